Background: an optimization exercise with open tools, aiming at small area, a short achievable clock period and few clock cycles. Do not read the settings as production practice. Function was checked by simulation only, so behaviour that the tests miss may differ from the original. Runs are listed by start time; runs that overlapped did not see each other's results, and the first one shown may already differ from the original design. Not every run is shown, and edits may drop behaviour that the tests do not exercise. Power is estimated from default activity; no workload was simulated.

--- flow/run.sh ---
#!/bin/bash
# synth_recipe.tcl (not shown) runs the flow's synth.tcl, then flattens the netlist and writes it again
# the make line also repeats each setting of config.mk as NAME=value (left out here)
make -C /OpenROAD-flow-scripts/flow DESIGN_CONFIG=/design/flow/config.mk WORK_HOME=/design/flow/orfs CLKGATE_MAP_FILE= SYNTH_SCRIPT=/design/flow/synth_recipe.tcl finish
--- flow/config.mk ---
export PLATFORM = sky130hd
export DESIGN_NAME = ringcore
export DESIGN_NICKNAME = ringcore
export VERILOG_FILES = /design/flow/design.v
export SDC_FILE = /design/flow/constraint.sdc
export NUM_CORES = 4
export LEC_CHECK = 0
export CAP_MARGIN = 20
export CORE_MARGIN = 2
export CORE_UTILIZATION = 45
export PLACE_DENSITY = 0.6
export SLEW_MARGIN = 20
--- flow/constraint.sdc ---
create_clock -name core_clock -period 10.0 [get_ports {clk}]
set_input_delay 2.0000 -clock core_clock [delete_from_list [all_inputs] [get_ports {clk}]]
set_output_delay 2.0000 -clock core_clock [all_outputs]
set_load 0.01 [all_outputs]
--- flow/design.v ---
module ringcore #(
    parameter RX_CAP       = 32,
    parameter RX_AW        = 5,
    parameter TX_CAP       = 128,
    parameter TX_AW        = 7,
    parameter CHUNK        = 64,
    parameter ACC_CAP      = 258,
    parameter TOKEN_MARKER = 8'hAA,
    parameter DATA_MARKER  = 8'hBB
) (
    input  wire        clk,
    input  wire        rst,
    input  wire        in_valid,
    output wire        in_ready,
    input  wire [31:0] in_data,
    input  wire        in_sub_ok,
    output reg         rsp_valid,
    output reg  [7:0]  rsp_status,
    output reg  [31:0] rsp_value,
    output reg         rdat_valid,
    output reg  [7:0]  rdat_byte,
    output reg         ntf_valid,
    output reg  [3:0]  ntf_tag,
    output reg  [23:0] ntf_a,
    output reg  [23:0] ntf_b,
    output reg         pay_valid,
    output reg  [7:0]  pay_byte,
    output reg         sub_valid,
    output reg  [7:0]  sub_byte,
    output reg         sub_last
);
    localparam OP_RX_READY    = 4'h1;
    localparam OP_TX_DONE     = 4'h2;
    localparam OP_TX_ABORT    = 4'h3;
    localparam OP_RX_STOPPED  = 4'h4;
    localparam OP_APP_WRITE   = 4'h5;
    localparam OP_APP_READ    = 4'h6;
    localparam OP_FEED        = 4'h7;
    localparam OP_RX_REARM    = 4'h8;
    localparam OP_STATUS_READ = 4'h9;
    localparam ST_OK        = 8'h00;
    localparam ST_INVALID   = 8'h01;
    localparam ST_FULL      = 8'h02;
    localparam ST_OVERFLOW  = 8'h03;
    localparam ST_CKSUM     = 8'h04;
    localparam ST_ILLEGAL   = 8'h06;
    localparam ST_IGNORED   = 8'h07;
    localparam N_FRAME_TOKEN  = 4'h1;
    localparam N_FRAME_DATA   = 4'h2;
    localparam N_TX_COMPLETED = 4'h3;
    localparam N_TX_ABORTED   = 4'h4;
    localparam N_SUBMIT_FAIL  = 4'h5;
    localparam N_RX_HALTED    = 4'h6;
    localparam N_RX_TRUNC     = 4'h7;
    localparam N_ACC_OVF      = 4'h8;
    localparam P_IDLE = 2'd0;
    localparam P_LEN  = 2'd1;
    localparam P_PAY  = 2'd2;
    localparam S_HDR  = 3'd0;    
    localparam S_OVFN = 3'd1;    
    localparam S_DATA = 3'd2;    
    localparam S_EMIT = 3'd3;    
    localparam S_KICK = 3'd4;    
    localparam S_SUB  = 3'd5;    
    localparam S_READ = 3'd6;    
    localparam S_RSP  = 3'd7;    
    localparam M_DROP = 2'd0;
    localparam M_RX   = 2'd1;
    localparam M_TX   = 2'd2;
    localparam M_FEED = 2'd3;
    reg [7:0]       rx_mem [0:RX_CAP-1];
    reg [RX_AW-1:0] rx_head;
    reg [RX_AW:0]   rx_cnt;
    reg [7:0]       tx_mem [0:TX_CAP-1];
    reg [TX_AW-1:0] tx_head;
    reg [TX_AW:0]   tx_cnt;
    reg [1:0]  pstate;
    reg [7:0]  plen;
    reg [7:0]  pcnt;
    reg [7:0]  psum;            
    reg [7:0]  pbuf [0:254];
    reg        in_flight;
    reg        rx_halted;
    reg        spurious;
    reg [2:0]  state;
    reg [3:0]  op;
    reg [23:0] arg;
    reg        sub_ok;
    reg [1:0]  mode;
    reg        parse_en;        
    reg [23:0] remain;          
    reg [7:0]  wr_left;         
    reg [15:0] nfr;
    reg [15:0] nck;
    reg        done_ntf;        
    reg [7:0]  rsp_st_q;
    reg [31:0] rsp_val_q;
    reg [7:0]  idx;             
    reg [7:0]  last_idx;        
    reg [7:0]  emit_len;        
    assign in_ready = (state == S_HDR) || (state == S_DATA);
    wire [3:0]  h_op  = in_data[3:0];
    wire [3:0]  h_rsv = in_data[7:4];
    wire [23:0] h_arg = in_data[31:8];
    wire        h_has_data = (h_op == OP_RX_READY) || (h_op == OP_APP_WRITE) ||
                             (h_op == OP_FEED);
    wire [23:0] h_ndata = h_has_data ? h_arg : 24'd0;
    wire        h_illegal = (h_op == 4'h0) || (h_op >= 4'hA) || (h_rsv != 4'h0) ||
                            (((h_op == OP_TX_DONE) || (h_op == OP_TX_ABORT) ||
                              (h_op == OP_RX_REARM)) && (h_arg != 24'd0)) ||
                            ((h_op == OP_STATUS_READ) && (h_arg[23:2] != 22'd0));
    wire [8:0]  acc_occ = (pstate == P_IDLE) ? 9'd0 :
                          (pstate == P_LEN)  ? 9'd1 : (9'd2 + {1'b0, pcnt});
    wire        feed_fits = ({16'd0, acc_occ} + {1'b0, h_arg}) <= ACC_CAP;
    wire [RX_AW:0] rx_room = RX_CAP - rx_cnt;
    wire [TX_AW:0] tx_room = TX_CAP - tx_cnt;
    wire [23:0] rx_acc = (h_arg < {{(23-RX_AW){1'b0}}, rx_room}) ? h_arg :
                         {{(23-RX_AW){1'b0}}, rx_room};
    wire [23:0] tx_acc = (h_arg < {{(23-TX_AW){1'b0}}, tx_room}) ? h_arg :
                         {{(23-TX_AW){1'b0}}, tx_room};
    wire [31:0] status_word = {8'h00, pcnt, plen, 3'b000, spurious, pstate,
                               rx_halted, in_flight};
    reg  [31:0] status_sel;
    always @(*) begin
        case (h_arg[1:0])
            2'd0:    status_sel = status_word;
            2'd1:    status_sel = {{(31-RX_AW){1'b0}}, rx_cnt};
            2'd2:    status_sel = {{(31-TX_AW){1'b0}}, tx_cnt};
            default: status_sel = {23'd0, acc_occ};
        endcase
    end
    wire [23:0] rd_k = (h_arg < {{(23-RX_AW){1'b0}}, rx_cnt}) ? h_arg :
                       {{(23-RX_AW){1'b0}}, rx_cnt};
    wire [TX_AW:0] kick_k = (tx_cnt < CHUNK) ? tx_cnt : CHUNK;
    wire [7:0]     kick_last = kick_k - 1'b1;
    wire [7:0] din = in_data[7:0];
    wire       beat = in_valid && in_ready;
    wire [2:0] after_data = ((op == OP_APP_WRITE) && !in_flight) ? S_KICK : S_RSP;
    wire [RX_AW-1:0] rx_wr_ptr = rx_head + rx_cnt[RX_AW-1:0];
    wire [TX_AW-1:0] tx_wr_ptr = tx_head + tx_cnt[TX_AW-1:0];
    wire parse_now = beat && (state == S_DATA) &&
                     ((mode == M_FEED) || ((mode == M_RX) && parse_en));
    wire pay_byte_now = (pstate == P_PAY) && (pcnt != plen);
    wire cksum_good   = (psum == din);
    always @(posedge clk) begin
        if (rst) begin
            state      <= S_HDR;
            rx_head    <= {RX_AW{1'b0}};
            rx_cnt     <= {(RX_AW+1){1'b0}};
            tx_head    <= {TX_AW{1'b0}};
            tx_cnt     <= {(TX_AW+1){1'b0}};
            pstate     <= P_IDLE;
            plen       <= 8'd0;
            pcnt       <= 8'd0;
            psum       <= 8'd0;
            in_flight  <= 1'b0;
            rx_halted  <= 1'b0;
            spurious   <= 1'b0;
            op         <= 4'd0;
            arg        <= 24'd0;
            sub_ok     <= 1'b0;
            mode       <= M_DROP;
            parse_en   <= 1'b0;
            remain     <= 24'd0;
            wr_left    <= 8'd0;
            nfr        <= 16'd0;
            nck        <= 16'd0;
            done_ntf   <= 1'b0;
            rsp_st_q   <= 8'd0;
            rsp_val_q  <= 32'd0;
            idx        <= 8'd0;
            last_idx   <= 8'd0;
            emit_len   <= 8'd0;
            rsp_valid  <= 1'b0;
            rsp_status <= 8'd0;
            rsp_value  <= 32'd0;
            rdat_valid <= 1'b0;
            rdat_byte  <= 8'd0;
            ntf_valid  <= 1'b0;
            ntf_tag    <= 4'd0;
            ntf_a      <= 24'd0;
            ntf_b      <= 24'd0;
            pay_valid  <= 1'b0;
            pay_byte   <= 8'd0;
            sub_valid  <= 1'b0;
            sub_byte   <= 8'd0;
            sub_last   <= 1'b0;
        end else begin
            rsp_valid  <= 1'b0;
            rdat_valid <= 1'b0;
            ntf_valid  <= 1'b0;
            pay_valid  <= 1'b0;
            sub_valid  <= 1'b0;
            sub_last   <= 1'b0;
            case (state)
            S_HDR: if (in_valid) begin
                op        <= h_op;
                arg       <= h_arg;
                sub_ok    <= in_sub_ok;
                remain    <= h_ndata;
                mode      <= M_DROP;
                parse_en  <= 1'b0;
                wr_left   <= 8'd0;
                nfr       <= 16'd0;
                nck       <= 16'd0;
                done_ntf  <= 1'b0;
                rsp_st_q  <= ST_OK;
                rsp_val_q <= 32'd0;
                state     <= (h_ndata != 24'd0) ? S_DATA : S_RSP;
                if (h_illegal) begin
                    rsp_st_q <= ST_ILLEGAL;
                end else begin
                    case (h_op)
                    OP_RX_READY: begin
                        if (rx_halted) begin
                            rsp_st_q <= ST_IGNORED;
                        end else if (h_arg == 24'd0) begin
                            rsp_st_q <= ST_INVALID;
                        end else begin
                            mode      <= M_RX;
                            parse_en  <= feed_fits;
                            wr_left   <= rx_acc[7:0];
                            rsp_st_q  <= (rx_acc == h_arg) ? ST_OK : ST_FULL;
                            rsp_val_q <= {8'd0, rx_acc};
                            if (rx_acc != h_arg) begin
                                ntf_valid <= 1'b1;
                                ntf_tag   <= N_RX_TRUNC;
                                ntf_a     <= h_arg;
                                ntf_b     <= rx_acc;
                                if (!feed_fits)
                                    state <= S_OVFN;
                            end else if (!feed_fits) begin
                                ntf_valid <= 1'b1;
                                ntf_tag   <= N_ACC_OVF;
                                ntf_a     <= h_arg;
                                ntf_b     <= 24'd0;
                            end
                        end
                    end
                    OP_TX_DONE: begin
                        if (!in_flight) begin
                            spurious <= 1'b1;
                            rsp_st_q <= ST_IGNORED;
                        end else begin
                            in_flight <= 1'b0;
                            done_ntf  <= 1'b1;
                            state     <= S_KICK;
                        end
                    end
                    OP_TX_ABORT: begin
                        if (!in_flight) begin
                            spurious <= 1'b1;
                            rsp_st_q <= ST_IGNORED;
                        end else begin
                            in_flight <= 1'b0;
                            ntf_valid <= 1'b1;
                            ntf_tag   <= N_TX_ABORTED;
                            ntf_a     <= 24'd0;
                            ntf_b     <= 24'd0;
                        end
                    end
                    OP_RX_STOPPED: begin
                        rx_halted <= 1'b1;
                        ntf_valid <= 1'b1;
                        ntf_tag   <= N_RX_HALTED;
                        ntf_a     <= h_arg;
                        ntf_b     <= 24'd0;
                    end
                    OP_APP_WRITE: begin
                        if (h_arg == 24'd0) begin
                            rsp_st_q <= ST_INVALID;
                        end else begin
                            mode      <= M_TX;
                            wr_left   <= tx_acc[7:0];
                            rsp_st_q  <= (tx_acc == h_arg) ? ST_OK : ST_FULL;
                            rsp_val_q <= {8'd0, tx_acc};
                        end
                    end
                    OP_APP_READ: begin
                        rsp_val_q <= {8'd0, rd_k};
                        if (rd_k != 24'd0) begin
                            idx      <= 8'd0;
                            last_idx <= rd_k[7:0] - 8'd1;
                            state    <= S_READ;
                        end
                    end
                    OP_FEED: begin
                        if (h_arg != 24'd0) begin
                            if (feed_fits) begin
                                mode <= M_FEED;
                            end else begin
                                rsp_st_q <= ST_OVERFLOW;
                            end
                        end
                    end
                    OP_RX_REARM: begin
                        rx_halted <= 1'b0;
                    end
                    OP_STATUS_READ: begin
                        rsp_val_q <= status_sel;
                    end
                    default: ;
                    endcase
                end
            end
            S_OVFN: begin
                ntf_valid <= 1'b1;
                ntf_tag   <= N_ACC_OVF;
                ntf_a     <= arg;
                ntf_b     <= 24'd0;
                state     <= S_DATA;
            end
            S_DATA: if (in_valid) begin
                remain <= remain - 24'd1;
                if (mode == M_RX && wr_left != 8'd0) begin
                    rx_mem[rx_wr_ptr] <= din;
                    rx_cnt  <= rx_cnt + 1'b1;
                    wr_left <= wr_left - 8'd1;
                end
                if (mode == M_TX && wr_left != 8'd0) begin
                    tx_mem[tx_wr_ptr] <= din;
                    tx_cnt  <= tx_cnt + 1'b1;
                    wr_left <= wr_left - 8'd1;
                end
                if (remain == 24'd1)
                    state <= after_data;
                if (parse_now) begin
                    case (pstate)
                    P_IDLE: begin
                        if (din == TOKEN_MARKER) begin
                            ntf_valid <= 1'b1;
                            ntf_tag   <= N_FRAME_TOKEN;
                            ntf_a     <= 24'd0;
                            ntf_b     <= 24'd0;
                            nfr       <= nfr + 16'd1;
                        end else if (din == DATA_MARKER) begin
                            pstate <= P_LEN;
                        end
                    end
                    P_LEN: begin
                        plen   <= din;
                        pcnt   <= 8'd0;
                        psum   <= 8'd0;
                        pstate <= P_PAY;
                    end
                    default: begin
                        if (pay_byte_now) begin
                            pbuf[pcnt] <= din;
                            pcnt <= pcnt + 8'd1;
                            psum <= psum + din;
                        end else begin
                            if (cksum_good) begin
                                ntf_valid <= 1'b1;
                                ntf_tag   <= N_FRAME_DATA;
                                ntf_a     <= {16'd0, plen};
                                ntf_b     <= {16'd0, din};
                                nfr       <= nfr + 16'd1;
                                if (plen != 8'd0) begin
                                    idx      <= 8'd0;
                                    emit_len <= plen;
                                    state    <= S_EMIT;
                                end
                            end else begin
                                nck <= nck + 16'd1;
                            end
                            pstate <= P_IDLE;
                            plen   <= 8'd0;
                            pcnt   <= 8'd0;
                            psum   <= 8'd0;
                        end
                    end
                    endcase
                end
            end
            S_EMIT: begin
                pay_valid <= 1'b1;
                pay_byte  <= pbuf[idx];
                idx       <= idx + 8'd1;
                if (idx == emit_len - 8'd1)
                    state <= (remain == 24'd0) ? after_data : S_DATA;
            end
            S_KICK: begin
                if (tx_cnt == {(TX_AW+1){1'b0}}) begin
                    state <= S_RSP;
                end else begin
                    idx      <= 8'd0;
                    last_idx <= kick_last;
                    state    <= S_SUB;
                end
            end
            S_SUB: begin
                sub_valid <= 1'b1;
                sub_byte  <= tx_mem[tx_head];
                sub_last  <= (idx == last_idx);
                tx_head   <= tx_head + 1'b1;
                tx_cnt    <= tx_cnt - 1'b1;
                idx       <= idx + 8'd1;
                if (idx == last_idx) begin
                    if (sub_ok) begin
                        in_flight <= 1'b1;
                    end else begin
                        ntf_valid <= 1'b1;
                        ntf_tag   <= N_SUBMIT_FAIL;
                        ntf_a     <= 24'd0;
                        ntf_b     <= 24'd0;
                    end
                    state <= S_RSP;
                end
            end
            S_READ: begin
                rdat_valid <= 1'b1;
                rdat_byte  <= rx_mem[rx_head];
                rx_head    <= rx_head + 1'b1;
                rx_cnt     <= rx_cnt - 1'b1;
                idx        <= idx + 8'd1;
                if (idx == last_idx)
                    state <= S_RSP;
            end
            S_RSP: begin
                rsp_valid <= 1'b1;
                if (op == OP_FEED && mode == M_FEED) begin
                    rsp_status <= (nck != 16'd0) ? ST_CKSUM : ST_OK;
                    rsp_value  <= {nck, nfr};
                end else begin
                    rsp_status <= rsp_st_q;
                    rsp_value  <= rsp_val_q;
                end
                if (done_ntf) begin
                    ntf_valid <= 1'b1;
                    ntf_tag   <= N_TX_COMPLETED;
                    ntf_a     <= 24'd0;
                    ntf_b     <= 24'd0;
                end
                state <= S_HDR;
            end
            default: state <= S_HDR;
            endcase
        end
    end
endmodule
==> results of run 1 <==
flip-flops by register name (all words and copies together) (netlist names), 6 cells and up:
signal,cells
emit_len,8
ntf_a,24
remain,24
arg,24
rdat_byte,8
plen,8
ntf_b,24
tx_head,7
tx_mem,1024
pay_byte,8
sub_byte,8
idx,8
rsp_val_q,24
rsp_value,32
rx_cnt,6
pcnt,8
rx_mem,256
wr_left,8
tx_cnt,8
nck,16
pbuf,2040
nfr,16
last_idx,8
psum,8
worst max-delay path, delay by kind of cell:
kind                     cells  cell delay (ps)
XOR/XNOR                     1              120
adder cells (fa/ha/maj)      1              600
AND/OR/NAND/NOR              4             1300
buffers and inverters        2             1220
AO/OA/AOI/OAI                3             1110
worst paths after layout:
kind / from / end / slack, ps / cells after the start
max: in_data[12] / ntf_b[16]$_SDFFE_PP0P_ / 4400 / 11
min: rx_head[1]$_SDFFE_PP0P_ / rx_head[1]$_SDFFE_PP0P_ / 450 / 2
max reg2reg: tx_head[1]$_SDFFE_PP0P_ / tx_mem[121][0]$_DFFE_PP_ / 4500 / 10
min reg2reg: rx_head[1]$_SDFFE_PP0P_ / rx_head[1]$_SDFFE_PP0P_ / 450 / 2
report_power, final:
| group | internal (mW) | total [mW] | switching [mW] |
|---|---|---|---|
| registers | 16.8 | 17.0 | 0.240 |
| logic | 1.72 | 4.18 | 2.46 |
| clock network | 8.02 | 13.9 | 5.92 |
| total | 26.5 | 35.1 | 8.61 |
metrics by stage:
step           worst slack, ps  hold slack (ps)
3_3_place_gp              3651            439.5
4_1_cts                   4533            454.7
3_5_place_dp              3538            446.0
5_1_grt                   4217            469.4
2_1_floorplan             5305            424.4
6_report                  4397            454.6
synthesized netlist by cell type, drive strengths merged, types with 50 or more instances:
| library cell | number |
|---|---|
| a211oi | 88 |
| a21oi | 225 |
| a22oi | 86 |
| buf | 199 |
| clkbuf | 274 |
| dfxtp | 323 |
| edfxtp | 3320 |
| ha | 72 |
| inv | 67 |
| mux2i | 108 |
| mux4 | 1011 |
| nand2 | 312 |
| nand3 | 116 |
| nor2 | 709 |
| nor3 | 64 |
| o21ai | 110 |
| xnor2 | 97 |
| xor2 | 50 |
final cells by class:
cell class                      count  share of cell area [%]
Tap cell                         4325                   3.278
Sequential cell                  3643                   64.33
Timing Repair Buffer              312                   1.786
Inverter                           69                  0.1599
Clock inverter                    219                   1.313
Clock buffer                      474                   6.088
Multi-Input combinational cell   3564                   23.04
Antenna cell                        4                0.006063
layer usage:
layer	vias up	part of all wire (%)	global-route usage, %
li1	32080	-	-
met1	41300	42	33.90
met2	3293	48	37.41
met3	523	7.4	4.058
met4	0	2.5	5.706
met5	-	0	0
logic make-up (layout without fill, tap and decap cells):
| group | Yosys count | in the layout |
|---|---|---|
| buf+inv | 542 | 1074 |
| flops | 3643 | 3643 |
| simple gates | 1439 | 1439 |
| fa+ha+maj | 78 | 78 |
| other cells | 1 | 9 |
| mux | 1131 | 1131 |
| xor+xnor | 148 | 148 |
| compound gates | 763 | 763 |
==> impl_metrics.csv, run 1 <==
group,metric,value,unit
worst_setup_path,critical_path.cell_chain,"clkdlybuf4s50_1, ha_1, and2_1, a32o_1, o21ai_0, xor2_1, a311oi_1, nand4b_2, buf_4, nand2_1, and3_1",
floorplanning,die_w,574.5,um
sta,setup-tns-final,0,ps
layout,design_area,165100,sq um
yosys,yosys_most_used_dff,"edfxtp_1",
grt,grtUsageTotal,23.49,%
yosys,ys_ff_latch,3643,
yosys,netlist_instances,7745,
hold_path,hp-class,"reg -> reg",
routing,drc,0,
yosys,synth_comb_area_leader,"multiplexers",
routing,detail-route-antenna-nets,0,
yosys,syn_avg_cell_area,18.91,sq um
clock_tree,clkLatencyLatePin,970,ps
sta,timing.final.max_slew_violations,0,
layout,nets,8083,
placement,gp_congestion,0.8919,
worst_setup_path,crit_fanout,35,
floorplanning,die_area,330100,sq um
clock_tree,cts_max_level,5,
floorplanning,num_rows,209,
worst_setup_path,cp-end-kind,"flip-flop",
clock_tree,cts_resized,0,
yosys,post_synth_instance_area,146500,sq um
layout,syn_to_final_growth,12.72,%
worst_setup_path,cp_data_required_time,10790,ps
placement,dp_hpwl,243000,um
grt,grt_pass1_vias,77120,
worst_setup_path,crit_slowest_cell,"clkdlybuf4s50_1",
yosys,yosys.area.top_type,"edfxtp_1",
floorplanning,core,324000,sq um
sta,rsz0062_at_grt,"false",
placement,place_area,152900,sq um
yosys,synth_edf_count,3320,
pwr,power,35.14,mW
grt,grt_pass1_wl,566500,um
clock_tree,cts_buffers,379,
pwr,powerDensity,212.8,nW/um^2
worst_setup_path,critPathMaxStageDelay,870,ps
clock_tree,cts_buffer_depth,4,
routing,drt_first_pass_iters,7,
clock_tree,post_cts_buffers,0,
yosys,synthSimpleGateAreaFrac,4.404,%
routing,drt_wl_total,391600,um
placement,io_buffer_count,153,
sta,fin_crit_sh,56.03,%
worst_setup_path,startpoint_type,"input pin",
yosys,synthMuxAreaShare,16.38,%
sta,clock_skew,88.27,ps
sta,post-route-min-period,5603,ps
layout,layout_common_cells,"3320 x edfxtp_1, 1011 x mux4_2, 699 x nor2_1, 386 x clkbuf_16, 311 x dfxtp_1",
layout,nFillCells,25600,
yosys,netlist.area_leader.share,68.07,%
sta,worstMarginPinSlew,1266,ps
layout,post-route-util,50.95,%
clock_tree,ctsHoldBuffers,0,
pwr,p_leak,49.73,nW
sta,max_freq,178.5,MHz
run,cap_violations,0,
grt,globalRouteOverflowTotal,0,
worst_setup_path,worstSetupPathType,"in -> reg",
grt,antenna_found_initial,9,
floorplanning,start_util,45.21,%
sta,setup_viol_count_final,0,
sta,maxSlewHeadroom,15.39,%
routing,via_per_inst,6.121,
yosys,synth_compound_area_share,3.524,%
sta,hold_viol,0,
routing,vias,77190,
clock_tree,cts-root-buf,"clkbuf_16",
grt,grt_start_max_net_pins,199,
layout,layout-drive-gt1-share,21.82,%
clock_tree,clock-sinks,3643,
routing,drt_iter0_drc,10030,
worst_setup_path,crit_arrival,6400,ps
clock_tree,clk_pin_slew,60,ps
layout,final_common_cell,"edfxtp_1",
yosys,ys_async_sr_fraction,0,%
routing,wl_per_cell,31.06,um
yosys,synth_cell_types,95,
yosys,synth_fa_ha_area_share,0.6971,%
floorplanning,ios,159,
pwr,ir_drop,150.8,uV
floorplanning,die_h,574.5,um
yosys,synth-xor-area-share,0.8944,%
layout,multiInputGateArea,38040,sq um
yosys,yosysSeqAreaShare,72.48,%
yosys,netlist_top_cells_area,"edfxtp_1 68%, mux4_2 16%, dfxtp_1 4.4%",
layout,ff_latch_area,106200,sq um
yosys,synth_warnings,1,
clock_tree,cts_tree,"built",
layout,fin_cells,12610,
placement,dp_cells,11910,
outcome,status,"finished clean",
Testbench counts, summed over its fixed seeds: cycles 87,930.
==> run 2, diff against run 1 <==
==> flow/design.v (replaced) <==
module ringcore #(
    parameter RX_CAP       = 32,
    parameter RX_AW        = 5,
    parameter TX_CAP       = 128,
    parameter TX_AW        = 7,
    parameter CHUNK        = 64,
    parameter ACC_CAP      = 258,
    parameter TOKEN_MARKER = 8'hAA,
    parameter DATA_MARKER  = 8'hBB
) (
    input  wire        clk,
    input  wire        rst,
    input  wire        in_valid,
    output wire        in_ready,
    input  wire [31:0] in_data,
    input  wire        in_sub_ok,
    output reg         rsp_valid,
    output wire [7:0]  rsp_status,
    output wire [31:0] rsp_value,
    output reg         rdat_valid,
    output reg  [7:0]  rdat_byte,
    output reg         ntf_valid,
    output reg  [3:0]  ntf_tag,
    output reg  [23:0] ntf_a,
    output wire [23:0] ntf_b,
    output reg         pay_valid,
    output reg  [7:0]  pay_byte,
    output reg         sub_valid,
    output reg  [7:0]  sub_byte,
    output reg         sub_last
);
    localparam OP_RX_READY    = 4'h1;
    localparam OP_TX_DONE     = 4'h2;
    localparam OP_TX_ABORT    = 4'h3;
    localparam OP_RX_STOPPED  = 4'h4;
    localparam OP_APP_WRITE   = 4'h5;
    localparam OP_APP_READ    = 4'h6;
    localparam OP_FEED        = 4'h7;
    localparam OP_RX_REARM    = 4'h8;
    localparam OP_STATUS_READ = 4'h9;
    localparam ST_OK        = 3'h0;
    localparam ST_INVALID   = 3'h1;
    localparam ST_FULL      = 3'h2;
    localparam ST_OVERFLOW  = 3'h3;
    localparam ST_CKSUM     = 3'h4;
    localparam ST_ILLEGAL   = 3'h6;
    localparam ST_IGNORED   = 3'h7;
    localparam N_FRAME_TOKEN  = 4'h1;
    localparam N_FRAME_DATA   = 4'h2;
    localparam N_TX_COMPLETED = 4'h3;
    localparam N_TX_ABORTED   = 4'h4;
    localparam N_SUBMIT_FAIL  = 4'h5;
    localparam N_RX_HALTED    = 4'h6;
    localparam N_RX_TRUNC     = 4'h7;
    localparam N_ACC_OVF      = 4'h8;
    localparam P_IDLE = 2'd0;
    localparam P_LEN  = 2'd1;
    localparam P_PAY  = 2'd2;
    reg         m_v, s_v;
    reg  [32:0] m_d, s_d;           
    wire        pop;                
    wire        m_load = !m_v || pop;
    wire        acc    = in_valid && !s_v;
    assign in_ready = !s_v;
    always @(posedge clk) begin
        if (!s_v)
            s_d <= {in_sub_ok, in_data};
        if (m_load)
            m_d <= s_v ? s_d : {in_sub_ok, in_data};
        if (rst) begin
            m_v <= 1'b0;
            s_v <= 1'b0;
        end else if (m_load) begin
            m_v <= s_v || acc;
            s_v <= 1'b0;
        end else begin
            s_v <= s_v || acc;
        end
    end
    reg [7:0]       rx_mem [0:RX_CAP-1];
    reg [RX_AW-1:0] rx_wp;          
    reg [RX_AW:0]   rx_cnt;         
    reg [7:0]       tx_mem [0:TX_CAP-1];
    reg [TX_AW-1:0] tx_wp;
    reg [TX_AW:0]   tx_cnt;         
    reg [1:0]  pstate;
    reg [7:0]  plen;
    reg [7:0]  pcnt;
    reg        pmore;               
    reg [7:0]  psum;
    reg [8:0]  acc_rm;              
    reg [7:0]  pbuf [0:255];        
    reg [7:0]  pb_wp;               
    reg [7:0]  pb_end;              
    reg        in_flight;
    reg        rx_halted;
    reg        spurious;
    reg        dph;                 
    reg [23:0] remain;              
    reg        rem1;                
    reg        m_rx, m_tx, m_parse, m_feed;
    reg [7:0]  wr_left;
    reg [8:0]  nfr;
    reg [7:0]  nck;              
    reg [2:0]  c_st;                
    reg [7:0]  c_val;               
    reg        c_kick;              
    reg        c_sok;
    reg [6:0]  c_kick_k;
    reg [TX_AW:0] c_tx_rest;        
    reg        hdr2;                
    reg [2:0]  rsp_st;
    reg [23:0] rsp_val_lo;
    assign rsp_status = {5'd0, rsp_st};
    assign rsp_value  = {8'd0, rsp_val_lo};
    reg [7:0]  ntf_b_lo;
    assign ntf_b = {16'd0, ntf_b_lo};
    reg [5:0]       rd_pend;        
    reg [RX_AW-1:0] rd_rp;
    reg [TX_AW-1:0] sb_rp;
    reg [6:0]       sb_cur;         
    reg [6:0]       sb_q0, sb_q1;   
    reg             sb_q0v, sb_q1v;
    reg [7:0]       pb_rp;
    wire        sok   = m_d[32];
    wire [31:0] w     = m_d[31:0];
    wire [3:0]  h_op  = w[3:0];
    wire [23:0] h_arg = w[31:8];
    wire        rsv0  = (w[7:4] == 4'h0);
    wire        arg0  = (h_arg == 24'd0);
    wire        arg_hi0 = (h_arg[23:9] == 15'd0);
    wire        h_has_data = (h_op == OP_RX_READY) || (h_op == OP_APP_WRITE) ||
                             (h_op == OP_FEED);
    wire        h_legal = rsv0 && (
                    (h_op == OP_RX_READY) || (h_op == OP_APP_WRITE) ||
                    (h_op == OP_FEED) || (h_op == OP_RX_STOPPED) ||
                    (h_op == OP_APP_READ) ||
                    (((h_op == OP_TX_DONE) || (h_op == OP_TX_ABORT) ||
                      (h_op == OP_RX_REARM)) && arg0) ||
                    ((h_op == OP_STATUS_READ) && (h_arg[23:2] == 22'd0)));
    wire        is_rxr  = h_legal && (h_op == OP_RX_READY);
    wire        is_done = h_legal && (h_op == OP_TX_DONE);
    wire        is_abrt = h_legal && (h_op == OP_TX_ABORT);
    wire        is_stop = h_legal && (h_op == OP_RX_STOPPED);
    wire        is_wr   = h_legal && (h_op == OP_APP_WRITE);
    wire        is_rd   = h_legal && (h_op == OP_APP_READ);
    wire        is_feed = h_legal && (h_op == OP_FEED);
    wire        is_rarm = h_legal && (h_op == OP_RX_REARM);
    wire        is_stat = h_legal && (h_op == OP_STATUS_READ);
    wire        feed_fits = arg_hi0 && (h_arg[8:0] <= acc_rm);
    wire [RX_AW:0] rx_room = RX_CAP - rx_cnt;
    wire [TX_AW:0] tx_room = TX_CAP - tx_cnt;
    wire        rx_le = (h_arg[23:RX_AW+1] == 0) && (h_arg[RX_AW:0] <= rx_room);
    wire        tx_le = (h_arg[23:TX_AW+1] == 0) && (h_arg[TX_AW:0] <= tx_room);
    wire [RX_AW:0] rx_a = rx_le ? h_arg[RX_AW:0] : rx_room;
    wire [TX_AW:0] tx_a = tx_le ? h_arg[TX_AW:0] : tx_room;
    wire        rx_rd_lt = (h_arg[23:RX_AW+1] == 0) && (h_arg[RX_AW:0] < rx_cnt);
    wire [RX_AW:0] rd_k = rx_rd_lt ? h_arg[RX_AW:0] : rx_cnt;
    wire [TX_AW:0] tx_after = tx_cnt + (h_legal ? tx_a : {(TX_AW+1){1'b0}});
    wire [6:0]     wr_kick_k = tx_after[TX_AW:6] != 0 ? 7'd64 : {1'b0, tx_after[5:0]};
    wire [6:0]     dn_kick_k = tx_cnt[TX_AW:6] != 0 ? 7'd64 : {1'b0, tx_cnt[5:0]};
    wire [8:0]  acc_occ = (pstate == P_IDLE) ? 9'd0 :
                          (pstate == P_LEN)  ? 9'd1 : (9'd2 + {1'b0, pcnt});
    reg  [23:0] stat_v;
    always @(*) begin
        case (h_arg[1:0])
            2'd0:    stat_v = {pcnt, plen, 3'b000, spurious, pstate, rx_halted, in_flight};
            2'd1:    stat_v = {{(23-RX_AW){1'b0}}, rx_cnt};
            2'd2:    stat_v = {{(23-TX_AW){1'b0}}, tx_cnt};
            default: stat_v = {15'd0, acc_occ};
        endcase
    end
    wire hdr  = m_v && !dph;
    wire dat  = m_v && dph;
    wire [7:0] din = w[7:0];
    wire rx_go    = is_rxr && !rx_halted && !arg0;
    wire two_rx   = rx_go && !rx_le && !feed_fits;
    wire done_kick = is_done && in_flight && (tx_cnt != 0);
    wire two_dn   = done_kick && !sok;
    wire two_ntf  = two_rx || two_dn;
    wire sb_full  = sb_q1v;
    wire wr_kick_now = dat && rem1 && c_kick;
    wire stall = (hdr && two_ntf && !hdr2) ||
                 (hdr && done_kick && sb_full) ||
                 (wr_kick_now && sb_full);
    assign pop = m_v && !stall;
    wire hdr_go = hdr && !stall;
    wire dat_go = dat && !stall;
    wire parse_go  = dat_go && m_parse;
    wire tok       = (pstate == P_IDLE) && (din == TOKEN_MARKER);
    wire cks       = (pstate == P_PAY) && !pmore;
    wire cks_good  = cks && (psum == din);
    wire pay_wr    = parse_go && (pstate == P_PAY) && pmore;
    wire [8:0] nfr_n = nfr + {8'd0, tok || cks_good};
    wire [7:0] nck_n = nck + {7'd0, cks && !cks_good};
    wire kick_go  = (hdr_go && done_kick) || (dat_go && rem1 && c_kick);
    wire [6:0] kick_k = hdr ? dn_kick_k : c_kick_k;
    always @(posedge clk) begin
        if (dat_go && m_rx && wr_left != 8'd0)
            rx_mem[rx_wp] <= din;
        if (dat_go && m_tx && wr_left != 8'd0)
            tx_mem[tx_wp] <= din;
        if (pay_wr)
            pbuf[pb_wp] <= din;
    end
    always @(posedge clk) begin
        if (rst) begin
            rx_wp      <= {RX_AW{1'b0}};
            rx_cnt     <= {(RX_AW+1){1'b0}};
            tx_wp      <= {TX_AW{1'b0}};
            tx_cnt     <= {(TX_AW+1){1'b0}};
            pstate     <= P_IDLE;
            plen       <= 8'd0;
            pcnt       <= 8'd0;
            pmore      <= 1'b0;
            psum       <= 8'd0;
            acc_rm     <= ACC_CAP;
            pb_wp      <= 8'd0;
            pb_end     <= 8'd0;
            in_flight  <= 1'b0;
            rx_halted  <= 1'b0;
            spurious   <= 1'b0;
            dph        <= 1'b0;
            remain     <= 24'd0;
            rem1       <= 1'b0;
            m_rx       <= 1'b0;
            m_tx       <= 1'b0;
            m_parse    <= 1'b0;
            m_feed     <= 1'b0;
            wr_left    <= 8'd0;
            nfr        <= 9'd0;
            nck        <= 8'd0;
            c_st       <= 3'd0;
            c_val      <= 8'd0;
            c_kick     <= 1'b0;
            c_sok      <= 1'b0;
            c_kick_k   <= 7'd0;
            c_tx_rest  <= {(TX_AW+1){1'b0}};
            hdr2       <= 1'b0;
            rsp_valid  <= 1'b0;
            rsp_st     <= 3'd0;
            rsp_val_lo <= 24'd0;
            ntf_valid  <= 1'b0;
            ntf_tag    <= 4'd0;
            ntf_a      <= 24'd0;
            ntf_b_lo   <= 8'd0;
        end else begin
            rsp_valid <= 1'b0;
            ntf_valid <= 1'b0;
            if (hdr && two_ntf && !hdr2) begin
                hdr2      <= 1'b1;
                ntf_valid <= 1'b1;
                if (two_rx) begin
                    ntf_tag  <= N_RX_TRUNC;
                    ntf_a    <= h_arg;
                    ntf_b_lo <= rx_a;
                end else begin
                    ntf_tag  <= N_SUBMIT_FAIL;
                    ntf_a    <= 24'd0;
                    ntf_b_lo <= 8'd0;
                end
            end
            if (hdr_go) begin
                hdr2    <= 1'b0;
                remain  <= h_arg;
                rem1    <= (h_arg == 24'd1);
                dph     <= h_has_data && !arg0;
                m_rx    <= 1'b0;
                m_tx    <= 1'b0;
                m_parse <= 1'b0;
                m_feed  <= 1'b0;
                wr_left <= 8'd0;
                nfr     <= 9'd0;
                nck     <= 8'd0;
                c_kick  <= 1'b0;
                c_sok   <= sok;
                c_st    <= ST_OK;
                c_val   <= 8'd0;
                rsp_valid  <= !(h_has_data && !arg0);
                rsp_st     <= h_legal ? ST_OK : ST_ILLEGAL;
                rsp_val_lo <= 24'd0;
                if (!h_legal) begin
                    c_st <= ST_ILLEGAL;
                end
                if (is_rxr) begin
                    if (rx_halted) begin
                        c_st   <= ST_IGNORED;
                        rsp_st <= ST_IGNORED;
                    end else if (arg0) begin
                        rsp_st <= ST_INVALID;
                    end else begin
                        m_rx    <= 1'b1;
                        m_parse <= feed_fits;
                        wr_left <= rx_a;
                        c_st    <= rx_le ? ST_OK : ST_FULL;
                        c_val   <= rx_a;
                    end
                end
                if (rx_go) begin
                    if (!rx_le) begin
                        ntf_valid <= 1'b1;
                        if (hdr2) begin
                            ntf_tag  <= N_ACC_OVF;
                            ntf_a    <= h_arg;
                            ntf_b_lo <= 8'd0;
                        end else begin
                            ntf_tag  <= N_RX_TRUNC;
                            ntf_a    <= h_arg;
                            ntf_b_lo <= rx_a;
                        end
                    end else if (!feed_fits) begin
                        ntf_valid <= 1'b1;
                        ntf_tag   <= N_ACC_OVF;
                        ntf_a     <= h_arg;
                        ntf_b_lo  <= 8'd0;
                    end
                end
                if (is_done || is_abrt) begin
                    if (!in_flight) begin
                        spurious <= 1'b1;
                        rsp_st   <= ST_IGNORED;
                    end else begin
                        in_flight <= 1'b0;
                        ntf_valid <= 1'b1;
                        ntf_tag   <= is_done ? N_TX_COMPLETED : N_TX_ABORTED;
                        ntf_a     <= 24'd0;
                        ntf_b_lo  <= 8'd0;
                    end
                end
                if (done_kick) begin
                    tx_cnt    <= tx_cnt - dn_kick_k;
                    in_flight <= sok;
                end
                if (is_stop) begin
                    rx_halted <= 1'b1;
                    ntf_valid <= 1'b1;
                    ntf_tag   <= N_RX_HALTED;
                    ntf_a     <= h_arg;
                    ntf_b_lo  <= 8'd0;
                end
                if (is_wr) begin
                    if (arg0) begin
                        rsp_st <= ST_INVALID;
                    end else begin
                        m_tx      <= 1'b1;
                        wr_left   <= tx_a;
                        c_st      <= tx_le ? ST_OK : ST_FULL;
                        c_val     <= tx_a;
                    end
                end
                if ((h_op == OP_APP_WRITE) && !arg0) begin
                    c_kick    <= !in_flight && (tx_after != 0);
                    c_kick_k  <= wr_kick_k;
                    c_tx_rest <= tx_after - wr_kick_k;
                end
                if (is_rd) begin
                    rsp_val_lo <= {18'd0, rd_k};
                    rx_cnt     <= rx_cnt - rd_k;
                end
                if (is_feed && !arg0) begin
                    if (feed_fits) begin
                        m_parse <= 1'b1;
                        m_feed  <= 1'b1;
                    end else begin
                        c_st <= ST_OVERFLOW;
                    end
                end
                if (is_rarm)
                    rx_halted <= 1'b0;
                if (is_stat)
                    rsp_val_lo <= stat_v;
            end
            if (dat_go) begin
                remain <= remain - 24'd1;
                rem1   <= (remain == 24'd2);
                if (rem1) begin
                    dph        <= 1'b0;
                    rsp_valid  <= 1'b1;
                    if (m_feed) begin
                        rsp_st     <= (nck_n != 8'd0) ? ST_CKSUM : ST_OK;
                        rsp_val_lo <= {nck_n, 7'd0, nfr_n};
                    end else begin
                        rsp_st     <= c_st;
                        rsp_val_lo <= {16'd0, c_val};
                    end
                end
                if (m_rx && wr_left != 8'd0) begin
                    rx_wp   <= rx_wp + 1'b1;
                    rx_cnt  <= rx_cnt + 1'b1;
                    wr_left <= wr_left - 8'd1;
                end
                if (m_tx && wr_left != 8'd0) begin
                    tx_wp   <= tx_wp + 1'b1;
                    tx_cnt  <= tx_cnt + 1'b1;
                    wr_left <= wr_left - 8'd1;
                end
                if (rem1 && c_kick) begin
                    tx_cnt    <= c_tx_rest;
                    in_flight <= c_sok;
                    if (!c_sok) begin
                        ntf_valid <= 1'b1;
                        ntf_tag   <= N_SUBMIT_FAIL;
                        ntf_a     <= 24'd0;
                        ntf_b_lo  <= 8'd0;
                    end
                end
                if (m_parse) begin
                    nfr <= nfr_n;
                    nck <= nck_n;
                    case (pstate)
                    P_IDLE: begin
                        if (din == TOKEN_MARKER) begin
                            ntf_valid <= 1'b1;
                            ntf_tag   <= N_FRAME_TOKEN;
                            ntf_a     <= 24'd0;
                            ntf_b_lo  <= 8'd0;
                        end else if (din == DATA_MARKER) begin
                            pstate <= P_LEN;
                            acc_rm <= ACC_CAP - 1;
                        end
                    end
                    P_LEN: begin
                        plen   <= din;
                        pcnt   <= 8'd0;
                        pmore  <= (din != 8'd0);
                        psum   <= 8'd0;
                        pstate <= P_PAY;
                        acc_rm <= ACC_CAP - 2;
                        pb_wp  <= pb_end;
                    end
                    default: begin
                        if (pmore) begin
                            pcnt   <= pcnt + 8'd1;
                            pmore  <= (pcnt + 8'd1 != plen);
                            psum   <= psum + din;
                            acc_rm <= acc_rm - 9'd1;
                            pb_wp  <= pb_wp + 8'd1;
                        end else begin
                            if (cks_good) begin
                                ntf_valid <= 1'b1;
                                ntf_tag   <= N_FRAME_DATA;
                                ntf_a     <= {16'd0, plen};
                                ntf_b_lo  <= din;
                                pb_end    <= pb_wp;
                            end
                            pstate <= P_IDLE;
                            plen   <= 8'd0;
                            pcnt   <= 8'd0;
                            pmore  <= 1'b0;
                            psum   <= 8'd0;
                            acc_rm <= ACC_CAP;
                        end
                    end
                    endcase
                end
            end
        end
    end
    wire rd_go = (rd_pend != 6'd0);
    always @(posedge clk) begin
        rdat_byte <= rx_mem[rd_rp];
        if (rst) begin
            rd_pend    <= 6'd0;
            rd_rp      <= {RX_AW{1'b0}};
            rdat_valid <= 1'b0;
        end else begin
            rdat_valid <= rd_go;
            if (rd_go)
                rd_rp <= rd_rp + 1'b1;
            rd_pend <= rd_pend - {5'd0, rd_go} +
                       ((hdr_go && is_rd) ? rd_k : 6'd0);
        end
    end
    wire sb_go   = (sb_cur != 7'd0);
    wire sb_next = !sb_go || (sb_cur == 7'd1);    
    always @(posedge clk) begin
        sub_byte <= tx_mem[sb_rp];
        if (rst) begin
            sb_rp     <= {TX_AW{1'b0}};
            sb_cur    <= 7'd0;
            sb_q0     <= 7'd0;
            sb_q1     <= 7'd0;
            sb_q0v    <= 1'b0;
            sb_q1v    <= 1'b0;
            sub_valid <= 1'b0;
            sub_last  <= 1'b0;
        end else begin
            sub_valid <= sb_go;
            sub_last  <= (sb_cur == 7'd1);
            if (sb_go)
                sb_rp <= sb_rp + 1'b1;
            if (sb_next && sb_q0v) begin
                sb_cur <= sb_q0;
                if (kick_go && !sb_q1v) begin
                    sb_q0  <= kick_k;
                    sb_q0v <= 1'b1;
                end else begin
                    sb_q0  <= sb_q1;
                    sb_q0v <= sb_q1v;
                end
                sb_q1v <= 1'b0;
                if (kick_go && sb_q1v) begin
                    sb_q1  <= kick_k;
                    sb_q1v <= 1'b1;
                end
            end else begin
                sb_cur <= sb_go ? sb_cur - 7'd1 : 7'd0;
                if (kick_go) begin
                    if (!sb_q0v) begin
                        sb_q0  <= kick_k;
                        sb_q0v <= 1'b1;
                    end else begin
                        sb_q1  <= kick_k;
                        sb_q1v <= 1'b1;
                    end
                end
            end
        end
    end
    wire pb_go = (pb_rp != pb_end);
    always @(posedge clk) begin
        pay_byte <= pbuf[pb_rp];
        if (rst) begin
            pb_rp     <= 8'd0;
            pay_valid <= 1'b0;
        end else begin
            pay_valid <= pb_go;
            if (pb_go)
                pb_rp <= pb_rp + 8'd1;
        end
    end
endmodule
==> impl_metrics.csv, run 2 <==
group,metric,value,unit
floorplanning,die_area,331600,sq um
routing,via_per_inst,5.976,
sta,max_freq,161.6,MHz
layout,nets,7904,
clock_tree,ctsHoldBuffers,0,
yosys,synth_edf_count,3361,
layout,final_common_cell,"edfxtp_1",
sta,maxSlewHeadroom,22.71,%
hold_path,hp-class,"reg -> reg",
yosys,synth_common_cells,"3361 x edfxtp_1, 1059 x mux4_2, 638 x nor2_1",
grt,grt_start_max_net_pins,209,
routing,detail-route-antenna-nets,0,
sta,worstMarginPinSlew,1159,ps
worst_setup_path,critPathMaxStageDelay,670,ps
sta,setup_viol_count_final,0,
clock_tree,clock-sinks,3703,
sta,post-route-min-period,6188,ps
run,cap_violations,0,
worst_setup_path,reg2reg_depth,19,
worst_setup_path,critical_path.cell_chain,"or4_1, or4_1, xnor2_1, inv_1, ha_1, nand4_1, o21ai_0, and3_1, mux2i_1, nor2_1, ha_1, fa_1, a21o_1, a21oi_1, o21bai_1, a21oi_1, xor2_1, nand2_1, o41ai_1",
yosys,yosys.area.top_type,"edfxtp_1",
clock_tree,cts_buffers,385,
clock_tree,clk_pin_slew,60,ps
layout,layout-drive-gt1-share,22.76,%
sta,fin_crit_sh,61.88,%
worst_setup_path,cp_data_required_time,10830,ps
floorplanning,die_w,575.9,um
grt,grtUsageTotal,21.62,%
routing,wl_met3,22650,um
clock_tree,post_cts_buffers,0,
pwr,ir_drop,167.0,uV
grt,grt_pass1_wl,528200,um
floorplanning,die_h,575.9,um
routing,wl_met1,152500,um
clock_tree,cts_buffer_depth,4,
yosys,post_synth_instance_area,147200,sq um
worst_setup_path,crit_fanout,15,
grt,globalRouteOverflowTotal,0,
worst_setup_path,crit_buf_inv,1,
yosys,yosysSeqAreaShare,73.23,%
sta,rsz0062_at_grt,"false",
worst_setup_path,cp_top_family,"simple AND/OR/NAND/NOR gates",
pwr,powerDensity,209.5,nW/um^2
worst_setup_path,cp-end-kind,"flip-flop",
clock_tree,cts_resized,0,
clock_tree,cts-root-buf,"clkbuf_16",
pwr,p_leak,50.09,nW
layout,regMostFlops,"pbuf",
layout,largest_register_ffs,2048,
worst_setup_path,worstSetupPathType,"reg -> reg",
grt,antenna_found_initial,9,
yosys,syn_avg_cell_area,19.38,sq um
routing,wl_per_cell,29.30,um
placement,dp_hpwl,218600,um
sta,clock_skew,84.99,ps
routing,drt_first_pass_iters,6,
sta,setup-tns-final,0,ps
routing,vias,74160,
worst_setup_path,crit_slowest_cell,"or4_1",
yosys,synth_cell_types,88,
sta,hold_viol,0,
yosys,yosys_most_used_dff,"edfxtp_1",
outcome,status,"finished clean",
placement,gp_congestion,0.8726,
yosys,synth_most_common_cell,"edfxtp_1",
routing,top_layer,"met4",
layout,syn_to_final_growth,12.53,%
yosys,synth_warnings,1,
worst_setup_path,startpoint_type,"flip-flop",
layout,layout_common_cells,"3361 x edfxtp_1, 1059 x mux4_2, 637 x nor2_1, 391 x clkbuf_16, 332 x dfxtp_1",
yosys,netlist_top_cells_area,"edfxtp_1 69%, mux4_2 16%, dfxtp_1 4.7%",
routing,drt_iter0_drc,7431,
grt,grt_pass1_vias,75030,
hold_path,whs_path_depth,2,
yosys,ys_async_sr_fraction,0,%
clock_tree,cts_max_level,5,
worst_setup_path,crit_arrival,7020,ps
floorplanning,num_rows,209,
routing,drc,0,
sta,timing.final.max_slew_violations,0,
placement,io_buffer_count,129,
floorplanning,core,324800,sq um
layout,post-route-util,50.99,%
clock_tree,cts_tree,"built",
yosys,ys_ff_latch,3703,
floorplanning,start_util,45.31,%
routing,wl_met2,178300,um
worst_setup_path,path_depth,19,
routing,drt_wl_total,363600,um
yosys,netlist.area_leader.share,68.58,%
floorplanning,ios,159,
yosys,netlist_instances,7594,
clock_tree,clkLatencyLatePin,940,ps
-- run 2: changes by cell type after synthesis, sizes merged, moves of 38 or more --
cell | before | now
a211oi | 88 | 33
mux2i | 108 | 23
nand2 | 312 | 260
edfxtp | 3320 | 3361
nor2 | 709 | 639
buf | 199 | 140
xnor2 | 97 | 53
mux2 | 12 | 50
clkbuf | 274 | 343
mux4 | 1011 | 1059
-- run 2: layout make-up --
cell class | count | area, sq um
multi-input combinational | 3359 | 37410
timing repair buffer | 251 | 2457
antenna | 8 | 20.02
sequential | 3703 | 107800
inverter | 77 | 289.0
clock inverter | 202 | 1913
clock buffer | 485 | 10310
tap | 4325 | 5411
fill | 25850 | 159200
-- run 2: power by group --
| part | leakage [nW] | switching [mW] | internal (mW) |
|---|---|---|---|
| sequential | 33.0 | 0.171 | 17.0 |
| combinational | 11.1 | 1.85 | 1.77 |
| clock | 5.98 | 5.85 | 8.10 |
| total | 50.1 | 7.86 | 26.8 |
-- run 2: worst register-to-register path: stages, from the launching register on --
cell      delay [ps]
dfxtp_1          530
or4_1            670
or4_1            450
xnor2_1          230
inv_1             70
ha_1             310
nand4_1          140
o21ai_0          520
and3_1           530
mux2i_1          300
nor2_1            70
ha_1             250
fa_1             440
a21o_1           190
a21oi_1          220
o21bai_1         100
a21oi_1          170
xor2_1           330
nand2_1          220
o41ai_1          330
-- run 2: kinds of logic (layout without fill, tap and decap cells) --
| logic type | after synthesis | count (layout) | synth area share (%) |
|---|---|---|---|
| AO/OA/AOI/OAI | 676 | 676 | 3.058 |
| XOR/XNOR | 103 | 103 | 0.6130 |
| adder cells (fa/ha/maj) | 91 | 91 | 0.7940 |
| buffers and inverters | 560 | 1015 | 1.524 |
| flip-flops | 3703 | 3703 | 73.23 |
| multiplexers | 1132 | 1132 | 16.74 |
| other | 2 | 38 | 0.005103 |
| AND/OR/NAND/NOR | 1327 | 1327 | 4.033 |
-- run 2: worst paths after layout --
path	start	to	slack (ps)
worst min register to register	sb_q0[2]$_SDFFE_PP0P_	sb_q0[2]$_SDFFE_PP0P_	460
worst max-delay path	tx_cnt[2]$_SDFF_PP0_	c_kick_k[3]$_SDFFE_PP0P_	3810
worst max register to register	tx_cnt[2]$_SDFF_PP0_	c_kick_k[3]$_SDFFE_PP0P_	3810
worst min-delay path	sb_q0[2]$_SDFFE_PP0P_	sb_q0[2]$_SDFFE_PP0P_	460
-- run 2: stage by stage --
stage	std cells	hold slack (ps)	instance area (sq um)	power, mW	setup slack [ps]
after global placement	11710	442.4	153300	21.11	3959
after CTS	12400	457.2	165500	35.03	3911
after detailed placement	11710	448.4	153300	21.15	3938
after floorplan	7622	428.8	147300	20.03	1118
final	12410	459.0	165600	34.69	3812
after global routing	12410	477.1	165600	35.80	3321
-- run 2: routing by layer --
metal | up-vias | GRT usage (%)
met5 | - | 0
met4 | 0 | 6.033
met3 | 502 | 3.041
met2 | 2646 | 35.32
met1 | 39600 | 30.60
li1 | 31410 | -
Testbench counts for the RTL of run 2, summed over its fixed seeds: cycles 43,904.
==> run 3, diff against run 2 <==
==> flow/design.v (replaced) <==
module ringcore #(
    parameter RX_CAP       = 32,
    parameter RX_AW        = 5,
    parameter TX_CAP       = 128,
    parameter TX_AW        = 7,
    parameter CHUNK        = 64,
    parameter ACC_CAP      = 258,
    parameter TOKEN_MARKER = 8'hAA,
    parameter DATA_MARKER  = 8'hBB
) (
    input  wire        clk,
    input  wire        rst,
    input  wire        in_valid,
    output wire        in_ready,
    input  wire [31:0] in_data,
    input  wire        in_sub_ok,
    output reg         rsp_valid,
    output wire [7:0]  rsp_status,
    output wire [31:0] rsp_value,
    output reg         rdat_valid,
    output reg  [7:0]  rdat_byte,
    output reg         ntf_valid,
    output reg  [3:0]  ntf_tag,
    output reg  [23:0] ntf_a,
    output wire [23:0] ntf_b,
    output reg         pay_valid,
    output reg  [7:0]  pay_byte,
    output reg         sub_valid,
    output reg  [7:0]  sub_byte,
    output reg         sub_last
);
    localparam OP_RX_READY    = 4'h1;
    localparam OP_TX_DONE     = 4'h2;
    localparam OP_TX_ABORT    = 4'h3;
    localparam OP_RX_STOPPED  = 4'h4;
    localparam OP_APP_WRITE   = 4'h5;
    localparam OP_APP_READ    = 4'h6;
    localparam OP_FEED        = 4'h7;
    localparam OP_RX_REARM    = 4'h8;
    localparam OP_STATUS_READ = 4'h9;
    localparam ST_OK        = 3'h0;
    localparam ST_INVALID   = 3'h1;
    localparam ST_FULL      = 3'h2;
    localparam ST_OVERFLOW  = 3'h3;
    localparam ST_CKSUM     = 3'h4;
    localparam ST_ILLEGAL   = 3'h6;
    localparam ST_IGNORED   = 3'h7;
    localparam N_FRAME_TOKEN  = 4'h1;
    localparam N_FRAME_DATA   = 4'h2;
    localparam N_TX_COMPLETED = 4'h3;
    localparam N_TX_ABORTED   = 4'h4;
    localparam N_SUBMIT_FAIL  = 4'h5;
    localparam N_RX_HALTED    = 4'h6;
    localparam N_RX_TRUNC     = 4'h7;
    localparam N_ACC_OVF      = 4'h8;
    localparam P_IDLE = 2'd0;
    localparam P_LEN  = 2'd1;
    localparam P_PAY  = 2'd2;
    reg         m_v, s_v;
    reg  [32:0] m_d, s_d;           
    wire        pop;                
    wire        m_load = !m_v || pop;
    wire        acc    = in_valid && !s_v;
    wire [32:0] nx_d   = s_v ? s_d : {in_sub_ok, in_data};
    reg         in_rdy;             
    assign in_ready = in_rdy;
    wire [3:0]  nx_op  = nx_d[3:0];
    wire [23:0] nx_arg = nx_d[31:8];
    wire        nx_arg0 = (nx_arg == 24'd0);
    wire        nx_rsv0 = (nx_d[7:4] == 4'h0);
    wire        nx_has  = (nx_op == OP_RX_READY) || (nx_op == OP_APP_WRITE) ||
                          (nx_op == OP_FEED);
    wire        nx_l    = nx_rsv0;
    reg         f_rxr, f_done, f_abrt, f_stop, f_wr, f_rd, f_feed, f_rarm, f_stat;
    reg         f_legal, f_dph, f_arg0, f_arg1, f_hi6, f_hi8, f_hi9, f_op5;
    reg         f_aa, f_bb;
    always @(posedge clk) begin
        if (!s_v)
            s_d <= {in_sub_ok, in_data};
        if (m_load) begin
            m_d    <= nx_d;
            f_rxr  <= nx_l && (nx_op == OP_RX_READY);
            f_done <= nx_l && (nx_op == OP_TX_DONE) && nx_arg0;
            f_abrt <= nx_l && (nx_op == OP_TX_ABORT) && nx_arg0;
            f_stop <= nx_l && (nx_op == OP_RX_STOPPED);
            f_wr   <= nx_l && (nx_op == OP_APP_WRITE);
            f_rd   <= nx_l && (nx_op == OP_APP_READ);
            f_feed <= nx_l && (nx_op == OP_FEED);
            f_rarm <= nx_l && (nx_op == OP_RX_REARM) && nx_arg0;
            f_stat <= nx_l && (nx_op == OP_STATUS_READ) && (nx_arg[23:2] == 22'd0);
            f_legal <= nx_l && (
                    (nx_op == OP_RX_READY) || (nx_op == OP_APP_WRITE) ||
                    (nx_op == OP_FEED) || (nx_op == OP_RX_STOPPED) ||
                    (nx_op == OP_APP_READ) ||
                    (((nx_op == OP_TX_DONE) || (nx_op == OP_TX_ABORT) ||
                      (nx_op == OP_RX_REARM)) && nx_arg0) ||
                    ((nx_op == OP_STATUS_READ) && (nx_arg[23:2] == 22'd0)));
            f_dph  <= nx_has && !nx_arg0;
            f_arg0 <= nx_arg0;
            f_arg1 <= (nx_arg == 24'd1);
            f_hi6  <= (nx_arg[23:6] == 18'd0);
            f_hi8  <= (nx_arg[23:8] == 16'd0);
            f_hi9  <= (nx_arg[23:9] == 15'd0);
            f_op5  <= (nx_op == OP_APP_WRITE) && !nx_arg0;
            f_aa   <= (nx_d[7:0] == TOKEN_MARKER);
            f_bb   <= (nx_d[7:0] == DATA_MARKER);
        end
        if (rst) begin
            m_v    <= 1'b0;
            s_v    <= 1'b0;
            in_rdy <= 1'b1;
        end else if (m_load) begin
            m_v    <= s_v || acc;
            s_v    <= 1'b0;
            in_rdy <= 1'b1;
        end else begin
            s_v    <= s_v || acc;
            in_rdy <= !(s_v || acc);
        end
    end
    reg [7:0]       rx_mem [0:RX_CAP-1];
    reg [RX_AW:0]   rx_wp;          
    reg [RX_AW:0]   rx_lh;          
    reg [RX_AW:0]   rx_cnt;         
    reg [RX_AW:0]   rx_room;        
    reg [7:0]       tx_mem [0:TX_CAP-1];
    reg [TX_AW-1:0] tx_wp;
    reg [TX_AW:0]   tx_cnt;         
    reg [TX_AW:0]   tx_room;        
    reg [1:0]  pstate;
    reg [7:0]  plen;
    reg [7:0]  pcnt;
    reg [7:0]  prem;                
    reg        pmore;               
    reg [7:0]  psum;
    reg [8:0]  acc_occ;
    reg [8:0]  acc_rm;              
    reg [7:0]  pbuf [0:255];        
    reg [7:0]  pb_wp;               
    reg [7:0]  pb_end;              
    reg        in_flight;
    reg        rx_halted;
    reg        spurious;
    reg        dph;                 
    reg [23:0] remain;              
    reg        rem1;                
    reg        m_rx, m_tx, m_parse, m_feed;
    reg [7:0]  wr_left;
    reg [8:0]  nfr;
    reg [7:0]  nck;                 
    reg [2:0]  c_st;                
    reg [7:0]  c_val;               
    reg        c_kick;              
    reg        c_sok;
    reg        ntf2;                
    reg [3:0]  ntf2_tag;
    reg [2:0]  rsp_st;
    reg [23:0] rsp_val_lo;
    assign rsp_status = {5'd0, rsp_st};
    assign rsp_value  = {8'd0, rsp_val_lo};
    reg [7:0]  ntf_b_lo;
    assign ntf_b = {16'd0, ntf_b_lo};
    reg [RX_AW:0]   rd_rp;          
    reg [TX_AW-1:0] sb_rp;
    reg [6:0]       sb_cur;         
    reg [6:0]       sb_q0, sb_q1;   
    reg             sb_q0v, sb_q1v;
    reg [7:0]       pb_rp;
    wire        sok   = m_d[32];
    wire [23:0] h_arg = m_d[31:8];
    wire [7:0]  din   = m_d[7:0];
    wire           rx_le   = f_hi6 && (h_arg[5:0] <= rx_room);
    wire [RX_AW:0] rx_a    = rx_le ? h_arg[5:0] : rx_room;
    wire [6:0]     rd_diff = {1'b0, rx_cnt} - {1'b0, h_arg[5:0]};
    wire           rd_le   = f_hi6 && !rd_diff[6];
    wire [RX_AW:0] rd_k    = rd_le ? h_arg[5:0] : rx_cnt;
    wire [RX_AW:0] rx_left = rd_le ? rd_diff[5:0] : 6'd0;
    wire [RX_AW:0] rx_room_rd = rd_le ? rx_room + h_arg[5:0] : RX_CAP;
    wire [RX_AW:0] rx_lh_rd   = rd_le ? rx_lh + h_arg[5:0] : rx_wp;
    wire           tx_le   = f_hi8 && (h_arg[7:0] <= tx_room);
    wire [TX_AW:0] tx_a    = tx_le ? h_arg[7:0] : tx_room;
    wire [6:0]     dn_k    = (tx_cnt[7:6] != 2'b00) ? 7'd64 : {1'b0, tx_cnt[5:0]};
    wire [TX_AW:0] dn_rest = tx_cnt[7] ? 8'd64 : (tx_cnt[6] ? {2'b00, tx_cnt[5:0]} : 8'd0);
    wire [TX_AW:0] dn_room = ((tx_cnt[7:6] == 2'b00) || (tx_cnt == 8'd64)) ? 8'd128 :
                             {2'b01, tx_room[5:0]};
    wire        feed_fits = f_hi9 && (h_arg[8:0] <= acc_rm);
    reg  [23:0] stat_v;
    always @(*) begin
        case (h_arg[1:0])
            2'd0:    stat_v = {pcnt, plen, 3'b000, spurious, pstate, rx_halted, in_flight};
            2'd1:    stat_v = {{(23-RX_AW){1'b0}}, rx_cnt};
            2'd2:    stat_v = {{(23-TX_AW){1'b0}}, tx_cnt};
            default: stat_v = {15'd0, acc_occ};
        endcase
    end
    wire hdr  = m_v && !dph;
    wire dat  = m_v && dph;
    wire sb_full  = sb_q1v;
    wire stall = ntf2 ||
                 (hdr && f_done && in_flight && sb_full) ||
                 (dat && rem1 && c_kick && sb_full);
    assign pop = m_v && !stall;
    wire hdr_go = hdr && !stall;
    wire dat_go = dat && !stall;
    wire wl_nz = (wr_left != 8'd0);
    wire rx_w  = dat_go && m_rx && wl_nz;
    wire tx_w  = dat_go && m_tx && wl_nz;
    wire [TX_AW:0] cw      = tx_cnt + {7'd0, m_tx && wl_nz};
    wire [6:0]     cw_k    = (cw[7:6] != 2'b00) ? 7'd64 : {1'b0, cw[5:0]};
    wire [TX_AW:0] cw_rest = cw[7] ? 8'd64 : (cw[6] ? {2'b00, cw[5:0]} : 8'd0);
    wire [TX_AW:0] rw      = tx_room - {7'd0, m_tx && wl_nz};
    wire [TX_AW:0] cw_room = ((cw[7:6] == 2'b00) || (cw == 8'd64)) ? 8'd128 :
                             {2'b01, rw[5:0]};
    wire           wr_kick = dat_go && rem1 && c_kick && (cw != 8'd0);
    wire dn_kick = hdr_go && f_done && in_flight && (tx_cnt != 8'd0);
    wire       kick_go = dn_kick || wr_kick;
    wire [6:0] kick_k  = dph ? cw_k : dn_k;
    wire parse_go = dat_go && m_parse;
    wire p_idle   = (pstate == P_IDLE);
    wire p_len    = (pstate == P_LEN);
    wire p_pay    = (pstate == P_PAY);
    wire tok      = p_idle && f_aa;
    wire cks      = p_pay && !pmore;
    wire cks_good = cks && (psum == din);
    wire pay_wr   = parse_go && p_pay && pmore;
    wire [8:0] nfr_p1 = nfr + 9'd1;
    wire [7:0] nck_p1 = nck + 8'd1;
    wire [8:0] nfr_n = (tok || cks_good) ? nfr_p1 : nfr;
    wire [7:0] nck_n = (cks && !cks_good) ? nck_p1 : nck;
    always @(posedge clk) begin
        if (rx_w)
            rx_mem[rx_wp[RX_AW-1:0]] <= din;
        if (tx_w)
            tx_mem[tx_wp] <= din;
        if (pay_wr)
            pbuf[pb_wp] <= din;
    end
    always @(posedge clk) begin
        if (rst) begin
            rx_wp      <= {(RX_AW+1){1'b0}};
            rx_lh      <= {(RX_AW+1){1'b0}};
            rx_cnt     <= {(RX_AW+1){1'b0}};
            rx_room    <= RX_CAP;
            tx_wp      <= {TX_AW{1'b0}};
            tx_cnt     <= {(TX_AW+1){1'b0}};
            tx_room    <= TX_CAP;
            pstate     <= P_IDLE;
            plen       <= 8'd0;
            pcnt       <= 8'd0;
            prem       <= 8'd0;
            pmore      <= 1'b0;
            psum       <= 8'd0;
            acc_occ    <= 9'd0;
            acc_rm     <= ACC_CAP;
            pb_wp      <= 8'd0;
            pb_end     <= 8'd0;
            in_flight  <= 1'b0;
            rx_halted  <= 1'b0;
            spurious   <= 1'b0;
            dph        <= 1'b0;
            remain     <= 24'd0;
            rem1       <= 1'b0;
            m_rx       <= 1'b0;
            m_tx       <= 1'b0;
            m_parse    <= 1'b0;
            m_feed     <= 1'b0;
            wr_left    <= 8'd0;
            nfr        <= 9'd0;
            nck        <= 8'd0;
            c_st       <= 3'd0;
            c_val      <= 8'd0;
            c_kick     <= 1'b0;
            c_sok      <= 1'b0;
            ntf2       <= 1'b0;
            ntf2_tag   <= 4'd0;
            rsp_valid  <= 1'b0;
            rsp_st     <= 3'd0;
            rsp_val_lo <= 24'd0;
            ntf_valid  <= 1'b0;
            ntf_tag    <= 4'd0;
            ntf_a      <= 24'd0;
            ntf_b_lo   <= 8'd0;
        end else begin
            rsp_valid <= 1'b0;
            ntf_valid <= 1'b0;
            if (ntf2) begin
                ntf2      <= 1'b0;
                ntf_valid <= 1'b1;
                ntf_tag   <= ntf2_tag;
                ntf_b_lo  <= 8'd0;
            end
            if (hdr_go) begin
                remain  <= h_arg;
                rem1    <= f_arg1;
                dph     <= f_dph;
                m_rx    <= 1'b0;
                m_tx    <= 1'b0;
                m_parse <= 1'b0;
                m_feed  <= 1'b0;
                wr_left <= 8'd0;
                nfr     <= 9'd0;
                nck     <= 8'd0;
                c_kick  <= f_op5 && !in_flight;
                c_sok   <= sok;
                c_st    <= f_legal ? ST_OK : ST_ILLEGAL;
                c_val   <= 8'd0;
                rsp_valid  <= !f_dph;
                rsp_st     <= f_legal ? ST_OK : ST_ILLEGAL;
                rsp_val_lo <= 24'd0;
                if (f_rxr) begin
                    if (rx_halted) begin
                        c_st   <= ST_IGNORED;
                        rsp_st <= ST_IGNORED;
                    end else if (f_arg0) begin
                        rsp_st <= ST_INVALID;
                    end else begin
                        m_rx    <= 1'b1;
                        m_parse <= feed_fits;
                        wr_left <= {2'b00, rx_a};
                        c_st    <= rx_le ? ST_OK : ST_FULL;
                        c_val   <= {2'b00, rx_a};
                        if (!rx_le) begin
                            ntf_valid <= 1'b1;
                            ntf_tag   <= N_RX_TRUNC;
                            ntf_a     <= h_arg;
                            ntf_b_lo  <= {2'b00, rx_a};
                            if (!feed_fits) begin
                                ntf2     <= 1'b1;
                                ntf2_tag <= N_ACC_OVF;
                            end
                        end else if (!feed_fits) begin
                            ntf_valid <= 1'b1;
                            ntf_tag   <= N_ACC_OVF;
                            ntf_a     <= h_arg;
                            ntf_b_lo  <= 8'd0;
                        end
                    end
                end
                if (f_done || f_abrt) begin
                    if (!in_flight) begin
                        spurious <= 1'b1;
                        rsp_st   <= ST_IGNORED;
                    end else begin
                        in_flight <= 1'b0;
                        ntf_valid <= 1'b1;
                        ntf_tag   <= f_done ? N_TX_COMPLETED : N_TX_ABORTED;
                        ntf_a     <= 24'd0;
                        ntf_b_lo  <= 8'd0;
                    end
                end
                if (dn_kick) begin
                    tx_cnt    <= dn_rest;
                    tx_room   <= dn_room;
                    in_flight <= sok;
                    if (!sok) begin
                        ntf_tag  <= N_SUBMIT_FAIL;
                        ntf2     <= 1'b1;
                        ntf2_tag <= N_TX_COMPLETED;
                    end
                end
                if (f_stop) begin
                    rx_halted <= 1'b1;
                    ntf_valid <= 1'b1;
                    ntf_tag   <= N_RX_HALTED;
                    ntf_a     <= h_arg;
                    ntf_b_lo  <= 8'd0;
                end
                if (f_wr) begin
                    if (f_arg0) begin
                        rsp_st <= ST_INVALID;
                    end else begin
                        m_tx    <= 1'b1;
                        wr_left <= tx_a;
                        c_st    <= tx_le ? ST_OK : ST_FULL;
                        c_val   <= tx_a;
                    end
                end
                if (f_rd) begin
                    rsp_val_lo <= {18'd0, rd_k};
                    rx_cnt     <= rx_left;
                    rx_room    <= rx_room_rd;
                    rx_lh      <= rx_lh_rd;
                end
                if (f_feed && !f_arg0) begin
                    if (feed_fits) begin
                        m_parse <= 1'b1;
                        m_feed  <= 1'b1;
                    end else begin
                        c_st <= ST_OVERFLOW;
                    end
                end
                if (f_rarm)
                    rx_halted <= 1'b0;
                if (f_stat)
                    rsp_val_lo <= stat_v;
            end
            if (dat_go) begin
                remain <= remain - 24'd1;
                rem1   <= (remain == 24'd2);
                if (rem1) begin
                    dph       <= 1'b0;
                    rsp_valid <= 1'b1;
                    if (m_feed) begin
                        rsp_st     <= (nck_n != 8'd0) ? ST_CKSUM : ST_OK;
                        rsp_val_lo <= {nck_n, 7'd0, nfr_n};
                    end else begin
                        rsp_st     <= c_st;
                        rsp_val_lo <= {16'd0, c_val};
                    end
                end
                if (rx_w) begin
                    rx_wp   <= rx_wp + 1'b1;
                    rx_cnt  <= rx_cnt + 1'b1;
                    rx_room <= rx_room - 1'b1;
                end
                if (tx_w) begin
                    tx_wp   <= tx_wp + 1'b1;
                    tx_cnt  <= cw;
                    tx_room <= rw;
                end
                if (wl_nz)
                    wr_left <= wr_left - 8'd1;
                if (wr_kick) begin
                    tx_cnt    <= cw_rest;
                    tx_room   <= cw_room;
                    in_flight <= c_sok;
                    if (!c_sok) begin
                        ntf_valid <= 1'b1;
                        ntf_tag   <= N_SUBMIT_FAIL;
                        ntf_a     <= 24'd0;
                        ntf_b_lo  <= 8'd0;
                    end
                end
                if (m_parse) begin
                    nfr <= nfr_n;
                    nck <= nck_n;
                    if (p_idle) begin
                        if (f_aa) begin
                            ntf_valid <= 1'b1;
                            ntf_tag   <= N_FRAME_TOKEN;
                            ntf_a     <= 24'd0;
                            ntf_b_lo  <= 8'd0;
                        end else if (f_bb) begin
                            pstate  <= P_LEN;
                            acc_occ <= 9'd1;
                            acc_rm  <= ACC_CAP - 1;
                        end
                    end else if (p_len) begin
                        plen    <= din;
                        pcnt    <= 8'd0;
                        prem    <= din;
                        pmore   <= (din != 8'd0);
                        psum    <= 8'd0;
                        pstate  <= P_PAY;
                        acc_occ <= 9'd2;
                        acc_rm  <= ACC_CAP - 2;
                        pb_wp   <= pb_end;
                    end else if (pmore) begin
                        pcnt    <= pcnt + 8'd1;
                        prem    <= prem - 8'd1;
                        pmore   <= (prem != 8'd1);
                        psum    <= psum + din;
                        acc_occ <= acc_occ + 9'd1;
                        acc_rm  <= acc_rm - 9'd1;
                        pb_wp   <= pb_wp + 8'd1;
                    end else begin
                        if (cks_good) begin
                            ntf_valid <= 1'b1;
                            ntf_tag   <= N_FRAME_DATA;
                            ntf_a     <= {16'd0, plen};
                            ntf_b_lo  <= din;
                            pb_end    <= pb_wp;
                        end
                        pstate  <= P_IDLE;
                        plen    <= 8'd0;
                        pcnt    <= 8'd0;
                        prem    <= 8'd0;
                        pmore   <= 1'b0;
                        psum    <= 8'd0;
                        acc_occ <= 9'd0;
                        acc_rm  <= ACC_CAP;
                    end
                end
            end
        end
    end
    wire rd_go = (rd_rp != rx_lh);
    always @(posedge clk) begin
        rdat_byte <= rx_mem[rd_rp[RX_AW-1:0]];
        if (rst) begin
            rd_rp      <= {(RX_AW+1){1'b0}};
            rdat_valid <= 1'b0;
        end else begin
            rdat_valid <= rd_go;
            if (rd_go)
                rd_rp <= rd_rp + 1'b1;
        end
    end
    wire sb_go   = (sb_cur != 7'd0);
    wire sb_next = !sb_go || (sb_cur == 7'd1);    
    always @(posedge clk) begin
        sub_byte <= tx_mem[sb_rp];
        if (rst) begin
            sb_rp     <= {TX_AW{1'b0}};
            sb_cur    <= 7'd0;
            sb_q0     <= 7'd0;
            sb_q1     <= 7'd0;
            sb_q0v    <= 1'b0;
            sb_q1v    <= 1'b0;
            sub_valid <= 1'b0;
            sub_last  <= 1'b0;
        end else begin
            sub_valid <= sb_go;
            sub_last  <= (sb_cur == 7'd1);
            if (sb_go)
                sb_rp <= sb_rp + 1'b1;
            if (sb_next && sb_q0v) begin
                sb_cur <= sb_q0;
                if (kick_go && !sb_q1v) begin
                    sb_q0  <= kick_k;
                    sb_q0v <= 1'b1;
                end else begin
                    sb_q0  <= sb_q1;
                    sb_q0v <= sb_q1v;
                end
                sb_q1v <= 1'b0;
                if (kick_go && sb_q1v) begin
                    sb_q1  <= kick_k;
                    sb_q1v <= 1'b1;
                end
            end else begin
                sb_cur <= sb_go ? sb_cur - 7'd1 : 7'd0;
                if (kick_go) begin
                    if (!sb_q0v) begin
                        sb_q0  <= kick_k;
                        sb_q0v <= 1'b1;
                    end else begin
                        sb_q1  <= kick_k;
                        sb_q1v <= 1'b1;
                    end
                end
            end
        end
    end
    wire pb_go = (pb_rp != pb_end);
    always @(posedge clk) begin
        pay_byte <= pbuf[pb_rp];
        if (rst) begin
            pb_rp     <= 8'd0;
            pay_valid <= 1'b0;
        end else begin
            pay_valid <= pb_go;
            if (pb_go)
                pb_rp <= pb_rp + 8'd1;
        end
    end
endmodule
==> flow/flow/run.sh (new file) <==
#!/bin/bash
set -euo pipefail
bash standard.sh SETUP_SLACK_MARGIN=6.5 finish > flow_make.log 2>&1
==> flow/standard.sh (new file) <==
#!/bin/bash
# synth_recipe.tcl (not shown) runs the flow's synth.tcl, then flattens the netlist and writes it again
# the make line also repeats each setting of config.mk as NAME=value (left out here)
make -C /OpenROAD-flow-scripts/flow DESIGN_CONFIG=/design/flow/config.mk WORK_HOME=/design/flow/orfs CLKGATE_MAP_FILE= SYNTH_SCRIPT=/design/flow/synth_recipe.tcl "${@:-finish}"
--- a/flow/config.mk
+++ b/flow/config.mk
@@ -7,6 +7,8 @@
 export LEC_CHECK = 0
 export CAP_MARGIN = 20
 export CORE_MARGIN = 2
-export CORE_UTILIZATION = 45
-export PLACE_DENSITY = 0.6
+export CORE_UTILIZATION = 65
+export CTS_CLUSTER_DIAMETER = 100
+export CTS_CLUSTER_SIZE = 30
+export PLACE_DENSITY = 0.75
 export SLEW_MARGIN = 20
removed: flow/run.sh
==> impl_metrics.csv, run 3 <==
group,metric,value,unit
yosys,synthMuxAreaShare,14.96,%
worst_setup_path,timing.critical_path.to,"pay_byte[5]$_DFF_P_",
sta,timing.final.max_slew_violations,0,
clock_tree,cts_buffers,144,
worst_setup_path,r2r_end,"pay_byte[5]$_DFF_P_",
layout,largest_register_ffs,2048,
routing,via_per_inst,7.104,
placement,dp_hpwl,225800,um
yosys,synthSimpleGateAreaFrac,4.614,%
yosys,synth_fa_ha_area_share,0.6991,%
worst_setup_path,startpoint_type,"flip-flop",
pwr,power,27.77,mW
layout,syn_to_final_growth,8.233,%
floorplanning,num_rows,175,
routing,drc,0,
clock_tree,cts_tree,"built",
pwr,powerDensity,171.9,nW/um^2
yosys,netlist_top_cells_area,"edfxtp_1 68%, mux4_2 13%, dfxtp_1 4.9%",
grt,grtUsageTotal,32.03,%
clock_tree,clkLatencyLatePin,900,ps
routing,drt_iter0_drc,12050,
yosys,synth-xor-area-share,0.5340,%
clock_tree,cts_max_level,4,
worst_setup_path,crit_slowest_cell,"mux4_2",
yosys,yosysSeqAreaShare,72.89,%
placement,dp_cells,11010,
layout,final_common_cell,"edfxtp_1",
yosys,synth_cell_types,88,
worst_setup_path,path_depth,8,
yosys,post_synth_instance_area,149300,sq um
worst_setup_path,crit_buf_inv,2,
layout,regMostFlops,"pbuf",
yosys,synth_most_common_cell,"edfxtp_1",
sta,setup_viol_count_final,0,
worst_setup_path,reg2reg_depth,8,
grt,grt_pass1_vias,78600,
sta,clock_skew,56.65,ps
run,cap_violations,0,
grt,grt_pass1_wl,545600,um
sta,hold_viol,0,
floorplanning,die_area,233500,sq um
placement,dpl_worst_slack,5059,ps
floorplanning,ios,159,
yosys,synth_common_cells,"3380 x edfxtp_1, 858 x mux4_2, 688 x nor2_1",
layout,layout_common_cells,"3380 x edfxtp_1, 858 x mux4_2, 304 x nand2_1, 284 x nor2_2, 268 x nor2_1",
yosys,netlist_instances,8213,
worst_setup_path,worstSetupPathType,"reg -> reg",
sta,setup_slack,6374,ps
sta,post-route-min-period,3626,ps
yosys,ys_async_sr_fraction,0,%
worst_setup_path,critPathMaxStageDelay,570,ps
clock_tree,cts_buffer_depth,3,
yosys,ys_ff_latch,3745,
grt,grt_start_max_net_pins,171,
layout,nFillCells,13600,
floorplanning,die_w,483.2,um
sta,setup-tns-final,0,ps
worst_setup_path,critical_path.cell_chain,"buf_12, buf_12, mux4_2, mux4_2, a22oi_1, o21ai_0, nor3_1, nor3_1",
grt,antenna_found_initial,11,
sta,rsz0062_at_grt,"true",
yosys,netlist.area_leader.share,68.00,%
routing,vias,80610,
layout,fin_cells,11350,
pwr,p_int,21.45,mW
clock_tree,clk_pin_slew,120,ps
layout,layout-drive-gt1-share,25.21,%
sta,maxSlewHeadroom,19.72,%
pwr,p_leak,48.16,nW
sta,fin_crit_sh,36.26,%
clock_tree,cts-root-buf,"clkbuf_16",
pwr,p_sw,6.317,mW
placement,io_buffer_count,129,
routing,detail-route-antenna-nets,0,
floorplanning,die_h,483.2,um
placement,gp_congestion,0.9118,
yosys,synth_warnings,1,
worst_setup_path,cp_top_family,"multiplexers",
floorplanning,core,227900,sq um
worst_setup_path,cp-end-kind,"flip-flop",
yosys,synth_comb_area_leader,"multiplexers",
sta,worstMarginPinSlew,1204,ps
yosys,yosys_most_used_dff,"edfxtp_1",
layout,nets,8364,
worst_setup_path,crit_fanout,44,
worst_setup_path,cp_data_required_time,10740,ps
routing,wl_per_cell,33.15,um
outcome,status,"finished clean",
worst_setup_path,critPathLaunch,"pb_rp[0]$_SDFFE_PP0P_",
clock_tree,ctsHoldBuffers,0,
worst_setup_path,r2r-start,"pb_rp[0]$_SDFFE_PP0P_",
pwr,combPwrFrac,11.4,%
pwr,seqPwrFrac,62.1,%
yosys,synth_edf_count,3380,
hold_path,hp-class,"reg -> reg",
worst_setup_path,crit_arrival,4370,ps
yosys,yosys.area.top_type,"edfxtp_1",
pwr,p_sw_share,22.75,%
sta,max_freq,275.8,MHz
yosys,synth_compound_area_share,4.486,%
routing,drt_first_pass_iters,8,
yosys,syn_avg_cell_area,18.17,sq um
floorplanning,start_util,65.48,%
pwr,clockPowerShare,26.6,%
layout,post-route-util,70.88,%
worst_setup_path,reg2reg_slack,6370,ps
pwr,ir_drop,182.8,uV
routing,drt_wl_total,376100,um
grt,globalRouteOverflowTotal,0,
clock_tree,clock-sinks,3745,
-- run 3: changes by cell type after synthesis, sizes merged, moves of 34 or more --
cell   before  now
nor2      639  688
mux2i      23  243
nand3     121  155
o21ai     109  160
o22ai      17   53
buf       140  208
a21oi     208  270
mux4     1059  858
a22oi      61  114
nand2     260  324
-- run 3: logic make-up after synthesis --
family          after synthesis
simple gates               1524
buf+inv                     617
flops                      3745
mux                        1152
other cells                   1
xor+xnor                     91
compound gates             1002
fa+ha+maj                    81
-- run 3: how the worst min path moves through the flow --
stage                                         from                  endpoint  slack [ps]  cells past startpoint
after floorplan                   f_rarm$_DFFE_PP_    rx_halted$_SDFFE_PP0P_         420                      1
after global placement            f_rarm$_DFFE_PP_    rx_halted$_SDFFE_PP0P_         440                      1
after detailed placement      c_st[2]$_SDFFE_PP0P_      c_st[2]$_SDFFE_PP0P_         440                      2
after CTS                     c_st[2]$_SDFFE_PP0P_      c_st[2]$_SDFFE_PP0P_         460                      2
after global routing      rsp_val_lo[9]$_SDFF_PP0_  rsp_val_lo[9]$_SDFF_PP0_         480                      2
final                         c_st[2]$_SDFFE_PP0P_      c_st[2]$_SDFFE_PP0P_         460                      2
-- run 3: tightest hold or removal path: stages (launching register included) --
cell and delay (ps):
dfxtp_1 330, nand2_1 50, a21oi_1 50
-- run 3: timing repair --
item | 4_1_cts | 5_1_grt
endpoints found under the setup margin | 3600 | 2635
setup buffers | 42 | 46
pin swaps | 12 | 39
gates resized for setup | 1069 | 144
gates cloned | 7 | 5
-- run 3: area by class of cell --
| type | instances | area (sq um) | share of cell area, % |
|---|---|---|---|
| Clock inverter | 11 | 126.4 | 0.07822 |
| Sequential cell | 3745 | 109000 | 67.47 |
| Inverter | 93 | 349.1 | 0.2161 |
| Clock buffer | 221 | 4020 | 2.488 |
| Antenna cell | 4 | 10.01 | 0.006196 |
| Multi-Input combinational cell | 3879 | 40420 | 25.02 |
| Timing Repair Buffer | 384 | 3861 | 2.390 |
| Tap cell | 3009 | 3765 | 2.330 |
-- run 3: layer usage --
| layer | vias to the layer above | GRT usage [%] | wire [um] |
|---|---|---|---|
| met5 | - | 0 | 172 |
| met4 | 18 | 10.48 | 14360 |
| met3 | 778 | 7.145 | 43690 |
| met2 | 5266 | 49.38 | 177500 |
| met1 | 41580 | 46.40 | 140300 |
| li1 | 32960 | - | - |
-- run 3: through the flow --
step | cell area [sq um] | hold slack, ps
final | 161600 | 461.8
after global routing | 161500 | 480.0
after CTS | 160400 | 460.5
after detailed placement | 153600 | 444.6
after global placement | 153600 | 440.0
after floorplan | 149500 | 421.2
-- run 3: power groups by stage --
stage | sequential [mW] | clock (mW) | combinational (mW)
floorplan | 17.7 | 0 | 2.17
global placement | 17.6 | 0 | 3.00
detailed placement | 17.6 | 0 | 3.05
CTS | 17.2 | 7.42 | 3.16
global route | 17.2 | 7.91 | 3.33
finish | 17.2 | 7.38 | 3.15
Testbench counts for the RTL of run 3, summed over its fixed seeds: cycles 43,904.
==> run 4, diff against run 3 <==
--- a/flow/design.v
+++ b/flow/design.v
@@ -498,8 +498,13 @@
     end
     wire sb_go   = (sb_cur != 7'd0);
     wire sb_next = !sb_go || (sb_cur == 7'd1);    
+    reg [7:0] sb_half0, sb_half1;
+    reg       sa_v, sa_last, sa_hi;
     always @(posedge clk) begin
-        sub_byte <= tx_mem[sb_rp];
+        sb_half0 <= tx_mem[{1'b0, sb_rp[5:0]}];
+        sb_half1 <= tx_mem[{1'b1, sb_rp[5:0]}];
+        sa_hi    <= sb_rp[6];
+        sub_byte <= sa_hi ? sb_half1 : sb_half0;
         if (rst) begin
             sb_rp     <= {TX_AW{1'b0}};
             sb_cur    <= 7'd0;
@@ -507,11 +512,15 @@
             sb_q1     <= 7'd0;
             sb_q0v    <= 1'b0;
             sb_q1v    <= 1'b0;
+            sa_v      <= 1'b0;
+            sa_last   <= 1'b0;
             sub_valid <= 1'b0;
             sub_last  <= 1'b0;
         end else begin
-            sub_valid <= sb_go;
-            sub_last  <= (sb_cur == 7'd1);
+            sa_v      <= sb_go;
+            sa_last   <= (sb_cur == 7'd1);
+            sub_valid <= sa_v;
+            sub_last  <= sa_last;
             if (sb_go)
                 sb_rp <= sb_rp + 1'b1;
             if (sb_next && sb_q0v) begin
@@ -543,13 +552,28 @@
         end
     end
     wire pb_go = (pb_rp != pb_end);
+    reg [7:0] pb_q0, pb_q1, pb_q2, pb_q3;
+    reg       pa_v;
+    reg [1:0] pa_hi;
     always @(posedge clk) begin
-        pay_byte <= pbuf[pb_rp];
+        pb_q0 <= pbuf[{2'd0, pb_rp[5:0]}];
+        pb_q1 <= pbuf[{2'd1, pb_rp[5:0]}];
+        pb_q2 <= pbuf[{2'd2, pb_rp[5:0]}];
+        pb_q3 <= pbuf[{2'd3, pb_rp[5:0]}];
+        pa_hi <= pb_rp[7:6];
+        case (pa_hi)
+            2'd0:    pay_byte <= pb_q0;
+            2'd1:    pay_byte <= pb_q1;
+            2'd2:    pay_byte <= pb_q2;
+            default: pay_byte <= pb_q3;
+        endcase
         if (rst) begin
             pb_rp     <= 8'd0;
+            pa_v      <= 1'b0;
             pay_valid <= 1'b0;
         end else begin
-            pay_valid <= pb_go;
+            pa_v      <= pb_go;
+            pay_valid <= pa_v;
             if (pb_go)
                 pb_rp <= pb_rp + 8'd1;
         end
--- a/flow/config.mk
+++ b/flow/config.mk
@@ -8,7 +8,7 @@
 export CAP_MARGIN = 20
 export CORE_MARGIN = 2
 export CORE_UTILIZATION = 65
-export CTS_CLUSTER_DIAMETER = 100
-export CTS_CLUSTER_SIZE = 30
+export CTS_CLUSTER_DIAMETER = 80
+export CTS_CLUSTER_SIZE = 24
 export PLACE_DENSITY = 0.75
 export SLEW_MARGIN = 20
==> impl_metrics.csv, run 4 <==
group,metric,value,unit
sta,hold_viol,0,
sta,timing.final.max_slew_violations,0,
layout,layout_common_cells,"3380 x edfxtp_1, 1101 x mux4_2, 353 x nor2_1, 339 x dfxtp_1, 240 x nand2_1",
grt,grt_start_max_net_pins,246,
routing,drt_iter0_drc,10240,
yosys,ys_async_sr_fraction,0,%
sta,post-route-min-period,3679,ps
worst_setup_path,worstSetupPathType,"reg -> reg",
floorplanning,start_util,65.27,%
yosys,post_synth_instance_area,149900,sq um
hold_path,min_to,"rx_halted$_SDFFE_PP0P_",
clock_tree,clk_pin_slew,100,ps
layout,regMostFlops,"pbuf",
grt,grt_pass1_vias,73820,
clock_tree,cts_max_level,4,
yosys,netlist.area_leader.share,67.70,%
sta,setup_slack,6321,ps
placement,io_buffer_count,129,
yosys,yosys.area.top_type,"edfxtp_1",
sta,rsz0062_at_grt,"true",
floorplanning,die_area,234500,sq um
clock_tree,cts_buffers,181,
layout,layout-drive-gt1-share,27.77,%
yosys,yosys_most_used_dff,"edfxtp_1",
worst_setup_path,cp-end-kind,"flip-flop",
routing,detail-route-antenna-nets,0,
sta,clock_skew,43.77,ps
floorplanning,num_rows,176,
layout,final_common_cell,"edfxtp_1",
clock_tree,cts_tree,"built",
pwr,p_leak,48.26,nW
yosys,synth_edf_count,3380,
grt,antenna_found_initial,10,
routing,drt_first_pass_iters,6,
hold_path,hp-class,"reg -> reg",
yosys,netlist_top_cells_area,"edfxtp_1 68%, mux4_2 17%, dfxtp_1 5.6%",
yosys,synth_common_cells,"3380 x edfxtp_1, 1101 x mux4_2, 716 x nor2_1",
sta,max_freq,271.8,MHz
clock_tree,clock-sinks,3799,
clock_tree,cts-root-buf,"clkbuf_16",
sta,maxSlewHeadroom,4.182,%
placement,gp_congestion,0.8964,
sta,setup_viol_count_final,0,
clock_tree,cts_buffer_depth,3,
worst_setup_path,r2r-start,"ntf2$_SDFF_PP0_",
yosys,synth_cell_types,98,
pwr,powerDensity,178.5,nW/um^2
worst_setup_path,crit_arrival,4200,ps
layout,syn_to_final_growth,8.376,%
routing,wl_per_cell,31.29,um
grt,globalRouteOverflowTotal,0,
yosys,synth_warnings,1,
grt,grtUsageTotal,29.28,%
outcome,status,"finished clean",
routing,drc,0,
floorplanning,die_h,484.3,um
worst_setup_path,reg2reg_depth,7,
hold_path,worstHoldStart,"f_rarm$_DFFE_PP_",
clock_tree,clkLatencyLatePin,900,ps
grt,grt_pass1_wl,504100,um
placement,dpl_worst_slack,5288,ps
floorplanning,ios,159,
yosys,yosysSeqAreaShare,73.30,%
worst_setup_path,cp_data_required_time,10520,ps
layout,largest_register_ffs,2048,
sta,setup-tns-final,0,ps
worst_setup_path,reg2reg_slack,6320,ps
worst_setup_path,r2r_end,"pbuf[137][2]$_DFFE_PP_",
routing,drt_wl_total,341500,um
worst_setup_path,crit_fanout,34,
yosys,ys_ff_latch,3799,
run,cap_violations,0,
sta,worstMarginPinSlew,1434,ps
hold_path,whs_path_depth,1,
yosys,synth_most_common_cell,"edfxtp_1",
routing,vias,75230,
floorplanning,core,229700,sq um
pwr,ir_drop,173.4,uV
sta,fin_crit_sh,36.79,%
placement,dp_hpwl,204000,um
floorplanning,die_w,484.3,um
layout,nFillCells,13480,
yosys,syn_avg_cell_area,19.46,sq um
yosys,netlist_instances,7705,
worst_setup_path,startpoint_type,"flip-flop",
layout,nets,7857,
routing,via_per_inst,6.893,
## run 4: cell types whose count changed after synthesis, sizes merged, moves of 53 or more
| cell | delta |
|---|---|
| mux4 | +243 |
| mux2i | -182 |
| a22oi | -93 |
| a21oi | -64 |
| dfxtp | +54 |
| nand2 | -53 |
## run 4: worst max-delay path, cell delays in order, from the launching register on
cell     delay (ps)
dfxtp_1         490
and3b_1         420
nand3_1         110
buf_4           280
nor4_4          460
and2_2          440
nand2_2         420
nor2_2          640
## run 4: cell families (layout without fill, tap and decap cells)
family	Yosys count	in the layout	share of synthesized area, %
AO/OA/AOI/OAI	553	553	2.293
XOR/XNOR	100	100	0.5842
adder cells (fa/ha/maj)	81	81	0.6960
buffers and inverters	545	690	1.571
flip-flops	3799	3799	73.30
multiplexers	1218	1218	17.37
other	1	37	0.002501
AND/OR/NAND/NOR	1408	1410	4.190
## run 4: power breakdown
group / total [mW] / switching [mW] / internal, mW
combinational: 3.17 / 1.60 / 1.57
clock: 8.31 / 4.77 / 3.54
sequential: 17.5 / 0.173 / 17.3
## run 4: cell type report
class | count | area (sq um) | area share (%)
Inverter | 80 | 300.3 | 0.1848
Sequential cell | 3799 | 110100 | 67.74
Timing Repair Buffer | 287 | 2684 | 1.652
Tap cell | 3026 | 3786 | 2.330
Multi-Input combinational cell | 3391 | 40290 | 24.80
Clock buffer | 293 | 5056 | 3.112
Antenna cell | 8 | 20.02 | 0.01232
Clock inverter | 30 | 282.8 | 0.1740
## run 4: per-layer routing
metal  wire (um)  global-route usage [%]
met5          23                       0
met4        9143                   7.369
met3       29800                   4.554
met2      166500                   46.12
met1      136000                   44.08
## run 4: timing repair
item,CTS,global route
hold buffers,0,0
pin swaps,14,10
setup buffers,24,13
resized for setup,1018,131
setup endpoints to repair,3681,2395
gates cloned,6,0
## run 4: worst max path at each step
stage                     startpoint                endpoint  slack [ps]  cells after the start
floorplan           m_d[6]$_DFFE_PP_       nfr[8]$_SDFF_PP0_        2170                      9
global placement         in_data[30]       f_legal$_DFFE_PP_        5290                      9
detailed placement   ntf2$_SDFF_PP0_   pbuf[57][6]$_DFFE_PP_        5290                      7
CTS                  ntf2$_SDFF_PP0_  pbuf[234][7]$_DFFE_PP_        6380                      7
global route         ntf2$_SDFF_PP0_  pbuf[175][7]$_DFFE_PP_        6330                      7
finish               ntf2$_SDFF_PP0_  pbuf[137][2]$_DFFE_PP_        6320                      7
## run 4: metrics by stage
stage	hold WS [ps]	power, mW	util, %	cells	instance area, sq um
2_1_floorplan	339.0	20.15	-	7733	150100
3_3_place_gp	430.1	20.96	67.18	10540	154300
3_5_place_dp	434.2	21.01	67.19	10540	154300
4_1_cts	446.7	29.12	70.40	10890	161700
5_1_grt	461.3	29.80	70.73	10910	162500
6_report	448.8	29.00	70.74	10910	162500
Testbench counts for the RTL of run 4, summed over its fixed seeds: cycles 43,909.
==> run 5, diff against run 4 <==
--- a/flow/design.v
+++ b/flow/design.v
@@ -56,59 +56,58 @@
     localparam P_IDLE = 2'd0;
     localparam P_LEN  = 2'd1;
     localparam P_PAY  = 2'd2;
+    reg         rst_q;
+    always @(posedge clk)
+        rst_q <= rst;
     reg         m_v, s_v;
     reg  [32:0] m_d, s_d;           
     wire        pop;                
     wire        m_load = !m_v || pop;
-    wire        acc    = in_valid && !s_v;
+    wire        acc    = in_valid && in_rdy;
     wire [32:0] nx_d   = s_v ? s_d : {in_sub_ok, in_data};
     reg         in_rdy;             
     assign in_ready = in_rdy;
     wire [3:0]  nx_op  = nx_d[3:0];
     wire [23:0] nx_arg = nx_d[31:8];
-    wire        nx_arg0 = (nx_arg == 24'd0);
     wire        nx_rsv0 = (nx_d[7:4] == 4'h0);
     wire        nx_has  = (nx_op == OP_RX_READY) || (nx_op == OP_APP_WRITE) ||
                           (nx_op == OP_FEED);
     wire        nx_l    = nx_rsv0;
-    reg         f_rxr, f_done, f_abrt, f_stop, f_wr, f_rd, f_feed, f_rarm, f_stat;
-    reg         f_legal, f_dph, f_arg0, f_arg1, f_hi6, f_hi8, f_hi9, f_op5;
+    reg         f_rxr, f_done_o, f_abrt_o, f_stop, f_wr, f_rd, f_feed, f_rarm_o, f_stat_o;
+    reg         f_lbase, f_has, f_op5r;
+    reg         z_hi, z22_lo;       
     reg         f_aa, f_bb;
+    reg  [7:0]  pb_din_n;           
     always @(posedge clk) begin
         if (!s_v)
             s_d <= {in_sub_ok, in_data};
         if (m_load) begin
             m_d    <= nx_d;
             f_rxr  <= nx_l && (nx_op == OP_RX_READY);
-            f_done <= nx_l && (nx_op == OP_TX_DONE) && nx_arg0;
-            f_abrt <= nx_l && (nx_op == OP_TX_ABORT) && nx_arg0;
+            f_done_o <= nx_l && (nx_op == OP_TX_DONE);
+            f_abrt_o <= nx_l && (nx_op == OP_TX_ABORT);
             f_stop <= nx_l && (nx_op == OP_RX_STOPPED);
             f_wr   <= nx_l && (nx_op == OP_APP_WRITE);
             f_rd   <= nx_l && (nx_op == OP_APP_READ);
             f_feed <= nx_l && (nx_op == OP_FEED);
-            f_rarm <= nx_l && (nx_op == OP_RX_REARM) && nx_arg0;
-            f_stat <= nx_l && (nx_op == OP_STATUS_READ) && (nx_arg[23:2] == 22'd0);
-            f_legal <= nx_l && (
+            f_rarm_o <= nx_l && (nx_op == OP_RX_REARM);
+            f_stat_o <= nx_l && (nx_op == OP_STATUS_READ);
+            f_lbase  <= nx_l && (
                     (nx_op == OP_RX_READY) || (nx_op == OP_APP_WRITE) ||
                     (nx_op == OP_FEED) || (nx_op == OP_RX_STOPPED) ||
-                    (nx_op == OP_APP_READ) ||
-                    (((nx_op == OP_TX_DONE) || (nx_op == OP_TX_ABORT) ||
-                      (nx_op == OP_RX_REARM)) && nx_arg0) ||
-                    ((nx_op == OP_STATUS_READ) && (nx_arg[23:2] == 22'd0)));
-            f_dph  <= nx_has && !nx_arg0;
-            f_arg0 <= nx_arg0;
-            f_arg1 <= (nx_arg == 24'd1);
-            f_hi6  <= (nx_arg[23:6] == 18'd0);
-            f_hi8  <= (nx_arg[23:8] == 16'd0);
-            f_hi9  <= (nx_arg[23:9] == 15'd0);
-            f_op5  <= (nx_op == OP_APP_WRITE) && !nx_arg0;
+                    (nx_op == OP_APP_READ));
+            f_has    <= nx_has;
+            f_op5r   <= (nx_op == OP_APP_WRITE);
+            z_hi     <= (nx_arg[23:12] == 12'd0);
+            z22_lo   <= (nx_arg[11:2] == 10'd0);
             f_aa   <= (nx_d[7:0] == TOKEN_MARKER);
             f_bb   <= (nx_d[7:0] == DATA_MARKER);
+            pb_din_n <= ~nx_d[7:0];
         end
-        if (rst) begin
+        if (rst_q) begin
             m_v    <= 1'b0;
             s_v    <= 1'b0;
-            in_rdy <= 1'b1;
+            in_rdy <= 1'b0;
         end else if (m_load) begin
             m_v    <= s_v || acc;
             s_v    <= 1'b0;
@@ -169,6 +168,19 @@
     wire        sok   = m_d[32];
     wire [23:0] h_arg = m_d[31:8];
     wire [7:0]  din   = m_d[7:0];
+    wire        z22     = z_hi && z22_lo;
+    wire        f_arg0  = z22 && (h_arg[1:0] == 2'd0);
+    wire        f_arg1  = z22 && (h_arg[1:0] == 2'd1);
+    wire        f_done  = f_done_o && f_arg0;
+    wire        f_abrt  = f_abrt_o && f_arg0;
+    wire        f_rarm  = f_rarm_o && f_arg0;
+    wire        f_stat  = f_stat_o && z22;
+    wire        f_legal = f_lbase || f_done || f_abrt || f_rarm || f_stat;
+    wire        f_dph   = f_has && !f_arg0;
+    wire        f_op5   = f_op5r && !f_arg0;
+    wire        f_hi9   = z_hi && (h_arg[11:9] == 3'd0);
+    wire        f_hi8   = f_hi9 && !h_arg[8];
+    wire        f_hi6   = f_hi9 && (h_arg[8:6] == 3'd0);
     wire           rx_le   = f_hi6 && (h_arg[5:0] <= rx_room);
     wire [RX_AW:0] rx_a    = rx_le ? h_arg[5:0] : rx_room;
     wire [6:0]     rd_diff = {1'b0, rx_cnt} - {1'b0, h_arg[5:0]};
@@ -202,7 +214,7 @@
     assign pop = m_v && !stall;
     wire hdr_go = hdr && !stall;
     wire dat_go = dat && !stall;
-    wire wl_nz = (wr_left != 8'd0);
+    reg  wl_nz;                     
     wire rx_w  = dat_go && m_rx && wl_nz;
     wire tx_w  = dat_go && m_tx && wl_nz;
     wire [TX_AW:0] cw      = tx_cnt + {7'd0, m_tx && wl_nz};
@@ -211,7 +223,7 @@
     wire [TX_AW:0] rw      = tx_room - {7'd0, m_tx && wl_nz};
     wire [TX_AW:0] cw_room = ((cw[7:6] == 2'b00) || (cw == 8'd64)) ? 8'd128 :
                              {2'b01, rw[5:0]};
-    wire           wr_kick = dat_go && rem1 && c_kick && (cw != 8'd0);
+    wire           wr_kick = dat_go && rem1 && c_kick && ((tx_cnt != 8'd0) || (m_tx && wl_nz));
     wire dn_kick = hdr_go && f_done && in_flight && (tx_cnt != 8'd0);
     wire       kick_go = dn_kick || wr_kick;
     wire [6:0] kick_k  = dph ? cw_k : dn_k;
@@ -222,21 +234,21 @@
     wire tok      = p_idle && f_aa;
     wire cks      = p_pay && !pmore;
     wire cks_good = cks && (psum == din);
-    wire pay_wr   = parse_go && p_pay && pmore;
     wire [8:0] nfr_p1 = nfr + 9'd1;
     wire [7:0] nck_p1 = nck + 8'd1;
     wire [8:0] nfr_n = (tok || cks_good) ? nfr_p1 : nfr;
     wire [7:0] nck_n = (cks && !cks_good) ? nck_p1 : nck;
+    wire rx_mw = dat && m_rx && wl_nz;
+    wire tx_mw = dat && m_tx && wl_nz;
     always @(posedge clk) begin
-        if (rx_w)
+        if (rx_mw)
             rx_mem[rx_wp[RX_AW-1:0]] <= din;
-        if (tx_w)
+        if (tx_mw)
             tx_mem[tx_wp] <= din;
-        if (pay_wr)
-            pbuf[pb_wp] <= din;
+        pbuf[pb_wp] <= pb_din_n;
     end
     always @(posedge clk) begin
-        if (rst) begin
+        if (rst_q) begin
             rx_wp      <= {(RX_AW+1){1'b0}};
             rx_lh      <= {(RX_AW+1){1'b0}};
             rx_cnt     <= {(RX_AW+1){1'b0}};
@@ -265,6 +277,7 @@
             m_parse    <= 1'b0;
             m_feed     <= 1'b0;
             wr_left    <= 8'd0;
+            wl_nz      <= 1'b0;
             nfr        <= 9'd0;
             nck        <= 8'd0;
             c_st       <= 3'd0;
@@ -298,6 +311,7 @@
                 m_parse <= 1'b0;
                 m_feed  <= 1'b0;
                 wr_left <= 8'd0;
+                wl_nz   <= 1'b0;
                 nfr     <= 9'd0;
                 nck     <= 8'd0;
                 c_kick  <= f_op5 && !in_flight;
@@ -317,6 +331,7 @@
                         m_rx    <= 1'b1;
                         m_parse <= feed_fits;
                         wr_left <= {2'b00, rx_a};
+                        wl_nz   <= (rx_a != 6'd0);
                         c_st    <= rx_le ? ST_OK : ST_FULL;
                         c_val   <= {2'b00, rx_a};
                         if (!rx_le) begin
@@ -371,6 +386,7 @@
                     end else begin
                         m_tx    <= 1'b1;
                         wr_left <= tx_a;
+                        wl_nz   <= (tx_a != 8'd0);
                         c_st    <= tx_le ? ST_OK : ST_FULL;
                         c_val   <= tx_a;
                     end
@@ -418,8 +434,10 @@
                     tx_cnt  <= cw;
                     tx_room <= rw;
                 end
-                if (wl_nz)
+                if (wl_nz) begin
                     wr_left <= wr_left - 8'd1;
+                    wl_nz   <= (wr_left != 8'd1);
+                end
                 if (wr_kick) begin
                     tx_cnt    <= cw_rest;
                     tx_room   <= cw_room;
@@ -487,7 +505,7 @@
     wire rd_go = (rd_rp != rx_lh);
     always @(posedge clk) begin
         rdat_byte <= rx_mem[rd_rp[RX_AW-1:0]];
-        if (rst) begin
+        if (rst_q) begin
             rd_rp      <= {(RX_AW+1){1'b0}};
             rdat_valid <= 1'b0;
         end else begin
@@ -505,7 +523,7 @@
         sb_half1 <= tx_mem[{1'b1, sb_rp[5:0]}];
         sa_hi    <= sb_rp[6];
         sub_byte <= sa_hi ? sb_half1 : sb_half0;
-        if (rst) begin
+        if (rst_q) begin
             sb_rp     <= {TX_AW{1'b0}};
             sb_cur    <= 7'd0;
             sb_q0     <= 7'd0;
@@ -556,10 +574,10 @@
     reg       pa_v;
     reg [1:0] pa_hi;
     always @(posedge clk) begin
-        pb_q0 <= pbuf[{2'd0, pb_rp[5:0]}];
-        pb_q1 <= pbuf[{2'd1, pb_rp[5:0]}];
-        pb_q2 <= pbuf[{2'd2, pb_rp[5:0]}];
-        pb_q3 <= pbuf[{2'd3, pb_rp[5:0]}];
+        pb_q0 <= ~pbuf[{2'd0, pb_rp[5:0]}];
+        pb_q1 <= ~pbuf[{2'd1, pb_rp[5:0]}];
+        pb_q2 <= ~pbuf[{2'd2, pb_rp[5:0]}];
+        pb_q3 <= ~pbuf[{2'd3, pb_rp[5:0]}];
         pa_hi <= pb_rp[7:6];
         case (pa_hi)
             2'd0:    pay_byte <= pb_q0;
@@ -567,7 +585,7 @@
             2'd2:    pay_byte <= pb_q2;
             default: pay_byte <= pb_q3;
         endcase
-        if (rst) begin
+        if (rst_q) begin
             pb_rp     <= 8'd0;
             pa_v      <= 1'b0;
             pay_valid <= 1'b0;
==> flow/flow/run.sh (replaced) <==
#!/bin/bash
set -euo pipefail
bash standard.sh SETUP_SLACK_MARGIN=6.7 finish > flow_make.log 2>&1
==> impl_metrics.csv, run 5 <==
group,metric,value,unit
sta,rsz0062_at_grt,"true",
yosys,post_synth_instance_area,150400,sq um
clock_tree,clkLatencyLatePin,900,ps
floorplanning,start_util,65.36,%
yosys,syn_avg_cell_area,19.40,sq um
floorplanning,die_h,485.1,um
yosys,yosys_most_used_dff,"edfxtp_1",
grt,use_met1,45.91,%
placement,dpl_worst_slack,5667,ps
routing,drc,0,
yosys,synth_warnings,1,
grt,antenna_found_initial,11,
routing,drt_iter0_drc,11560,
clock_tree,clock-sinks,3812,
routing,wl_per_cell,32.03,um
sta,maxSlewHeadroom,11.99,%
yosys,synth_cell_types,93,
worst_setup_path,cp_data_required_time,10500,ps
grt,globalRouteOverflowTotal,0,
sta,worstMarginPinSlew,1320,ps
clock_tree,clk_pin_slew,90,ps
floorplanning,core,230100,sq um
yosys,synth_most_common_cell,"edfxtp_1",
placement,dp_hpwl,207100,um
clock_tree,cts-root-buf,"clkbuf_16",
worst_setup_path,worstSetupPathType,"reg -> reg",
run,cap_violations,0,
grt,use_met2,46.01,%
grt,grtUsageMet3,5.719,%
worst_setup_path,startpoint_type,"flip-flop",
grt,grt_pass1_wl,513800,um
outcome,status,"finished clean",
routing,drt_wl_total,351700,um
yosys,netlist_instances,7752,
floorplanning,die_w,485.1,um
layout,nFillCells,13730,
sta,post-route-min-period,3461,ps
worst_setup_path,cp-end-kind,"flip-flop",
layout,post-route-util,70.31,%
yosys,ys_async_sr_fraction,0,%
yosys,ys_ff_latch,3812,
worst_setup_path,reg2reg_slack,6540,ps
routing,vias,76760,
layout,nets,7912,
yosys,synth_common_cells,"3385 x edfxtp_1, 1093 x mux4_2, 725 x nor2_1",
sta,setup_viol_count_final,0,
grt,top_usage_layer,"met2",
floorplanning,num_rows,176,
layout,largest_register_ffs,2048,
sta,setup_slack,6539,ps
yosys,netlist.area_leader.share,67.58,%
floorplanning,die_area,235300,sq um
clock_tree,ctsHoldBuffers,0,
layout,final_common_cell,"edfxtp_1",
layout,layout_common_cells,"3385 x edfxtp_1, 1093 x mux4_2, 598 x nor2_1, 331 x dfxtp_1, 224 x nand2_1",
placement,dp_cells,10590,
grt,grt_start_max_net_pins,245,
clock_tree,cts_buffer_depth,3,
grt,grt_pass1_vias,75140,
layout,fin_cells,10980,
yosys,yosys.area.top_type,"edfxtp_1",
placement,gp_congestion,0.9271,
clock_tree,cts_max_level,4,
sta,fin_crit_sh,34.61,%
clock_tree,cts_tree,"built",
floorplanning,ios,159,
pwr,powerDensity,186.2,nW/um^2
layout,syn_to_final_growth,7.570,%
grt,grtUsageTotal,29.99,%
layout,layout-drive-gt1-share,24.25,%
layout,regMostFlops,"pbuf",
hold_path,hp-class,"reg -> reg",
routing,via_per_inst,6.991,
yosys,netlist_top_cells_area,"edfxtp_1 68%, mux4_2 16%, dfxtp_1 5.7%",
sta,timing.final.max_slew_violations,0,
routing,drt_first_pass_iters,9,
yosys,yosysSeqAreaShare,73.26,%
sta,setup-tns-final,0,ps
sta,max_freq,288.9,MHz
sta,hold_viol,0,
clock_tree,cts_buffers,179,
routing,detail-route-antenna-nets,0,
yosys,synth_edf_count,3385,
sta,clock_skew,44.64,ps
placement,io_buffer_count,129,
pwr,ir_drop,175.7,uV
pwr,p_leak,48.55,nW
worst_setup_path,crit_arrival,3960,ps
worst_setup_path,crit_fanout,16,
run 5: cell types whose count changed in the layout (fill, tap and decap cells not counted), sizes merged, moves of 11 or more:
cell,previous run,this run
nand2,271,233
a22oi,21,47
clkdlybuf4s15,14,0
xor2,55,44
buf,234,259
xnor2,45,60
a211oi,25,39
clkbuf,295,319
inv,97,118
run 5: layer usage:
metal,part of all wire (%),wire length (um)
met5,0.067,235
met4,2.4,8516
met3,11,37760
met2,48,167100
met1,39,138100
run 5: logic make-up after synthesis:
logic type,Yosys count,share of synthesized area [%]
buffers and inverters,578,1.650
other,1,0.002493
AND/OR/NAND/NOR,1383,4.110
AO/OA/AOI/OAI,580,2.465
multiplexers,1213,17.21
flip-flops,3812,73.26
adder cells (fa/ha/maj),81,0.6937
XOR/XNOR,104,0.6056
run 5: where the power goes:
group	leakage, nW	internal [mW]	switching (mW)
Combinational	11.9	2.15	2.02
Sequential	34.1	17.4	0.209
Clock	2.54	3.55	4.79
Total	48.6	23.1	7.02
run 5: timing repair:
action,in CTS,in global routing
setup buffers,19,14
endpoints found under the setup margin,1495,860
gates resized for setup,666,106
cloned,6,4
run 5: cell type report:
| type | count | area [sq um] | area share (%) |
|---|---|---|---|
| Clock inverter | 22 | 236.5 | 0.1462 |
| Tap cell | 3026 | 3786 | 2.340 |
| Clock buffer | 314 | 5092 | 3.147 |
| Antenna cell | 3 | 7.507 | 0.004640 |
| Sequential cell | 3812 | 110400 | 68.23 |
| Multi-Input combinational cell | 3390 | 38460 | 23.77 |
| Timing Repair Buffer | 304 | 3410 | 2.107 |
| Inverter | 108 | 409.1 | 0.2529 |
run 5: stage by stage:
stage	area [sq um]	total power, mW	hold WS, ps
finish	161800	30.13	382.3
global route	161800	30.96	388.3
CTS	161000	30.14	376.2
detailed placement	154800	21.98	362.9
global placement	154700	21.91	368.3
floorplan	150700	20.91	348.9
run 5: final timing paths:
path,startpoint,to,cells past startpoint
worst max register to register,pb_wp[5]$_SDFFE_PP0P_,pbuf[130][1]$_DFFE_PP_,3
worst min register to register,sb_rp[6]$_SDFFE_PP0N_,sa_hi$_DFF_P_,0
worst max-delay path,pb_wp[5]$_SDFFE_PP0P_,pbuf[130][1]$_DFFE_PP_,3
worst min-delay path,sb_rp[6]$_SDFFE_PP0N_,sa_hi$_DFF_P_,0
run 5: worst max-delay path, cell delays in order, from the launching register on:
cell,delay [ps]
dfxtp_1,480
nor2_1,860
nand2_1,720
nor2_1,1030
Testbench counts for the RTL of run 5, summed over its fixed seeds: cycles 43,921.
==> run 6, diff against run 5 <==
--- a/flow/design.v
+++ b/flow/design.v
@@ -123,7 +123,8 @@
     reg [RX_AW:0]   rx_cnt;         
     reg [RX_AW:0]   rx_room;        
     reg [7:0]       tx_mem [0:TX_CAP-1];
-    reg [TX_AW-1:0] tx_wp;
+    reg [15:0]      txw_row;        
+    reg [7:0]       txw_col;        
     reg [TX_AW:0]   tx_cnt;         
     reg [TX_AW:0]   tx_room;        
     reg [1:0]  pstate;
@@ -136,6 +137,8 @@
     reg [8:0]  acc_rm;              
     reg [7:0]  pbuf [0:255];        
     reg [7:0]  pb_wp;               
+    reg [31:0] pbw_row;             
+    reg [7:0]  pbw_col;             
     reg [7:0]  pb_end;              
     reg        in_flight;
     reg        rx_halted;
@@ -243,17 +246,29 @@
     always @(posedge clk) begin
         if (rx_mw)
             rx_mem[rx_wp[RX_AW-1:0]] <= din;
-        if (tx_mw)
-            tx_mem[tx_wp] <= din;
-        pbuf[pb_wp] <= pb_din_n;
     end
+    wire [7:0] txw_colg = txw_col & {8{tx_mw}};
+    genvar gi;
+    generate
+        for (gi = 0; gi < TX_CAP; gi = gi + 1) begin : g_txw
+            always @(posedge clk)
+                if (txw_row[gi / 8] && txw_colg[gi % 8])
+                    tx_mem[gi] <= din;
+        end
+        for (gi = 0; gi < 256; gi = gi + 1) begin : g_pbw
+            always @(posedge clk)
+                if (pbw_row[gi / 8] && pbw_col[gi % 8])
+                    pbuf[gi] <= pb_din_n;
+        end
+    endgenerate
     always @(posedge clk) begin
         if (rst_q) begin
             rx_wp      <= {(RX_AW+1){1'b0}};
             rx_lh      <= {(RX_AW+1){1'b0}};
             rx_cnt     <= {(RX_AW+1){1'b0}};
             rx_room    <= RX_CAP;
-            tx_wp      <= {TX_AW{1'b0}};
+            txw_row    <= 16'd1;
+            txw_col    <= 8'd1;
             tx_cnt     <= {(TX_AW+1){1'b0}};
             tx_room    <= TX_CAP;
             pstate     <= P_IDLE;
@@ -265,6 +280,8 @@
             acc_occ    <= 9'd0;
             acc_rm     <= ACC_CAP;
             pb_wp      <= 8'd0;
+            pbw_row    <= 32'd1;
+            pbw_col    <= 8'd1;
             pb_end     <= 8'd0;
             in_flight  <= 1'b0;
             rx_halted  <= 1'b0;
@@ -430,7 +447,9 @@
                     rx_room <= rx_room - 1'b1;
                 end
                 if (tx_w) begin
-                    tx_wp   <= tx_wp + 1'b1;
+                    txw_col <= {txw_col[6:0], txw_col[7]};
+                    if (txw_col[7])
+                        txw_row <= {txw_row[14:0], txw_row[15]};
                     tx_cnt  <= cw;
                     tx_room <= rw;
                 end
@@ -473,6 +492,8 @@
                         acc_occ <= 9'd2;
                         acc_rm  <= ACC_CAP - 2;
                         pb_wp   <= pb_end;
+                        pbw_row <= 32'd1 << pb_end[7:3];
+                        pbw_col <= 8'd1 << pb_end[2:0];
                     end else if (pmore) begin
                         pcnt    <= pcnt + 8'd1;
                         prem    <= prem - 8'd1;
@@ -481,6 +502,9 @@
                         acc_occ <= acc_occ + 9'd1;
                         acc_rm  <= acc_rm - 9'd1;
                         pb_wp   <= pb_wp + 8'd1;
+                        pbw_col <= {pbw_col[6:0], pbw_col[7]};
+                        if (pbw_col[7])
+                            pbw_row <= {pbw_row[30:0], pbw_row[31]};
                     end else begin
                         if (cks_good) begin
                             ntf_valid <= 1'b1;
==> flow/flow/run.sh (replaced) <==
#!/bin/bash
set -euo pipefail
bash standard.sh SETUP_SLACK_MARGIN=6.6 finish > flow_make.log 2>&1
==> impl_metrics.csv, run 6 <==
group,metric,value,unit
floorplanning,die_h,480.1,um
outcome,status,"finished clean",
yosys,yosysSeqAreaShare,75.49,%
run,cap_violations,0,
layout,final_common_cell,"edfxtp_1",
layout,layout_common_cells,"3385 x edfxtp_1, 1379 x a22oi_1, 467 x nor2_1, 450 x nand2_1, 389 x dfxtp_1",
yosys,netlist_instances,9503,
placement,io_buffer_count,129,
clock_tree,cts_buffers,185,
floorplanning,start_util,65.44,%
grt,grt_pass1_vias,90760,
clock_tree,clk_pin_slew,90,ps
yosys,synth_most_common_cell,"edfxtp_1",
pwr,p_int,21.81,mW
floorplanning,ios,159,
layout,syn_to_final_growth,8.342,%
sta,setup-tns-final,0,ps
floorplanning,die_w,480.1,um
layout,largest_register_ffs,2048,
pwr,power,28.07,mW
yosys,ys_ff_latch,3863,
yosys,netlist_top_cells_area,"edfxtp_1 69%, a22oi_1 7.1%, dfxtp_1 6.5%",
yosys,synthMuxAreaShare,2.362,%
pwr,powerDensity,175.9,nW/um^2
yosys,ys_async_sr_fraction,0,%
sta,clock_skew,49.51,ps
worst_setup_path,worstSetupPathType,"reg -> reg",
worst_setup_path,crit_arrival,4400,ps
grt,antenna_found_initial,16,
pwr,clockPowerShare,30.8,%
layout,regMostFlops,"pbuf",
grt,grt_start_max_net_pins,198,
floorplanning,die_area,230500,sq um
yosys,yosys.area.top_type,"edfxtp_1",
clock_tree,cts_max_level,4,
floorplanning,core,225100,sq um
yosys,netlist.area_leader.share,69.00,%
worst_setup_path,reg2reg_depth,13,
routing,drc,0,
placement,dp_hpwl,310700,um
yosys,yosys_most_used_dff,"edfxtp_1",
yosys,synth_warnings,3,
sta,max_freq,278.6,MHz
yosys,synth-xor-area-share,0.6302,%
pwr,ir_drop,176.2,uV
grt,grtUsageTotal,43.33,%
routing,detail-route-antenna-nets,0,
clock_tree,cts_buffer_depth,3,
layout,layout-drive-gt1-share,11.46,%
sta,rsz0062_at_grt,"true",
pwr,p_sw,6.265,mW
pwr,p_sw_share,22.32,%
sta,maxSlewHeadroom,8.525,%
yosys,post_synth_instance_area,147300,sq um
pwr,combPwrFrac,6.0,%
placement,dpl_worst_slack,5571,ps
yosys,synthSimpleGateAreaFrac,7.886,%
floorplanning,num_rows,174,
routing,drt_iter0_drc,22670,
hold_path,hp-class,"reg -> reg",
layout,nets,9713,
grt,globalRouteOverflowTotal,0,
hold_path,whs_path_depth,0,
clock_tree,cts-root-buf,"clkbuf_16",
worst_setup_path,crit_fanout,17,
sta,setup_slack,6410,ps
worst_setup_path,cp-end-kind,"flip-flop",
sta,worstMarginPinSlew,1372,ps
yosys,synth_cell_types,84,
yosys,synth_compound_area_share,11.06,%
clock_tree,clock-sinks,3863,
worst_setup_path,cp_common_cell,"buf_4",
routing,drt_first_pass_iters,13,
routing,wl_per_cell,39.77,um
sta,hold_viol,0,
clock_tree,cts_tree,"built",
yosys,synth_edf_count,3385,
routing,drt_wl_total,506100,um
placement,gp_congestion,1.007,
yosys,synth_comb_area_leader,"compound AO/OA/AOI/OAI gates",
worst_setup_path,startpoint_type,"flip-flop",
grt,grt_pass1_wl,693900,um
worst_setup_path,critPathMaxStageDelay,580,ps
pwr,seqPwrFrac,63.3,%
yosys,synth_fa_ha_area_share,0.7253,%
worst_setup_path,cp_data_required_time,10810,ps
sta,fin_crit_sh,35.90,%
yosys,syn_avg_cell_area,15.50,sq um
routing,vias,98210,
pwr,p_leak,50.97,nW
sta,timing.final.max_slew_violations,0,
yosys,synth_common_cells,"3385 x edfxtp_1, 1386 x a22oi_1, 539 x nor2_1",
worst_setup_path,crit_slowest_cell,"nor4_4",
sta,post-route-min-period,3590,ps
routing,via_per_inst,7.718,
worst_setup_path,critical_path.cell_chain,"inv_1, ha_2, nand3b_1, buf_4, nor2_4, buf_4, buf_4, a22oi_1, and4_1, nand4_1, nor4_4, nand3_4, mux2i_1",
clock_tree,clkLatencyLatePin,910,ps
sta,setup_viol_count_final,0,
[run 6: changes by cell type after synthesis, moves of 74 or more]
cell | before | now
nand3_1 | 105 | 230
and3_1 | 29 | 161
mux4_2 | 1093 | 93
nor2_1 | 725 | 539
a21oi_1 | 199 | 273
nand4_1 | 36 | 247
clkbuf_1 | 289 | 463
nand2_1 | 232 | 459
and2_1 | 15 | 265
a22oi_1 | 47 | 1386
[run 6: cells by family (layout without fill, tap and decap cells)]
group	Yosys count	count (layout)
AOI/OAI and AO/OA	2251	2251
xor gates and xnor gates	106	106
adders and majority gates	83	83
buffers and inverters	671	858
DFF	3863	3863
muxes	224	224
other	1	43
and+or+nand+nor	2304	2305
[run 6: metal layers]
metal  part of all wire [%]  global-route usage [%]
met1                     33                   59.17
met2                     41                   59.87
met3                     19                   19.20
met4                    6.2                   20.56
met5                  0.049                  0.1657
[run 6: final cells by class]
cell class              count  area [sq um]
diodes                     14         35.03
clock buffers             280          5051
clock inverters            32         427.9
fillers                 14170         65500
inverters                  85         326.6
multi-input cells        4998         34740
flip-flops and latches   3863        111400
well taps                2992          3744
repair buffers            461          3871
[run 6: through the flow]
| stage | hold slack, ps | instances | utilization, % | instance area (sq um) |
|---|---|---|---|---|
| floorplan | 348.9 | 9531 | - | 147600 |
| global placement | 363.7 | 12320 | 67.84 | 152700 |
| detailed placement | 365.1 | 12320 | 67.84 | 152700 |
| CTS | 378.2 | 12690 | 70.64 | 159000 |
| global route | 388.1 | 12710 | 70.89 | 159600 |
| finish | 380.3 | 12730 | 70.90 | 159600 |
[run 6: worst paths after layout]
| path | end | slack [ps] | start |
|---|---|---|---|
| setup / recovery | pb_q1[3]$_DFF_P_ | 6410 | pb_rp[1]$_SDFFE_PP0P_ |
| hold / removal | sa_hi$_DFF_P_ | 380 | sb_rp[6]$_SDFFE_PP0N_ |
| setup reg to reg | pb_q1[3]$_DFF_P_ | 6410 | pb_rp[1]$_SDFFE_PP0P_ |
| hold reg to reg | sa_hi$_DFF_P_ | 380 | sb_rp[6]$_SDFFE_PP0N_ |
[run 6: timing repair]
action | 4_1_cts | 5_1_grt
endpoints found under the setup margin | 310 | 280
cloned | 2 | 0
setup buffers | 59 | 18
pin swaps | 25 | 11
resized for setup | 586 | 94
hold buffers | 0 | 0
[run 6: power by group through the flow]
stage / clock network (mW) / logic [mW] / registers [mW]
2_1_floorplan: 0 / 0.816 / 18.2
3_3_place_gp: 0 / 1.51 / 18.1
3_5_place_dp: 0 / 1.54 / 18.1
4_1_cts: 8.53 / 1.59 / 17.7
5_1_grt: 9.06 / 1.72 / 17.8
6_report: 8.64 / 1.67 / 17.8
[run 6: critical path, delay by kind of cell (launching register included)]
kind                     cells  cell delay (ps)
AND/OR/NAND/NOR              6             1410
multiplexers                 1              210
flip-flops                   1              390
adder cells (fa/ha/maj)      1              280
AO/OA/AOI/OAI                1              240
buffers and inverters        4              950
Testbench counts for the RTL of run 6, summed over its fixed seeds: cycles 43,921.

-- separate check: timing with driven ports --
Ports are ideal in the flow. The routed layouts listed here were re-timed in OpenROAD. Step 1 sets driving cells, clkbuf_16 on the clock port and buf_2 on the other inputs (assumed; they add their load-dependent delay and slew). Step 2 also shifts input and output timing later by t, the mid clock arrival at the registers, as if the neighbouring blocks saw the same clock. Slacks: no drivers / after step 1 / after step 2; pairs: no drivers / after step 1.
run	shift t [ns]	slack for setup (ns)	hold WS [ns]	worst setup path at the end	worst register clock-pin slew, ns
run 1	1.026	4.397 / 4.468 / 3.442	0.455 / 0.455 / 0.455	input to register	0.07 / 0.07
run 2	1.001	3.812 / 3.812 / 3.812	0.459 / 0.459 / 0.459	register to register	0.06 / 0.06
run 3	0.958	6.374 / 6.374 / 5.653	0.462 / 0.462 / 0.462	input to register	0.12 / 0.12
run 4	0.966	6.321 / 6.321 / 5.728	0.449 / 0.449 / 0.449	input to register	0.10 / 0.10
run 5	0.957	6.539 / 6.490 / 6.017	0.382 / 0.382 / 0.382	input to register	0.11 / 0.11
run 6	0.978	6.410 / 6.410 / 5.886	0.380 / 0.380 / 0.380	input to register	0.10 / 0.10
After both steps setup and hold are still met in every run listed. The setup slack of run 1, which loses most, moves by +0.071 ns with the drivers and by -0.955 ns with both steps.
